Source: an optimization exercise on an open RTL-to-GDS flow (aim: small area). Production flows keep margins and buffers that such runs may drop.
At most, simulation tests tie the RTL to the original design; equivalence was not proved.
The runs stand in the order in which they began. Some may have run side by side, so a run need not build on the results above it, and the first need not be the original design.
Not every run is shown, and edits may drop behaviour that the tests do not exercise.
Function not checked in runs 3 and 4: the RTL went through the layout flow alone.

==> flow/design.v <==
module sha512_engine (
  input  wire        clk,
  input  wire        rst,           
  input  wire        req_valid,
  input  wire        req_we,
  input  wire [6:0]  req_addr,
  input  wire [63:0] req_wdata,
  output wire        req_ready,
  output reg         rsp_valid,
  output reg  [63:0] rsp_rdata
);
  localparam [2:0] P_IDLE  = 3'd0,
                   P_LDIV  = 3'd1,
                   P_LDWV  = 3'd2,
                   P_ROUND = 3'd3,
                   P_SCHED = 3'd4,
                   P_FEED  = 3'd5;
  localparam [6:0] A_CMD    = 7'h08,
                   A_STATUS = 7'h09;
  reg [63:0] H   [0:7];
  reg [63:0] M   [0:31];
  reg [63:0] WIN [0:16];
  reg [63:0] wv_a, wv_b, wv_c, wv_d, wv_e, wv_f, wv_g, wv_h;
  reg [2:0]  phase;
  reg        two;
  reg        blk;
  reg [6:0]  t;       
  reg [6:0]  u;       
  reg        done;
  wire busy = (phase != P_IDLE);
  function automatic [63:0] rotr(input [63:0] x, input integer n);
    rotr = (x >> n) | (x << (64 - n));
  endfunction
  function automatic [63:0] bsig0(input [63:0] x);
    bsig0 = rotr(x, 28) ^ rotr(x, 34) ^ rotr(x, 39);
  endfunction
  function automatic [63:0] bsig1(input [63:0] x);
    bsig1 = rotr(x, 14) ^ rotr(x, 18) ^ rotr(x, 41);
  endfunction
  function automatic [63:0] ssig0(input [63:0] x);
    ssig0 = rotr(x, 1) ^ rotr(x, 8) ^ (x >> 7);
  endfunction
  function automatic [63:0] ssig1(input [63:0] x);
    ssig1 = rotr(x, 19) ^ rotr(x, 61) ^ (x >> 6);
  endfunction
  function automatic [63:0] ch(input [63:0] x, input [63:0] y, input [63:0] z);
    ch = (x & y) ^ (~x & z);
  endfunction
  function automatic [63:0] maj(input [63:0] x, input [63:0] y, input [63:0] z);
    maj = (x & y) ^ (x & z) ^ (y & z);
  endfunction
  reg [63:0] k_t;
  always @* begin
    case (t)
      7'd0: k_t = 64'h428a2f98d728ae22;
      7'd1: k_t = 64'h7137449123ef65cd;
      7'd2: k_t = 64'hb5c0fbcfec4d3b2f;
      7'd3: k_t = 64'he9b5dba58189dbbc;
      7'd4: k_t = 64'h3956c25bf348b538;
      7'd5: k_t = 64'h59f111f1b605d019;
      7'd6: k_t = 64'h923f82a4af194f9b;
      7'd7: k_t = 64'hab1c5ed5da6d8118;
      7'd8: k_t = 64'hd807aa98a3030242;
      7'd9: k_t = 64'h12835b0145706fbe;
      7'd10: k_t = 64'h243185be4ee4b28c;
      7'd11: k_t = 64'h550c7dc3d5ffb4e2;
      7'd12: k_t = 64'h72be5d74f27b896f;
      7'd13: k_t = 64'h80deb1fe3b1696b1;
      7'd14: k_t = 64'h9bdc06a725c71235;
      7'd15: k_t = 64'hc19bf174cf692694;
      7'd16: k_t = 64'he49b69c19ef14ad2;
      7'd17: k_t = 64'hefbe4786384f25e3;
      7'd18: k_t = 64'h0fc19dc68b8cd5b5;
      7'd19: k_t = 64'h240ca1cc77ac9c65;
      7'd20: k_t = 64'h2de92c6f592b0275;
      7'd21: k_t = 64'h4a7484aa6ea6e483;
      7'd22: k_t = 64'h5cb0a9dcbd41fbd4;
      7'd23: k_t = 64'h76f988da831153b5;
      7'd24: k_t = 64'h983e5152ee66dfab;
      7'd25: k_t = 64'ha831c66d2db43210;
      7'd26: k_t = 64'hb00327c898fb213f;
      7'd27: k_t = 64'hbf597fc7beef0ee4;
      7'd28: k_t = 64'hc6e00bf33da88fc2;
      7'd29: k_t = 64'hd5a79147930aa725;
      7'd30: k_t = 64'h06ca6351e003826f;
      7'd31: k_t = 64'h142929670a0e6e70;
      7'd32: k_t = 64'h27b70a8546d22ffc;
      7'd33: k_t = 64'h2e1b21385c26c926;
      7'd34: k_t = 64'h4d2c6dfc5ac42aed;
      7'd35: k_t = 64'h53380d139d95b3df;
      7'd36: k_t = 64'h650a73548baf63de;
      7'd37: k_t = 64'h766a0abb3c77b2a8;
      7'd38: k_t = 64'h81c2c92e47edaee6;
      7'd39: k_t = 64'h92722c851482353b;
      7'd40: k_t = 64'ha2bfe8a14cf10364;
      7'd41: k_t = 64'ha81a664bbc423001;
      7'd42: k_t = 64'hc24b8b70d0f89791;
      7'd43: k_t = 64'hc76c51a30654be30;
      7'd44: k_t = 64'hd192e819d6ef5218;
      7'd45: k_t = 64'hd69906245565a910;
      7'd46: k_t = 64'hf40e35855771202a;
      7'd47: k_t = 64'h106aa07032bbd1b8;
      7'd48: k_t = 64'h19a4c116b8d2d0c8;
      7'd49: k_t = 64'h1e376c085141ab53;
      7'd50: k_t = 64'h2748774cdf8eeb99;
      7'd51: k_t = 64'h34b0bcb5e19b48a8;
      7'd52: k_t = 64'h391c0cb3c5c95a63;
      7'd53: k_t = 64'h4ed8aa4ae3418acb;
      7'd54: k_t = 64'h5b9cca4f7763e373;
      7'd55: k_t = 64'h682e6ff3d6b2b8a3;
      7'd56: k_t = 64'h748f82ee5defb2fc;
      7'd57: k_t = 64'h78a5636f43172f60;
      7'd58: k_t = 64'h84c87814a1f0ab72;
      7'd59: k_t = 64'h8cc702081a6439ec;
      7'd60: k_t = 64'h90befffa23631e28;
      7'd61: k_t = 64'ha4506cebde82bde9;
      7'd62: k_t = 64'hbef9a3f7b2c67915;
      7'd63: k_t = 64'hc67178f2e372532b;
      7'd64: k_t = 64'hca273eceea26619c;
      7'd65: k_t = 64'hd186b8c721c0c207;
      7'd66: k_t = 64'heada7dd6cde0eb1e;
      7'd67: k_t = 64'hf57d4f7fee6ed178;
      7'd68: k_t = 64'h06f067aa72176fba;
      7'd69: k_t = 64'h0a637dc5a2c898a6;
      7'd70: k_t = 64'h113f9804bef90dae;
      7'd71: k_t = 64'h1b710b35131c471b;
      7'd72: k_t = 64'h28db77f523047d84;
      7'd73: k_t = 64'h32caab7b40c72493;
      7'd74: k_t = 64'h3c9ebe0a15c9bebc;
      7'd75: k_t = 64'h431d67c49c100d4c;
      7'd76: k_t = 64'h4cc5d4becb3e42b6;
      7'd77: k_t = 64'h597f299cfc657e2a;
      7'd78: k_t = 64'h5fcb6fab3ad6faec;
      7'd79: k_t = 64'h6c44198c4a475817;
      default: k_t = 64'h0;
    endcase
  end
  function automatic [63:0] iv_rom(input [2:0] idx);
    case (idx)
      3'd0: iv_rom = 64'h6a09e667f3bcc908;
      3'd1: iv_rom = 64'hbb67ae8584caa73b;
      3'd2: iv_rom = 64'h3c6ef372fe94f82b;
      3'd3: iv_rom = 64'ha54ff53a5f1d36f1;
      3'd4: iv_rom = 64'h510e527fade682d1;
      3'd5: iv_rom = 64'h9b05688c2b3e6c1f;
      3'd6: iv_rom = 64'h1f83d9abfb41bd6b;
      default: iv_rom = 64'h5be0cd19137e2179;
    endcase
  endfunction
  function automatic [63:0] wget(input [6:0] j);
    if (j < 7'd16)
      wget = M[{blk, j[3:0]}];
    else
      wget = WIN[j % 17];
  endfunction
  wire [63:0] w_new = ssig1(wget(u - 7'd2)) + wget(u - 7'd7)
                    + ssig0(wget(u - 7'd15)) + wget(u - 7'd16);
  wire [6:0]  sched_last = (t == 7'd67) ? 7'd79 : t + 7'd16;
  wire [63:0] w_t  = wget(t);
  wire [63:0] t1   = wv_h + bsig1(wv_e) + ch(wv_e, wv_f, wv_g) + k_t + w_t;
  wire [63:0] t2   = bsig0(wv_a) + maj(wv_a, wv_b, wv_c);
  wire is_status_rd = !req_we && (req_addr == A_STATUS);
  assign req_ready  = !busy || is_status_rd;
  wire acc          = req_valid && req_ready;
  wire acc_wr       = acc && req_we;
  wire acc_rd       = acc && !req_we;
  reg [63:0] rd_value;
  always @* begin
    if (req_addr[6:3] == 4'b0000)
      rd_value = H[req_addr[2:0]];
    else if (req_addr == A_STATUS)
      rd_value = {62'd0, done, busy};
    else if (req_addr[6:5] == 2'b01)
      rd_value = M[req_addr[4:0]];
    else
      rd_value = 64'd0;
  end
  always @(posedge clk) begin
    if (rst) begin
      rsp_valid <= 1'b0;
      rsp_rdata <= 64'd0;
    end else begin
      rsp_valid <= acc_rd;
      if (acc_rd)
        rsp_rdata <= rd_value;
    end
  end
  integer i;
  always @(posedge clk) begin
    if (rst) begin
      phase <= P_IDLE;
      two   <= 1'b0;
      blk   <= 1'b0;
      t     <= 7'd0;
      u     <= 7'd0;
      done  <= 1'b0;
    end else begin
      case (phase)
        P_IDLE: begin
          if (acc_wr) begin
            if (req_addr[6:3] == 4'b0000)
              H[req_addr[2:0]] <= req_wdata;
            else if (req_addr[6:5] == 2'b01)
              M[req_addr[4:0]] <= req_wdata;
            else if (req_addr == A_CMD) begin
              if (req_wdata == 64'd1) begin
                two   <= 1'b0;
                blk   <= 1'b0;
                done  <= 1'b0;
                phase <= P_LDWV;
              end else if (req_wdata == 64'd2) begin
                two   <= 1'b1;
                blk   <= 1'b0;
                done  <= 1'b0;
                phase <= P_LDIV;
              end
            end
          end
        end
        P_LDIV: begin
          for (i = 0; i < 8; i = i + 1)
            H[i] <= iv_rom(i[2:0]);
          phase <= P_LDWV;
        end
        P_LDWV: begin
          wv_a <= H[0]; wv_b <= H[1]; wv_c <= H[2]; wv_d <= H[3];
          wv_e <= H[4]; wv_f <= H[5]; wv_g <= H[6]; wv_h <= H[7];
          t <= 7'd0;
          phase <= P_ROUND;
        end
        P_ROUND: begin
          wv_h <= wv_g;
          wv_g <= wv_f;
          wv_f <= wv_e;
          wv_e <= wv_d + t1;
          wv_d <= wv_c;
          wv_c <= wv_b;
          wv_b <= wv_a;
          wv_a <= t1 + t2;
          t <= t + 7'd1;
          if (t == 7'd79)
            phase <= P_FEED;
          else if (t == 7'd15 || t == 7'd32 || t == 7'd49 || t == 7'd66) begin
            u     <= t + 7'd1;
            phase <= P_SCHED;
          end
        end
        P_SCHED: begin
          WIN[u % 17] <= w_new;
          if (u == sched_last)
            phase <= P_ROUND;
          else
            u <= u + 7'd1;
        end
        P_FEED: begin
          H[0] <= H[0] + wv_a; H[1] <= H[1] + wv_b; H[2] <= H[2] + wv_c; H[3] <= H[3] + wv_d;
          H[4] <= H[4] + wv_e; H[5] <= H[5] + wv_f; H[6] <= H[6] + wv_g; H[7] <= H[7] + wv_h;
          if (two && !blk) begin
            blk   <= 1'b1;
            phase <= P_LDWV;
          end else begin
            done  <= 1'b1;
            phase <= P_IDLE;
          end
        end
        default: phase <= P_IDLE;
      endcase
    end
  end
endmodule
==> flow/run.sh <==
#!/bin/bash
# synth_recipe.tcl (not shown) runs the flow's synth.tcl, then flattens the netlist and writes it again
# the make line also repeats each setting of config.mk as NAME=value (left out here)
make -C /OpenROAD-flow-scripts/flow DESIGN_CONFIG=/design/flow/config.mk WORK_HOME=/design/flow/orfs CLKGATE_MAP_FILE= SYNTH_SCRIPT=/design/flow/synth_recipe.tcl finish
==> flow/config.mk <==
export PLATFORM = sky130hd
export DESIGN_NAME = sha512_engine
export DESIGN_NICKNAME = sha512_engine
export VERILOG_FILES = /design/flow/design.v
export SDC_FILE = /design/flow/constraint.sdc
export NUM_CORES = 8
export LEC_CHECK = 0
export CAP_MARGIN = 20
export CORE_MARGIN = 2
export CORE_UTILIZATION = 30
export PLACE_DENSITY = 0.5
export SLEW_MARGIN = 20
export SYNTH_MEMORY_MAX_BITS = 16384
==> flow/constraint.sdc <==
create_clock -name core_clock -period 16.0 [get_ports {clk}]
set_input_delay 3.2000 -clock core_clock [delete_from_list [all_inputs] [get_ports {clk}]]
set_output_delay 3.2000 -clock core_clock [all_outputs]
set_load 0.01 [all_outputs]
==> impl_results.md, run 1 <==
- Met2 track utilization from global routing: between 40 and 50%
- Number of buffer cells added on primary ports: 140
- Max-Slew Margin vs Limit: a little over a tenth
- Synthesized instance count: 28552
- Vert. Die Dim: 1.06 mm
- Commonest cells post-synth: 5160 x sky130_fd_sc_hd__nand2_1, 4160 x sky130_fd_sc_hd__edfxtp_1, 3724 x sky130_fd_sc_hd__mux4_2
- Yosys top cell area share: 37.1%
- Proportion of register bits with asynchronous set or reset after synthesis: 0%
- Die Outline Area: ~1100000 um^2
- Routability congestion estimate from global placement: between 1 and 1.5
- Register-to-register setup slack: 370 ps
- Post-route DRC violation count: 0
- Slowest cell delay on critical path: 1000 ps
- RSZ-0062 raised after global routing: false
- Global-route wire length before repair: 2340 mm
- Routed len/inst: ~40 um
- Max Cap Viol: 0
- Final nets: 29501
- Filler-free cell count of the finished design: 43644
- R2R Path End: wv_a[63]
- Status: timing/DRC/antenna clean
- Half-perimeter wire length after placement: 1200 mm
- Reg2reg start: t[4]
- Slew at the pin with the worst max-slew slack: between 1000 and 1500 ps
- Classification of the worst-slack hold path: reg -> reg
- Count of warnings emitted by yosys: 1
- Top cells by area in the synthesized netlist: sky130_fd_sc_hd__edfxtp_1 37%, sky130_fd_sc_hd__mux4_2 25%, sky130_fd_sc_hd__nand2_1 5.7%
- Critical Path Sink: wv_a[63]
- Met3 Use GR: between 10% and 20%
- Share of the yosys chip area belonging to registers: about 38%
- Skew-Pair Late Insertion Delay: between 1000 and 1500 ps
- Worst setup path start: t[4]
- Placement row count: ~400
- Category of the worst setup path capture point: flip-flop
- Total grt overflow: 0
- First-pass detailed-route iteration total: 6
- Number of buffers inserted during clock tree synthesis: roughly 570
- Arr. time, crit path: about 16000 ps
- Antenna violations before repair: between 150 and 200
- Routed vias: about 280k
- Most frequent cell after synthesis: sky130_fd_sc_hd__nand2_1
- Cts hold-fix bufs: 0
- # clock sinks: 4309
- GR Util All Layers: 29.7%
- Clock tree from TritonCTS: built
- Final setup violation count: 0
- Required time reported for the critical path endpoint: approximately 17000 ps
- Buffer levels on the longest clock path: 5
- Routed Wire Length: ~1700 mm
- Layout cell share with drive strength beyond 1: 22.7%
- Cell variety after synth: approximately 110
- Flops & latches, synth: roughly 4300
- Startpoint type of the worst setup path: flip-flop
- Horiz. Die Dim: between 1 and 1.5 mm
- Most common flop cell mapped by yosys: sky130_fd_sc_hd__edfxtp_1
- Type of the worst setup path: reg -> reg
- Avg Synthesized Cell Area: 11.8 um^2
- Via-to-Cell Ratio: between 6 and 7
- CTS Root Buffer Type: sky130_fd_sc_hd__clkbuf_16
- Synthesized Nets: about 30000
- Shortest clock period the worst path allows after layout: ~16000 ps
- Placeable core region: roughly 1100000 um^2
- Total count of max-transition violations in the final report: 0
- Post-synthesis to final-layout area growth: 12.5%
- Count of placed standard cells including taps: ~42000
- DRC violation total after the first TritonRoute iteration: ~44000
- Worst-case clock skew: between 100 and 150 ps
- Starting Density: approximately 30%
- GRT busiest layer: met2
- Boundary pin count: 141
- Critical path's slowest cell: sky130_fd_sc_hd__o21ai_2
- Final period util: 97.7%
- Via count of the first global-routing pass: roughly 270k
- Clock edge transition at the registers on the reported setup and hold paths: about 60 ps
- Mapped Area: roughly 340000 um^2
- Final number of hold-violating endpoints: 0
- Post-DRT Antenna Nets: 0
- Global routing usage on met1: 37.7%
- FF-to-FF path depth: 54
- Number of H-tree branching levels: 6
- Timing-limited maximum frequency: 64.0 MHz
- Maximum fanout along the worst path: 22
- Cell type contributing the most total cell area after synthesis: sky130_fd_sc_hd__edfxtp_1
- Count of flip-flops with a built-in enable after synthesis: roughly 4200
- Pin count of the biggest net entering global routing: around 160
[kinds of logic after synthesis]
group,count (synthesis),synth area share (%)
simple gates,8235,10.5
compound gates,5702,11.2
mux,4784,28.1
flops,4309,38.0
buf+inv,2989,3.42
fa+ha+maj,1287,5.60
xor+xnor,1246,3.26
[stage by stage]
step                      TNS, ps  hold WS [ps]  worst slack (ps)  cell area [um^2]  util [%]
after detailed placement     -290           490              -169            360000      32.1
after CTS                       0           500              84.6            378000      33.7
after global placement      -5050           487              -710            360000      32.1
final                           0           494               369            379000      33.8
after global routing            0           515              33.0            379000      33.8
after floorplan                 0           433              1650            337000         -
[sequential cells by signal (all words and copies together) (netlist names)]
register,flops
H,512
M,2048
WIN,1088
blk,1
done,1
k_t,64
phase,3
rsp_rdata,64
rsp_valid,1
t,7
two,1
u,7
wv_a,64
wv_b,64
wv_c,64
wv_d,64
wv_e,64
wv_f,64
wv_g,64
wv_h,64
[per-layer routing]
layer	part of all wire, %	wire length, um	vias up
met5	0.033	575	-
met4	7.4	130000	90
met3	14	250000	4230
met2	41	724000	22153
met1	37	643000	145433
li1	-	-	111327
[worst max-delay path: cells and delay by family (launching register included)]
family	cells	cell delay, ps
flip-flops	1	330
buffers and inverters	10	2270
adder cells (fa/ha/maj)	9	3660
XOR/XNOR	4	1300
multiplexers	2	470
AO/OA/AOI/OAI	19	5200
AND/OR/NAND/NOR	10	1980
[worst min-delay path by stage]
stage	from	endpoint	slack (ps)	cells after the start
finish	rsp_rdata[18]	rsp_rdata[18]	490	2
global route	rsp_rdata[57]	rsp_rdata[57]	510	2
CTS	rsp_rdata[5]	rsp_rdata[5]	500	2
detailed placement	rsp_rdata[57]	rsp_rdata[57]	490	2
global placement	rsp_rdata[22]	rsp_rdata[22]	490	2
floorplan	done	done	430	2
[layout by cell type (no fill, tap or decap), drive strengths merged, types with 414 or more instances in the layout]
cell	instances
nand2	5161
mux4	3724
clkbuf	701
edfxtp	4160
xor2	414
a21o	536
a311oi	450
xnor2	831
o21ai	1170
a21oi	1496
ha	834
buf	1322
nand3	816
nor2	888
mux2i	898
inv	680
[repair_timing]
| action | 4_1_cts | 5_1_grt |
|---|---|---|
| setup buffers | 4 | 17 |
| pin swaps | 1 | 5 |
| endpoints found under the setup margin | 9 | 55 |
| gates resized for setup | 3 | 28 |
| gates cloned | 0 | 2 |
[layout make-up]
class                   instances  area [um^2]
inverters                     661         2500
repair buffers               1404        12300
clock buffers                 698        15200
well taps                   14858        18600
diodes                        155          388
multi-input cells           21254       200000
fillers                    110203       742000
clock inverters               305         2710
flip-flops and latches       4309       128000
Power of run 1 is not shown: the default activity estimate is doubtful for this run.
==> run 2, diff against run 1 <==
==> flow/design.v (replaced) <==
module sha512_engine (
  input  wire        clk,
  input  wire        rst,           
  input  wire        req_valid,
  input  wire        req_we,
  input  wire [6:0]  req_addr,
  input  wire [63:0] req_wdata,
  output wire        req_ready,
  output reg         rsp_valid,
  output wire [63:0] rsp_rdata
);
  localparam [1:0] P_IDLE  = 2'd0,
                   P_LOAD  = 2'd1,
                   P_ROUND = 2'd2,
                   P_FEED  = 2'd3;
  reg [2047:0] Mf;        
  reg [511:0]  Hf;        
  reg [255:0]  ad;        
  reg [255:0]  eh;        
  reg [1023:0] wq;        
  reg [1:0]  phase;
  reg        two;
  reg        blk;
  reg        done;
  reg [6:0]  wc;          
  reg [3:0]  dg;          
  wire busy    = (phase != P_IDLE);
  wire p_round = (phase == P_ROUND);
  wire p_feed  = (phase == P_FEED);
  wire [2:0] wk = ~wc[2:0];    
  function automatic [63:0] k_word(input [6:0] t);
    case (t)
      7'd0: k_word = 64'h428a2f98d728ae22;
      7'd1: k_word = 64'h7137449123ef65cd;
      7'd2: k_word = 64'hb5c0fbcfec4d3b2f;
      7'd3: k_word = 64'he9b5dba58189dbbc;
      7'd4: k_word = 64'h3956c25bf348b538;
      7'd5: k_word = 64'h59f111f1b605d019;
      7'd6: k_word = 64'h923f82a4af194f9b;
      7'd7: k_word = 64'hab1c5ed5da6d8118;
      7'd8: k_word = 64'hd807aa98a3030242;
      7'd9: k_word = 64'h12835b0145706fbe;
      7'd10: k_word = 64'h243185be4ee4b28c;
      7'd11: k_word = 64'h550c7dc3d5ffb4e2;
      7'd12: k_word = 64'h72be5d74f27b896f;
      7'd13: k_word = 64'h80deb1fe3b1696b1;
      7'd14: k_word = 64'h9bdc06a725c71235;
      7'd15: k_word = 64'hc19bf174cf692694;
      7'd16: k_word = 64'he49b69c19ef14ad2;
      7'd17: k_word = 64'hefbe4786384f25e3;
      7'd18: k_word = 64'h0fc19dc68b8cd5b5;
      7'd19: k_word = 64'h240ca1cc77ac9c65;
      7'd20: k_word = 64'h2de92c6f592b0275;
      7'd21: k_word = 64'h4a7484aa6ea6e483;
      7'd22: k_word = 64'h5cb0a9dcbd41fbd4;
      7'd23: k_word = 64'h76f988da831153b5;
      7'd24: k_word = 64'h983e5152ee66dfab;
      7'd25: k_word = 64'ha831c66d2db43210;
      7'd26: k_word = 64'hb00327c898fb213f;
      7'd27: k_word = 64'hbf597fc7beef0ee4;
      7'd28: k_word = 64'hc6e00bf33da88fc2;
      7'd29: k_word = 64'hd5a79147930aa725;
      7'd30: k_word = 64'h06ca6351e003826f;
      7'd31: k_word = 64'h142929670a0e6e70;
      7'd32: k_word = 64'h27b70a8546d22ffc;
      7'd33: k_word = 64'h2e1b21385c26c926;
      7'd34: k_word = 64'h4d2c6dfc5ac42aed;
      7'd35: k_word = 64'h53380d139d95b3df;
      7'd36: k_word = 64'h650a73548baf63de;
      7'd37: k_word = 64'h766a0abb3c77b2a8;
      7'd38: k_word = 64'h81c2c92e47edaee6;
      7'd39: k_word = 64'h92722c851482353b;
      7'd40: k_word = 64'ha2bfe8a14cf10364;
      7'd41: k_word = 64'ha81a664bbc423001;
      7'd42: k_word = 64'hc24b8b70d0f89791;
      7'd43: k_word = 64'hc76c51a30654be30;
      7'd44: k_word = 64'hd192e819d6ef5218;
      7'd45: k_word = 64'hd69906245565a910;
      7'd46: k_word = 64'hf40e35855771202a;
      7'd47: k_word = 64'h106aa07032bbd1b8;
      7'd48: k_word = 64'h19a4c116b8d2d0c8;
      7'd49: k_word = 64'h1e376c085141ab53;
      7'd50: k_word = 64'h2748774cdf8eeb99;
      7'd51: k_word = 64'h34b0bcb5e19b48a8;
      7'd52: k_word = 64'h391c0cb3c5c95a63;
      7'd53: k_word = 64'h4ed8aa4ae3418acb;
      7'd54: k_word = 64'h5b9cca4f7763e373;
      7'd55: k_word = 64'h682e6ff3d6b2b8a3;
      7'd56: k_word = 64'h748f82ee5defb2fc;
      7'd57: k_word = 64'h78a5636f43172f60;
      7'd58: k_word = 64'h84c87814a1f0ab72;
      7'd59: k_word = 64'h8cc702081a6439ec;
      7'd60: k_word = 64'h90befffa23631e28;
      7'd61: k_word = 64'ha4506cebde82bde9;
      7'd62: k_word = 64'hbef9a3f7b2c67915;
      7'd63: k_word = 64'hc67178f2e372532b;
      7'd64: k_word = 64'hca273eceea26619c;
      7'd65: k_word = 64'hd186b8c721c0c207;
      7'd66: k_word = 64'heada7dd6cde0eb1e;
      7'd67: k_word = 64'hf57d4f7fee6ed178;
      7'd68: k_word = 64'h06f067aa72176fba;
      7'd69: k_word = 64'h0a637dc5a2c898a6;
      7'd70: k_word = 64'h113f9804bef90dae;
      7'd71: k_word = 64'h1b710b35131c471b;
      7'd72: k_word = 64'h28db77f523047d84;
      7'd73: k_word = 64'h32caab7b40c72493;
      7'd74: k_word = 64'h3c9ebe0a15c9bebc;
      7'd75: k_word = 64'h431d67c49c100d4c;
      7'd76: k_word = 64'h4cc5d4becb3e42b6;
      7'd77: k_word = 64'h597f299cfc657e2a;
      7'd78: k_word = 64'h5fcb6fab3ad6faec;
      7'd79: k_word = 64'h6c44198c4a475817;
      default: k_word = 64'h0;
    endcase
  endfunction
  function automatic [63:0] iv_word(input [2:0] idx);
    case (idx)
      3'd0: iv_word = 64'h6a09e667f3bcc908;
      3'd1: iv_word = 64'hbb67ae8584caa73b;
      3'd2: iv_word = 64'h3c6ef372fe94f82b;
      3'd3: iv_word = 64'ha54ff53a5f1d36f1;
      3'd4: iv_word = 64'h510e527fade682d1;
      3'd5: iv_word = 64'h9b05688c2b3e6c1f;
      3'd6: iv_word = 64'h1f83d9abfb41bd6b;
      default: iv_word = 64'h5be0cd19137e2179;
    endcase
  endfunction
  function automatic tap(input [63:0] x, input [63:0] y, input [3:0] d, input integer p);
    tap = ({d, 2'b00} + p >= 64) ? y[p] : x[p];
  endfunction
  function automatic shr(input [63:0] x, input [3:0] d, input integer p);
    shr = ({d, 2'b00} + p >= 64) ? 1'b0 : x[p];
  endfunction
  wire is_status_rd = !req_we && (req_addr == 7'h09);
  assign req_ready  = !busy || is_status_rd;
  wire acc          = req_valid && req_ready;
  wire acc_rd       = acc && !req_we;
  wire acc_wr       = acc && req_we;
  wire wr_h         = acc_wr && (req_addr[6:3] == 4'b0000);
  wire wr_m         = acc_wr && (req_addr[6:5] == 2'b01);
  wire wr_cmd       = acc_wr && (req_addr == 7'h08);
  wire cmd1         = (req_wdata == 64'd1);
  wire cmd2         = (req_wdata == 64'd2);
  reg  [5:0] addr_q;
  reg        sts_q;
  reg        rsv_q;
  reg  [1:0] st_q;
  always @(posedge clk) begin
    addr_q <= {req_addr[5], req_addr[4:0]};
    sts_q  <= (req_addr == 7'h09);
    rsv_q  <= !((req_addr[6:3] == 4'b0000) || (req_addr[6:5] == 2'b01) || (req_addr == 7'h09));
    st_q   <= {done, busy};
  end
  always @(posedge clk) begin
    if (rst) rsp_valid <= 1'b0;
    else     rsp_valid <= acc_rd;
  end
  wire [5:0] eaddr = p_round ? {1'b1, blk, wc[3:0]} : {3'b000, wk};
  wire [5:0] rsel  = busy ? eaddr : addr_q;
  reg  [63:0] rdword;
  integer r;
  always @* begin
    rdword = 64'd0;
    for (r = 0; r < 32; r = r + 1)
      if (rsel[5] && rsel[4:0] == r) rdword = Mf[64*r +: 64];
    for (r = 0; r < 8; r = r + 1)
      if (!rsel[5] && rsel[2:0] == r) rdword = Hf[64*r +: 64];
  end
  assign rsp_rdata = (sts_q || rsv_q) ? {62'd0, sts_q ? st_q : 2'b00} : rdword;
  wire [3:0] rdig = rdword[{dg, 2'b00} +: 4];
  wire [63:0] ivw = iv_word(wk);
  wire [3:0] ivdig = ivw[{dg, 2'b00} +: 4];
  wire [3:0] src  = (two && !blk) ? ivdig : rdig;
  wire [63:0] kw  = k_word(wc);
  wire [3:0] kdig = kw[{dg, 2'b00} +: 4];
  wire [63:0] wa = ad[255:192], wb = ad[191:128];
  wire [63:0] we_ = eh[255:192], wf = eh[191:128];
  wire [63:0] x15 = wq[127:64],  y15 = wq[63:0];
  wire [63:0] x2  = wq[959:896], y2  = wq[895:832];
  wire [3:0] a_d = ad[195:192], b_d = ad[131:128], c_d = ad[67:64], d_d = ad[3:0];
  wire [3:0] e_d = eh[195:192], f_d = eh[131:128], g_d = eh[67:64], h_d = eh[3:0];
  wire [3:0] w7_d = wq[579:576], w16_d = wq[3:0];
  reg [3:0] S0, S1, s0, s1;
  integer k;
  always @* begin
    for (k = 0; k < 4; k = k + 1) begin
      S0[k] = tap(wa, wb, dg, (k + 28) % 64) ^ tap(wa, wb, dg, (k + 34) % 64) ^ tap(wa, wb, dg, (k + 39) % 64);
      S1[k] = tap(we_, wf, dg, (k + 14) % 64) ^ tap(we_, wf, dg, (k + 18) % 64) ^ tap(we_, wf, dg, (k + 41) % 64);
      s0[k] = tap(x15, y15, dg, (k + 1) % 64) ^ tap(x15, y15, dg, (k + 8) % 64) ^ shr(x15, dg, k + 7);
      s1[k] = tap(x2, y2, dg, (k + 19) % 64) ^ tap(x2, y2, dg, (k + 61) % 64) ^ shr(x2, dg, k + 6);
    end
  end
  wire [3:0] chd = (e_d & f_d) ^ (~e_d & g_d);
  wire [3:0] mjd = (a_d & b_d) ^ (a_d & c_d) ^ (b_d & c_d);
  reg  [2:0] c1_q;
  reg  [1:0] ca_q;
  reg        ce_q;
  reg  [1:0] cw_q;
  reg        cf_q;
  wire first = (dg == 4'd0);
  wire [5:0] sumw = s1 + w7_d + s0 + w16_d + (first ? 2'd0 : cw_q);
  wire [3:0] wd   = (wc < 7'd16) ? rdig : sumw[3:0];
  wire [6:0] sum1 = h_d + S1 + chd + kdig + wd + (first ? 3'd0 : c1_q);
  wire [3:0] t1d  = sum1[3:0];
  wire [5:0] suma = t1d + S0 + mjd + (first ? 2'd0 : ca_q);
  wire [4:0] sume = d_d + t1d + (first ? 1'b0 : ce_q);
  wire [4:0] sumf = src + (p_feed ? h_d : 4'd0) + (first ? 1'b0 : cf_q);
  wire [3:0] a_in = p_round ? suma[3:0] : sumf[3:0];
  wire [3:0] e_in = p_round ? sume[3:0] : d_d;
  always @(posedge clk) begin
    c1_q <= sum1[6:4];
    ca_q <= suma[5:4];
    ce_q <= sume[4];
    cw_q <= sumw[5:4];
    cf_q <= sumf[4];
    ad   <= {a_in, ad[255:4]};
    eh   <= {e_in, eh[255:4]};
    wq   <= {wd, wq[1023:4]};
  end
  integer j, i;
  always @(posedge clk) begin
    for (j = 0; j < 32; j = j + 1)
      if (wr_m && req_addr[4:0] == j)
        Mf[64*j +: 64] <= req_wdata;
    for (j = 0; j < 8; j = j + 1)
      for (i = 0; i < 16; i = i + 1)
        if ((wr_h && req_addr[2:0] == j) || (p_feed && wk == j && dg == i))
          Hf[64*j + 4*i +: 4] <= busy ? sumf[3:0] : req_wdata[4*i +: 4];
  end
  always @(posedge clk) begin
    if (rst) begin
      phase <= P_IDLE;
      done  <= 1'b0;
      dg    <= 4'd0;
    end else begin
      dg <= busy ? dg + 4'd1 : 4'd0;
      case (phase)
        P_IDLE: begin
          if (wr_cmd && (cmd1 || cmd2)) begin
            two   <= cmd2;
            blk   <= 1'b0;
            done  <= 1'b0;
            wc    <= 7'd0;
            phase <= P_LOAD;
          end
        end
        P_LOAD: begin
          if (dg == 4'd15) begin
            if (wc[2:0] == 3'd7) begin
              wc    <= 7'd0;
              phase <= P_ROUND;
            end else
              wc <= wc + 7'd1;
          end
        end
        P_ROUND: begin
          if (dg == 4'd15) begin
            if (wc == 7'd79) begin
              wc    <= 7'd0;
              phase <= P_FEED;
            end else
              wc <= wc + 7'd1;
          end
        end
        default: begin   
          if (dg == 4'd15) begin
            if (wc[2:0] == 3'd7) begin
              wc <= 7'd0;
              if (two && !blk) begin
                blk   <= 1'b1;
                phase <= P_ROUND;
              end else begin
                done  <= 1'b1;
                phase <= P_IDLE;
              end
            end else
              wc <= wc + 7'd1;
          end
        end
      endcase
    end
  end
endmodule
==> run 2 against run 1 <==
Die area fell by 57%. Maximum frequency rose by 26%. Worst hold slack worse by 230 ps. Utilization rose by 1.5 points. Final cell count fell by 61%. Sequential share of layout area grew 30 points. Critical path depth decreased by 39. Setup slack better by 3300 ps. Synthesized cell count down 65%. Highest routed layer unchanged.
==> impl_results.md, run 2 <==
- Count of flip-flops with a built-in enable after synthesis: 2569 (-38%)
- Die Outline Area: 492000 um^2 (-57%)
- Mapped Area: 146000 um^2 (-57%)
- Worst-case clock skew: 121 ps (-19.6 ps)
- Final number of hold-violating endpoints: 0 (unchanged)
- Routed len/inst: 41.5 um (+3.6%)
- Final worst setup slack: 3620 ps (+3250 ps)
- Global-route wire length before repair: 934 mm (-60%)
- Boundary pin count: 141 (unchanged)
- Worst setup slack after placement: 4620 ps (+4790 ps)
- Pin count of the biggest net entering global routing: 115 (-27%)
- Critical path's slowest cell: sky130_fd_sc_hd__a222oi_1
- Avg Synthesized Cell Area: 14.7 um^2 (+24%)
- Summed area of non-filler cells in the final layout: 171000 um^2 (-55%)
- Via count of the first global-routing pass: 98169 (-63%)
- Total of cells resized after clock tree synthesis: 0 (-3)
- Most common flop cell mapped by yosys: sky130_fd_sc_hd__edfxtp_1
- Flops & latches, synth: 4196 (-2.6%)
- Buffer levels on the longest clock path: 4 (-1)
- Routability congestion estimate from global placement: 1.04 (+2.7%)
- Total count of max-transition violations in the final report: 0 (unchanged)
- Routed vias: 106366 (-62%)
- Commonest cells post-synth: 2569 x sky130_fd_sc_hd__edfxtp_1, 1627 x sky130_fd_sc_hd__dfxtp_1, 563 x sky130_fd_sc_hd__o21ai_0
- Placeable core region: 485000 um^2 (-57%)
- Synthesized Nets: 10127 (-66%)
- First-pass detailed-route iteration total: 7 (+1)
- Post-DRT Antenna Nets: 0 (unchanged)
- Half-perimeter wire length after placement: 455 mm (-62%)
- Post-synthesis to final-layout area growth: 17.5%
- Count of warnings emitted by yosys: 1 (unchanged)
- Ordered cell list for the critical path: inv_1 -> ha_1 -> buf_4 -> and3_1 -> o31a_2 -> buf_4 -> buf_12 -> o31ai_1 -> a222oi_1 -> o2111ai_1 -> a2111oi_0 -> buf_4 -> nor4_1 -> nor3_2 -> clkdlybuf4s50_1
- Number of buffers inserted during clock tree synthesis: 416 (-27%)
- Clock edge transition at the registers on the reported setup and hold paths: 60 ps (about the same)
- Max Cap Viol: 0 (unchanged)
- Category of the worst setup path capture point: output pin
- Number of H-tree branching levels: 5 (-1)
- Final setup violation count: 0 (unchanged)
- Gate family responsible for the most delay along the worst path: compound AO/OA/AOI/OAI gates
- Number of buffer cells added on primary ports: 140 (unchanged)
- Proportion of register bits with asynchronous set or reset after synthesis: 0% (unchanged)
- Layout cell share with drive strength beyond 1: 13.7% (-9.0 points)
- Post-route DRC violation count: 0 (unchanged)
- Final nets: 10495 (-64%)
- CTS Root Buffer Type: sky130_fd_sc_hd__clkbuf_16
- Maximum fanout along the worst path: 63 (+190%)
- Cell variety after synth: 123 (+9.8%)
- Total Neg Setup Slack: 0 ps (unchanged)
- Flip-flop count of the largest register, all copies and words added: 2048 (unchanged)
- Clock tree from TritonCTS: built
- Classification of the worst-slack hold path: reg -> reg
- Library cell appearing most often on the critical path: sky130_fd_sc_hd__buf_4
- # clock sinks: 4196 (-2.6%)
- Most frequent cell after synthesis: sky130_fd_sc_hd__edfxtp_1
- Shortest clock period the worst path allows after layout: 12380 ps (-3250 ps)
- Skew-Pair Late Insertion Delay: 1060 ps (-60 ps)
- Leading cell type in the layout, fill and taps excluded: sky130_fd_sc_hd__edfxtp_1
- Vert. Die Dim: 701 um (-34%)
- Routed Wire Length: 714 mm (-59%)
- Sum of buffers and inverters on the critical path: 6 (-4)
- Timing-limited maximum frequency: 80.8 MHz (+26%)
- Arr. time, crit path: 9180 ps (-7220 ps)
- Top cells by area in the synthesized netlist: sky130_fd_sc_hd__edfxtp_1 53%, sky130_fd_sc_hd__dfxtp_1 22%, sky130_fd_sc_hd__o21ai_0 1.9%
- Yosys top cell area share: 52.9% (+16 points)
- Cts hold-fix bufs: 0 (unchanged)
- Cell type contributing the most total cell area after synthesis: sky130_fd_sc_hd__edfxtp_1
- Horiz. Die Dim: 701 um (-34%)
- Required time reported for the critical path endpoint: 12800 ps (-3970 ps)
- Final period util: 77.4% (-20 points)
- GR Util All Layers: 28.0% (-1.7 points)
- Startpoint type of the worst setup path: flip-flop
- Slowest cell delay on critical path: 1000 ps (about the same)
- Max-Slew Margin vs Limit: 7.37% (-3.6 points)
- Final Util: 35.3% (+1.5 points)
- Total grt overflow: 0 (unchanged)
- Setup fix buffers added after clock tree synthesis: 0 (-4)
- Type of the worst setup path: reg -> out
- Share of the yosys chip area belonging to registers: 75.2% (+37 points)
- Synthesized instance count: 9957 (-65%)
- DRC violation total after the first TritonRoute iteration: 19974 (-55%)
- Commonest cells after routing, fill and taps aside: 2569 x sky130_fd_sc_hd__edfxtp_1, 1625 x sky130_fd_sc_hd__dfxtp_1, 551 x sky130_fd_sc_hd__o21ai_0
- RSZ-0062 raised after global routing: false
- Placement row count: 256 (-34%)
- Starting Density: 30.1% (about the same)
- Status: timing/DRC/antenna clean
- Fill count: 46250 (-58%)
- Slew at the pin with the worst max-slew slack: 1380 ps (+57.1 ps)
- Post-Place Cell Area: 157000 um^2 (-56%)
- Antenna violations before repair: 132 (-24%)
- Via-to-Cell Ratio: 6.18 (-4.7%)
run 2: logic make-up after synthesis:
kind of cell,Yosys count,share of synthesized area (%)
adder cells (fa/ha/maj),97,1.03
XOR/XNOR,61,0.384
AO/OA/AOI/OAI,2941,14.2
multiplexers,90,0.808
buffers and inverters,823,2.49
flip-flops,4196,75.2
AND/OR/NAND/NOR,1749,5.86
run 2: cell type report:
type                       instances  area [um^2]  share of cell area, %
tap                             6450         8070                   4.71
clock buffer                     526        11300                   6.60
clock inverter                   249         2740                   1.60
multi-input combinational       4938        33700                   19.6
inverter                         143          537                  0.313
timing repair buffer             630         5250                   3.06
sequential                      4196       110000                   64.0
antenna                           72          180                  0.105
run 2: layer usage:
| metal | track usage, % | up-vias | routed length, um |
|---|---|---|---|
| met1 | 36.3 | 54223 | 263000 |
| met5 | 0.284 | - | 614 |
| met2 | 39.0 | 10007 | 288000 |
| li1 | - | 39814 | - |
| met4 | 17.5 | 58 | 54300 |
| met3 | 10.8 | 2264 | 107000 |
run 2: per-stage QoR:
| step | hold WS [ps] | std cells |
|---|---|---|
| after detailed placement | 312 | 16356 |
| after floorplan | 310 | 9957 |
| after CTS | 248 | 17131 |
| after global routing | 266 | 17139 |
| final | 260 | 17204 |
| after global placement | 310 | 16351 |
run 2: path summary, 6_finish.rpt:
kind	from	slack [ps]	cells after the start	endpoint
max	phase[0]	3620	15	rsp_rdata[8]
min	wq[825]	260	0	wq[821]
max reg2reg	phase[0]	4130	32	ad[255]
min reg2reg	wq[825]	260	0	wq[821]
Power of run 2 is not shown: the default activity estimate is doubtful for this run.
==> run 3, diff against run 2 <==
--- a/flow/design.v
+++ b/flow/design.v
@@ -11,6 +11,8 @@
 );
-  localparam [1:0] P_IDLE  = 2'd0,
-                   P_LOAD  = 2'd1,
-                   P_ROUND = 2'd2,
-                   P_FEED  = 2'd3;
+  localparam [2:0] P_IDLE  = 3'd0,
+                   P_PRE   = 3'd1,
+                   P_LOAD  = 3'd2,
+                   P_ROUND = 3'd3,
+                   P_REST  = 3'd4,
+                   P_FEED  = 3'd5;
   reg [2047:0] Mf;        
@@ -19,4 +21,5 @@
   reg [255:0]  eh;        
-  reg [1023:0] wq;        
-  reg [1:0]  phase;
+  reg [63:0]   acc;       
+  reg [11:0]   side;      
+  reg [2:0]  phase;
   reg        two;
@@ -27,3 +30,6 @@
   wire busy    = (phase != P_IDLE);
+  wire p_pre   = (phase == P_PRE);
+  wire p_load  = (phase == P_LOAD);
   wire p_round = (phase == P_ROUND);
+  wire p_rest  = (phase == P_REST);
   wire p_feed  = (phase == P_FEED);
@@ -127,2 +133,8 @@
   endfunction
+  function automatic [63:0] ssig0(input [63:0] x);
+    ssig0 = {x[0], x[63:1]} ^ {x[7:0], x[63:8]} ^ (x >> 7);
+  endfunction
+  function automatic [63:0] ssig1(input [63:0] x);
+    ssig1 = {x[18:0], x[63:19]} ^ {x[60:0], x[63:61]} ^ (x >> 6);
+  endfunction
   function automatic tap(input [63:0] x, input [63:0] y, input [3:0] d, input integer p);
@@ -130,10 +142,7 @@
   endfunction
-  function automatic shr(input [63:0] x, input [3:0] d, input integer p);
-    shr = ({d, 2'b00} + p >= 64) ? 1'b0 : x[p];
-  endfunction
   wire is_status_rd = !req_we && (req_addr == 7'h09);
   assign req_ready  = !busy || is_status_rd;
-  wire acc          = req_valid && req_ready;
-  wire acc_rd       = acc && !req_we;
-  wire acc_wr       = acc && req_we;
+  wire acc_ok       = req_valid && req_ready;
+  wire acc_rd       = acc_ok && !req_we;
+  wire acc_wr       = acc_ok && req_we;
   wire wr_h         = acc_wr && (req_addr[6:3] == 4'b0000);
@@ -157,3 +166,13 @@
   end
-  wire [5:0] eaddr = p_round ? {1'b1, blk, wc[3:0]} : {3'b000, wk};
+  wire [1:0] k      = dg[1:0];
+  wire [5:0] rr     = {wc[3:0], dg[3:2]};           
+  wire       feed_ld = p_feed && two && !blk && (wc[2:0] == 3'd7) && (dg == 4'd15);
+  wire       ld0    = p_pre || feed_ld;              
+  wire       opc    = ld0 || p_rest || (p_round && dg[3:2] == 2'b11);
+  wire [3:0] base   = p_round ? wc[3:0] + 4'd1 : ~rr[3:0];
+  wire [3:0] off    = (k == 2'd0) ? 4'd0 : (k == 2'd1) ? 4'd1 : (k == 2'd2) ? 4'd9 : 4'd14;
+  wire [3:0] slot   = ld0 ? 4'd0 : base + off;
+  wire       oblk   = p_pre ? 1'b0 : (feed_ld ? 1'b1 : blk);
+  wire       mport  = p_pre || p_round || p_rest || feed_ld;
+  wire [5:0] eaddr = mport ? {1'b1, oblk, slot} : {3'b000, wk};
   wire [5:0] rsel  = busy ? eaddr : addr_q;
@@ -169,23 +188,33 @@
   assign rsp_rdata = (sts_q || rsv_q) ? {62'd0, sts_q ? st_q : 2'b00} : rdword;
-  wire [3:0] rdig = rdword[{dg, 2'b00} +: 4];
-  wire [63:0] ivw = iv_word(wk);
+  wire        first_op = ld0 || (k == 2'd0);
+  wire        sub      = p_rest && !first_op;
+  wire        zero_op  = p_round && (wc < 7'd15) && !first_op;
+  wire [63:0] opnd     = zero_op ? 64'd0 :
+                         (k == 2'd1 && !ld0) ? ssig0(rdword) :
+                         (k == 2'd3 && !ld0) ? ssig1(rdword) : rdword;
+  wire [63:0] acc_nx   = (first_op ? 64'd0 : acc) + (sub ? ~opnd : opnd) + {63'd0, sub};
+  always @(posedge clk) begin
+    if (opc)
+      acc <= acc_nx;
+    if (dg == 4'd12)
+      side <= acc[63:52];
+  end
+  wire [3:0] rdig  = rdword[{dg, 2'b00} +: 4];
+  wire [63:0] ivw  = iv_word(wk);
   wire [3:0] ivdig = ivw[{dg, 2'b00} +: 4];
-  wire [3:0] src  = (two && !blk) ? ivdig : rdig;
-  wire [63:0] kw  = k_word(wc);
-  wire [3:0] kdig = kw[{dg, 2'b00} +: 4];
+  wire [3:0] src   = (two && !blk) ? ivdig : rdig;
+  wire [63:0] kw   = k_word(wc);
+  wire [3:0] kdig  = kw[{dg, 2'b00} +: 4];
+  wire [63:0] wsrc = (dg > 4'd12) ? {side, acc[51:0]} : acc;
+  wire [3:0] wd    = wsrc[{dg, 2'b00} +: 4];
   wire [63:0] wa = ad[255:192], wb = ad[191:128];
   wire [63:0] we_ = eh[255:192], wf = eh[191:128];
-  wire [63:0] x15 = wq[127:64],  y15 = wq[63:0];
-  wire [63:0] x2  = wq[959:896], y2  = wq[895:832];
   wire [3:0] a_d = ad[195:192], b_d = ad[131:128], c_d = ad[67:64], d_d = ad[3:0];
   wire [3:0] e_d = eh[195:192], f_d = eh[131:128], g_d = eh[67:64], h_d = eh[3:0];
-  wire [3:0] w7_d = wq[579:576], w16_d = wq[3:0];
-  reg [3:0] S0, S1, s0, s1;
-  integer k;
+  reg [3:0] S0, S1;
+  integer n;
   always @* begin
-    for (k = 0; k < 4; k = k + 1) begin
-      S0[k] = tap(wa, wb, dg, (k + 28) % 64) ^ tap(wa, wb, dg, (k + 34) % 64) ^ tap(wa, wb, dg, (k + 39) % 64);
-      S1[k] = tap(we_, wf, dg, (k + 14) % 64) ^ tap(we_, wf, dg, (k + 18) % 64) ^ tap(we_, wf, dg, (k + 41) % 64);
-      s0[k] = tap(x15, y15, dg, (k + 1) % 64) ^ tap(x15, y15, dg, (k + 8) % 64) ^ shr(x15, dg, k + 7);
-      s1[k] = tap(x2, y2, dg, (k + 19) % 64) ^ tap(x2, y2, dg, (k + 61) % 64) ^ shr(x2, dg, k + 6);
+    for (n = 0; n < 4; n = n + 1) begin
+      S0[n] = tap(wa, wb, dg, n + 28) ^ tap(wa, wb, dg, n + 34) ^ tap(wa, wb, dg, n + 39);
+      S1[n] = tap(we_, wf, dg, n + 14) ^ tap(we_, wf, dg, n + 18) ^ tap(we_, wf, dg, n + 41);
     end
@@ -197,7 +226,4 @@
   reg        ce_q;
-  reg  [1:0] cw_q;
   reg        cf_q;
   wire first = (dg == 4'd0);
-  wire [5:0] sumw = s1 + w7_d + s0 + w16_d + (first ? 2'd0 : cw_q);
-  wire [3:0] wd   = (wc < 7'd16) ? rdig : sumw[3:0];
   wire [6:0] sum1 = h_d + S1 + chd + kdig + wd + (first ? 3'd0 : c1_q);
@@ -206,3 +232,5 @@
   wire [4:0] sume = d_d + t1d + (first ? 1'b0 : ce_q);
-  wire [4:0] sumf = src + (p_feed ? h_d : 4'd0) + (first ? 1'b0 : cf_q);
+  wire [3:0] srcg = (p_load || p_feed) ? src : 4'd0;
+  wire [3:0] fadd = (p_feed || p_rest) ? h_d : 4'd0;
+  wire [4:0] sumf = srcg + fadd + (first ? 1'b0 : cf_q);
   wire [3:0] a_in = p_round ? suma[3:0] : sumf[3:0];
@@ -213,3 +241,2 @@
     ce_q <= sume[4];
-    cw_q <= sumw[5:4];
     cf_q <= sumf[4];
@@ -217,4 +244,7 @@
     eh   <= {e_in, eh[255:4]};
-    wq   <= {wd, wq[1023:4]};
   end
+  wire       wm_eng = (p_round && dg == 4'd0 && wc >= 7'd16) ||
+                      (p_rest && k == 2'd0 && rr != 6'd0) ||
+                      (p_feed && wc == 7'd0 && dg == 4'd0);
+  wire [3:0] wslot  = p_round ? wc[3:0] : ~rr[3:0] + 4'd1;
   integer j, i;
@@ -222,4 +252,4 @@
     for (j = 0; j < 32; j = j + 1)
-      if (wr_m && req_addr[4:0] == j)
-        Mf[64*j +: 64] <= req_wdata;
+      if ((wr_m && req_addr[4:0] == j) || (wm_eng && {blk, wslot} == j))
+        Mf[64*j +: 64] <= busy ? acc : req_wdata;
     for (j = 0; j < 8; j = j + 1)
@@ -235,3 +265,3 @@
     end else begin
-      dg <= busy ? dg + 4'd1 : 4'd0;
+      dg <= (busy && !p_pre) ? dg + 4'd1 : 4'd0;
       case (phase)
@@ -243,5 +273,7 @@
             wc    <= 7'd0;
-            phase <= P_LOAD;
+            phase <= P_PRE;
           end
         end
+        P_PRE:
+          phase <= P_LOAD;
         P_LOAD: begin
@@ -259,2 +291,11 @@
               wc    <= 7'd0;
+              phase <= P_REST;
+            end else
+              wc <= wc + 7'd1;
+          end
+        end
+        P_REST: begin
+          if (dg == 4'd15) begin
+            if (wc[3:0] == 4'd15) begin
+              wc    <= 7'd0;
               phase <= P_FEED;
--- a/flow/config.mk
+++ b/flow/config.mk
@@ -9,4 +9,5 @@
 export CORE_MARGIN = 2
-export CORE_UTILIZATION = 30
-export PLACE_DENSITY = 0.5
+export CORE_UTILIZATION = 55
+export CTS_BUF_LIST = sky130_fd_sc_hd__clkbuf_2 sky130_fd_sc_hd__clkbuf_4 sky130_fd_sc_hd__clkbuf_8
+export PLACE_DENSITY = 0.65
 export SLEW_MARGIN = 20
==> run 3 against run 2 <==
Critical path depth increased by 7. Flip-flop and latch count decreased by 949. Register-to-register slack got worse by 1400 ps. Critical endpoint is now rsp_rdata[35]. Final cell count decreased by 17%. Sequential share of layout area decreased by 3.8 points. Largest cell class unchanged. Via count decreased by 4.7%. Worst hold slack got worse by 40 ps. Setup slack got worse by 1400 ps. Wire length decreased by 22%. Still clean. Die area decreased by 49%. Clock skew increased by 47 ps. Count of clock-buffer cells in the layout increased by 212.
==> impl_results.md, run 3 <==
- Status: timing/DRC/antenna clean
- Reg2reg start: phase[2]
- Compound-gate portion of the synthesized area: 14.5% (+0.27 points)
- Register-to-register setup slack: 2760 ps (-1370 ps)
- Flip-flop count of the largest register, all copies and words added: 2048 (unchanged)
- Maximum fanout along the worst path: 32 (-49%)
- Via-to-Cell Ratio: 7.08 (+14%)
- Starting Density: 55.4% (+25 points)
- GR Util All Layers: 44.0% (+16 points)
- Post-synthesis to final-layout area growth: 12.9%
- Final setup violation count: 0 (unchanged)
- Commonest cells post-synth: 2645 x sky130_fd_sc_hd__edfxtp_1, 1281 x sky130_fd_sc_hd__nand2_1, 663 x sky130_fd_sc_hd__a21oi_1
- Cts hold-fix bufs: 0 (unchanged)
- Count of warnings emitted by yosys: 1 (unchanged)
- Leading cell type in the layout, fill and taps excluded: sky130_fd_sc_hd__edfxtp_1
- Category of the worst setup path capture point: output pin
- Required time reported for the critical path endpoint: 12800 ps (about the same)
- Worst-case clock skew: 168 ps (+47.2 ps)
- Top cells by area in the synthesized netlist: sky130_fd_sc_hd__edfxtp_1 59%, sky130_fd_sc_hd__dfxtp_1 9.0%, sky130_fd_sc_hd__nand2_1 3.6%
- Worst hold path endpoint: eh[107]
- Final Util: 62.5% (+27 points)
- Setup fix buffers added after clock tree synthesis: 0 (unchanged)
- Post-DRT Antenna Nets: 0 (unchanged)
- Cell type contributing the most total cell area after synthesis: sky130_fd_sc_hd__edfxtp_1
- Simple logic cell fraction of the synthesized area: 8.19% (+2.3 points)
- Horiz. Die Dim: 499 um (-29%)
- Placeable core region: 243000 um^2 (-50%)
- Number of buffer cells added on primary ports: 140 (unchanged)
- Placement row count: 181 (-29%)
- Yosys top cell area share: 59.0% (+6.1 points)
- Buffer levels on the longest clock path: 4 (unchanged)
- Total grt overflow: 0 (unchanged)
- Adder-Cell Fraction of Synth Area: 1.59% (+0.56 points)
- Avg Synthesized Cell Area: 13.1 um^2 (-11%)
- Vert. Die Dim: 499 um (-29%)
- Number of buffers inserted during clock tree synthesis: 540 (+30%)
- Classification of the worst-slack hold path: reg -> reg
- Pin count of the biggest net entering global routing: 118 (+2.6%)
- Post-Place Cell Area: 142000 um^2 (-9.9%)
- Most frequent cell after synthesis: sky130_fd_sc_hd__edfxtp_1
- Flops & latches, synth: 3247 (-23%)
- Timing-limited maximum frequency: 72.7 MHz (-10%)
- Total Neg Setup Slack: 0 ps (unchanged)
- Slew at the pin with the worst max-slew slack: 1310 ps (-73.0 ps)
- RSZ-0062 raised after global routing: false
- Commonest cells after routing, fill and taps aside: 2645 x sky130_fd_sc_hd__edfxtp_1, 1255 x sky130_fd_sc_hd__nand2_1, 654 x sky130_fd_sc_hd__a21oi_1
- Cell variety after synth: 121 (-1.6%)
- Boundary pin count: 141 (unchanged)
- Routed len/inst: 38.9 um (-6.3%)
- Global-route wire length before repair: 764 mm (-18%)
- Hold path cells: 0 (unchanged)
- First-pass detailed-route iteration total: 8 (+1)
- Proportion of register bits with asynchronous set or reset after synthesis: 0% (unchanged)
- Multiplexer fraction of the synthesized cell area: 2.82% (+2.0 points)
- Final number of hold-violating endpoints: 0 (unchanged)
- Synthesized Nets: 10498 (+3.7%)
- Shortest clock period the worst path allows after layout: 13760 ps (+1390 ps)
- Total of cells resized after clock tree synthesis: 0 (unchanged)
- Routed vias: 101356 (-4.7%)
- Startpoint type of the worst setup path: flip-flop
- Count of flip-flops with a built-in enable after synthesis: 2645 (+3.0%)
- R2R Path End: acc[60]
- Hold wc startpoint: eh[111]
- Total count of max-transition violations in the final report: 0 (unchanged)
- Clock edge transition at the registers on the reported setup and hold paths: 60 ps (about the same)
- # clock sinks: 3247 (-23%)
- Summed area of non-filler cells in the final layout: 152000 um^2 (-11%)
- Mapped Area: 135000 um^2 (-7.7%)
- DRC violation total after the first TritonRoute iteration: 18145 (-9.2%)
- Clock tree from TritonCTS: built
- Antenna violations before repair: 42 (-68%)
- Routability congestion estimate from global placement: 1.01 (-2.4%)
- Layout cell share with drive strength beyond 1: 14.6% (+0.91 points)
- FF-to-FF path depth: 42 (+31%)
- Share of the yosys chip area belonging to registers: 67.9% (-7.3 points)
- Most common flop cell mapped by yosys: sky130_fd_sc_hd__edfxtp_1
- Post-route DRC violation count: 0 (unchanged)
- Synthesized instance count: 10271 (+3.2%)
- Type of the worst setup path: reg -> out
- Via count of the first global-routing pass: 96035 (-2.2%)
- Arr. time, crit path: 10560 ps (+1380 ps)
- Die Outline Area: 249000 um^2 (-49%)
- Number of H-tree branching levels: 6 (+1)
- Final period util: 86.0% (+8.7 points)
- Fill count: 18554 (-60%)
- Fraction of synthesized cell area in xor and xnor cells: 2.47% (+2.1 points)
- Combinational family with the most area after synthesis: compound AO/OA/AOI/OAI gates
- Max Cap Viol: 0 (unchanged)
- Final nets: 10957 (+4.4%)
- Max-Slew Margin vs Limit: 12.2% (+4.8 points)
- CTS Root Buffer Type: sky130_fd_sc_hd__clkbuf_8
- Half-perimeter wire length after placement: 367 mm (-19%)
- Skew-Pair Late Insertion Delay: 1170 ps (+110 ps)
- Routed Wire Length: 557 mm (-22%)
[run 3: changes by cell type after synthesis, moves of 76 or more]
cell,before,now
sky130_fd_sc_hd__a22oi_1,343,172
sky130_fd_sc_hd__nand2_1,463,1281
sky130_fd_sc_hd__o21ai_0,563,639
sky130_fd_sc_hd__and2_1,34,116
sky130_fd_sc_hd__buf_2,238,114
sky130_fd_sc_hd__xnor2_1,46,287
sky130_fd_sc_hd__a21oi_1,467,663
sky130_fd_sc_hd__mux2i_1,51,155
sky130_fd_sc_hd__edfxtp_1,2569,2645
sky130_fd_sc_hd__clkbuf_1,331,439
sky130_fd_sc_hd__nand4_1,133,44
sky130_fd_sc_hd__dfxtp_1,1627,602
sky130_fd_sc_hd__o22ai_1,140,241
[run 3: worst max path at each step]
| stage | startpoint | endpoint | slack, ps | depth (start not counted) |
|---|---|---|---|---|
| final | phase[2] | rsp_rdata[35] | 2240 | 22 |
| after global placement | phase[2] | acc[60] | 3360 | 45 |
| after detailed placement | phase[2] | acc[60] | 3360 | 45 |
| after CTS | phase[2] | rsp_rdata[40] | 2750 | 23 |
| after global routing | phase[2] | rsp_rdata[35] | 2070 | 22 |
| after floorplan | phase[2] | acc[60] | 6440 | 52 |
[run 3: metrics by stage]
stage	worst slack [ps]	std cells	hold WS, ps
floorplan	6440	10271	310
global placement	3360	13385	310
detailed placement	3360	13387	312
CTS	2750	14299	204
global route	2070	14306	220
finish	2240	14321	220
[run 3: kinds of logic after synthesis]
family	after synthesis
adder cells (fa/ha/maj)	152
AND/OR/NAND/NOR	2529
AO/OA/AOI/OAI	2937
multiplexers	261
buffers and inverters	768
XOR/XNOR	377
flip-flops	3247
[run 3: critical path, cell delays in order (launching register included)]
cell                              delay, ps
sky130_fd_sc_hd__dfxtp_1               1010
sky130_fd_sc_hd__nand3b_1               200
sky130_fd_sc_hd__buf_4                  370
sky130_fd_sc_hd__nor2_1                  70
sky130_fd_sc_hd__a21oi_1                290
sky130_fd_sc_hd__ha_1                   240
sky130_fd_sc_hd__inv_1                   70
sky130_fd_sc_hd__fa_1                   440
sky130_fd_sc_hd__xnor2_1                190
sky130_fd_sc_hd__a21o_1                 260
sky130_fd_sc_hd__or3_2                  840
sky130_fd_sc_hd__nor3_1                 420
sky130_fd_sc_hd__nand2_1                180
sky130_fd_sc_hd__buf_4                  360
sky130_fd_sc_hd__o32a_1                 350
sky130_fd_sc_hd__a311oi_1              1030
sky130_fd_sc_hd__o21ai_0                630
sky130_fd_sc_hd__a221oi_1               550
sky130_fd_sc_hd__o211ai_1               190
sky130_fd_sc_hd__a222oi_1               830
sky130_fd_sc_hd__buf_4                  340
sky130_fd_sc_hd__nor2_1                  80
sky130_fd_sc_hd__clkdlybuf4s50_1        530
[run 3: cell type report]
class                           count  area [um^2]  area share [%]
Antenna cell                       19         47.5          0.0313
Clock buffer                      738         9080            5.97
Clock inverter                    174         1180           0.774
Inverter                           87          327           0.215
Multi-Input combinational cell   6256        40900            26.9
Sequential cell                  3247        91500            60.2
Tap cell                         3202         4010            2.63
Timing Repair Buffer              598         5040            3.31
[run 3: per-layer routing]
metal	track usage [%]	routed length [um]
met5	0	203
met4	28.3	44500
met1	58.1	196000
met2	62.7	234000
met3	14.1	82300
Power of run 3 is not shown: the default activity estimate is doubtful for this run.
==> run 4, diff against run 3 <==
==> flow/flow/run.sh (new file) <==
#!/bin/bash
# Own layout flow: the standard ORFS flow with an area-oriented ABC
# script in synthesis and a clock tree built from smaller buffers without
# dummy loads.  Each tool's output is in orfs/logs/; make's own output in
# flow_make.log.
set -euo pipefail
WORK=$PWD
export AREA_ABC_SCRIPT=$WORK/flow/area.abc
CTS="-sink_clustering_enable -repair_clock_nets -dont_use_dummy_load"
CTS="$CTS -buf_list {sky130_fd_sc_hd__clkbuf_4 sky130_fd_sc_hd__clkbuf_8}"
CTS="$CTS -sink_clustering_size 24"
bash standard.sh SYNTH_SCRIPT=$WORK/flow/synth_area.tcl "CTS_ARGS=$CTS" finish > $WORK/flow_make.log 2>&1
==> flow/flow/area.abc (new file) <==
strash
&get -n
&st
&syn2
&dch
&nf -R 1000
&put
strash
&get -n
&st
&synch2
&dch -f
&nf -a -R 1000
&put
strash
&get -n
&st
&synch2
&dch -f
&nf -p -a -R 1000
&put
topo
stime -c
buffer -c
upsize -c
dnsize -c
stime -c
==> flow/flow/synth_area.tcl (new file) <==
# synth_recipe.tcl with one change: Yosys's abc pass runs flow/area.abc, an
# area-oriented mapping script, in place of ORFS's default script.
proc synth {args} { yosys synth -nofsm -noshare {*}$args }
proc abc {args} {
  set i [lsearch -exact $args -script]
  if { $i >= 0 } { lset args [expr { $i + 1 }] $::env(AREA_ABC_SCRIPT) }
  yosys abc {*}$args
}
source $::env(SCRIPTS_DIR)/synth.tcl
# left out here: clear keep_hierarchy, flatten, clean up, hide names made inside functions, write 1_2_yosys.v
==> flow/standard.sh (new file) <==
#!/bin/bash
# synth_recipe.tcl (not shown) runs the flow's synth.tcl, then flattens the netlist and writes it again
# the make line also repeats each setting of config.mk as NAME=value (left out here)
make -C /OpenROAD-flow-scripts/flow DESIGN_CONFIG=/design/flow/config.mk WORK_HOME=/design/flow/orfs CLKGATE_MAP_FILE= SYNTH_SCRIPT=/design/flow/synth_recipe.tcl "${@:-finish}"
--- a/flow/config.mk
+++ b/flow/config.mk
@@ -10,3 +10,2 @@
 export CORE_UTILIZATION = 55
-export CTS_BUF_LIST = sky130_fd_sc_hd__clkbuf_2 sky130_fd_sc_hd__clkbuf_4 sky130_fd_sc_hd__clkbuf_8
 export PLACE_DENSITY = 0.65
removed: flow/run.sh
==> run 4 against run 3 <==
Critical path depth rose by 73. Setup slack lost 1200 ps. Maximum frequency decreased by 8.0%. Via count fell by 10%. Wire length decreased by 10%. First-iteration DRC count decreased by 4.7%. Flip-flop and latch count unchanged.
==> impl_results.md, run 4 <==
- Final setup violation count: 0 (unchanged)
- Clock tree from TritonCTS: built
- Die Outline Area: 234000 um^2 (-5.9%)
- Combinational family with the most area after synthesis: compound AO/OA/AOI/OAI gates
- Count of warnings emitted by yosys: 1 (unchanged)
- DRC violation total after the first TritonRoute iteration: 17295 (-4.7%)
- Via count of the first global-routing pass: 85913 (-11%)
- Routability congestion estimate from global placement: 1.02 (+0.55%)
- Share of the yosys chip area belonging to registers: 72.2% (+4.3 points)
- Filler-free cell count of the finished design: 12703 (-11%)
- Final period util: 93.5% (+7.5 points)
- Starting Density: 55.2% (-0.18 points)
- Half-perimeter wire length after placement: 333 mm (-9.4%)
- Register-to-register setup slack: 1030 ps (-1730 ps)
- Number of buffers inserted during clock tree synthesis: 531 (-1.7%)
- Proportion of register bits with asynchronous set or reset after synthesis: 0% (unchanged)
- Total grt overflow: 0 (unchanged)
- Timing-limited maximum frequency: 66.8 MHz (-8.0%)
- Number of buffer cells added on primary ports: 140 (unchanged)
- Antenna violations before repair: 54 (+29%)
- Vert. Die Dim: 484 um (-3.0%)
- Routed Wire Length: 501 mm (-10%)
- Final number of hold-violating endpoints: 0 (unchanged)
- Clock edge transition at the registers on the reported setup and hold paths: 60 ps (about the same)
- # clock sinks: 3247 (unchanged)
- Commonest cells after routing, fill and taps aside: 2645 x sky130_fd_sc_hd__edfxtp_1, 766 x sky130_fd_sc_hd__nand2_1, 639 x sky130_fd_sc_hd__a21oi_1
- Slew at the pin with the worst max-slew slack: 1350 ps (+38.9 ps)
- Yosys top cell area share: 62.7% (+3.7 points)
- Horiz. Die Dim: 484 um (-3.0%)
- Most common flop cell mapped by yosys: sky130_fd_sc_hd__edfxtp_1
- Post-DRT Antenna Nets: 0 (unchanged)
- GR Util All Layers: 42.0% (-2.0 points)
- Post-synthesis to final-layout area growth: 12.7%
- Cell variety after synth: 93 (-23%)
- Classification of the worst-slack hold path: reg -> reg
- Boundary pin count: 141 (unchanged)
- Arr. time, crit path: 15740 ps (+5180 ps)
- Skew-Pair Late Insertion Delay: 1150 ps (-20 ps)
- Total count of max-transition violations in the final report: 0 (unchanged)
- Required time reported for the critical path endpoint: 16770 ps (+3970 ps)
- Final nets: 9885 (-9.8%)
- Fraction of synthesized cell area in xor and xnor cells: 2.57% (+0.098 points)
- Routed vias: 90736 (-10%)
- Flops & latches, synth: 3247 (unchanged)
- Pin count of the biggest net entering global routing: 99 (-16%)
- Synthesized Nets: 9222 (-12%)
- Startpoint type of the worst setup path: flip-flop
- Slowest cell delay on critical path: 440 ps (-590 ps)
- First-pass detailed-route iteration total: 10 (+2)
- Cell type contributing the most total cell area after synthesis: sky130_fd_sc_hd__edfxtp_1
- Flip-flop count of the largest register, all copies and words added: 2048 (unchanged)
- Mapped Area: 127000 um^2 (-6.0%)
- Routed len/inst: 39.4 um (+1.3%)
- Top cells by area in the synthesized netlist: sky130_fd_sc_hd__edfxtp_1 63%, sky130_fd_sc_hd__dfxtp_1 9.5%, sky130_fd_sc_hd__a222oi_1 2.6%
- Synthesized instance count: 8995 (-12%)
- Status: timing/DRC/antenna clean
- Global-route wire length before repair: 685 mm (-10%)
- Post-route DRC violation count: 0 (unchanged)
- Max-Slew Margin vs Limit: 9.98% (-2.2 points)
- Buffer levels on the longest clock path: 4 (unchanged)
- Placement row count: 176 (-2.8%)
- Multiplexer fraction of the synthesized cell area: 0.957% (-1.9 points)
- Avg Synthesized Cell Area: 14.1 um^2 (+7.4%)
- Compound-gate portion of the synthesized area: 13.8% (-0.67 points)
- Layout cell share with drive strength beyond 1: 13.8% (-0.78 points)
- Library cell appearing most often on the critical path: sky130_fd_sc_hd__a21oi_1
- Maximum fanout along the worst path: 4 (-88%)
- Worst-case clock skew: 159 ps (-8.72 ps)
- Adder-Cell Fraction of Synth Area: 1.69% (+0.10 points)
- Simple logic cell fraction of the synthesized area: 6.83% (-1.4 points)
- Max Cap Viol: 0 (unchanged)
- Fill count: 17279 (-6.9%)
- Type of the worst setup path: reg -> reg
- Placeable core region: 229000 um^2 (-5.7%)
- Most frequent cell after synthesis: sky130_fd_sc_hd__edfxtp_1
- Leading cell type in the layout, fill and taps excluded: sky130_fd_sc_hd__edfxtp_1
- Critical path's slowest cell: sky130_fd_sc_hd__fa_1
- Count of flip-flops with a built-in enable after synthesis: 2645 (unchanged)
- Commonest cells post-synth: 2645 x sky130_fd_sc_hd__edfxtp_1, 791 x sky130_fd_sc_hd__nand2_1, 648 x sky130_fd_sc_hd__a21oi_1
- Count of placed standard cells including taps: 12143 (-9.3%)
- Category of the worst setup path capture point: flip-flop
- CTS Root Buffer Type: sky130_fd_sc_hd__clkbuf_8
- Via-to-Cell Ratio: 7.14 (+0.92%)
- Shortest clock period the worst path allows after layout: 14970 ps (+1200 ps)
- Number of H-tree branching levels: 6 (unchanged)
run 4: cell types whose count changed in the layout (fill, tap and decap cells not counted), sizes merged, moves of 126 or more:
cell    delta
nand2    -491
a222oi   +279
clkinv   -129
a22oi    +135
clkbuf   -205
a31oi    -126
run 4: cell type report:
class                      instances  area, um^2  area share, %
antenna                           21        52.6         0.0368
clock buffer                     531        7310           5.12
multi-input combinational       5124       33900           23.8
timing repair buffer             683        5860           4.11
sequential                      3247       91500           64.1
tap                             3026        3790           2.65
inverter                          71         268          0.188
run 4: per-stage QoR:
stage | utilization (%) | setup TNS [ps] | worst slack [ps] | hold slack [ps] | instance area, um^2
floorplan | - | 0 | 1450 | 310 | 127000
global placement | 58.9 | 0 | 468 | 309 | 135000
detailed placement | 58.9 | 0 | 720 | 312 | 135000
CTS | 62.1 | 0 | 657 | 231 | 142000
global route | 62.1 | -77.3 | -59.5 | 247 | 143000
finish | 62.2 | 0 | 1030 | 243 | 143000
run 4: layer usage:
metal	vias up	track usage, %	routed length, um
li1	36166	-	-
met1	45025	57.2	182000
met2	7881	60.5	213000
met3	1644	13.3	74200
met4	20	22.1	31500
met5	-	0.265	197
run 4: what timing repair did:
action	4_1_cts	5_1_grt
setup endpoints to repair	0	7
setup buffers	0	3
gates resized for setup	0	18
hold buffers	0	0
run 4: cells by family (layout without fill, tap and decap cells):
kind of cell	count (synthesis)	count (layout)
AOI/OAI and AO/OA	2579	2579
muxes	76	76
adders and majority gates	152	152
and+or+nand+nor	1946	1946
DFF	3247	3247
xor gates and xnor gates	371	371
other	0	21
buffers and inverters	624	1285
run 4: worst paths after layout:
check                 end  cells past startpoint  startpoint
setup / recovery  acc[62]                     95       wc[0]
hold / removal    eh[248]                      0     eh[252]
setup reg to reg  acc[62]                     95       wc[0]
hold reg to reg   eh[248]                      0     eh[252]
run 4: worst max-delay path, delay by kind of cell (launching register included):
family | cells | cell delay (ps)
AO/OA/AOI/OAI | 64 | 10110
adder cells (fa/ha/maj) | 3 | 1070
buffers and inverters | 4 | 520
AND/OR/NAND/NOR | 19 | 1850
flip-flops | 1 | 390
XOR/XNOR | 5 | 810
Power of run 4 is not shown: the default activity estimate is doubtful for this run.
==> run 5, diff against run 4 <==
--- a/flow/design.v
+++ b/flow/design.v
@@ -29,2 +29,6 @@
   reg [3:0]  dg;          
+  reg [2:0]  phase_n;
+  reg        two_n, blk_n, done_n;
+  reg [6:0]  wc_n;
+  reg [3:0]  dg_n;
   wire busy    = (phase != P_IDLE);
@@ -152,10 +156,6 @@
   wire cmd2         = (req_wdata == 64'd2);
-  reg  [5:0] addr_q;
   reg        sts_q;
-  reg        rsv_q;
   reg  [1:0] st_q;
   always @(posedge clk) begin
-    addr_q <= {req_addr[5], req_addr[4:0]};
     sts_q  <= (req_addr == 7'h09);
-    rsv_q  <= !((req_addr[6:3] == 4'b0000) || (req_addr[6:5] == 2'b01) || (req_addr == 7'h09));
     st_q   <= {done, busy};
@@ -171,11 +171,33 @@
   wire       opc    = ld0 || p_rest || (p_round && dg[3:2] == 2'b11);
-  wire [3:0] base   = p_round ? wc[3:0] + 4'd1 : ~rr[3:0];
-  wire [3:0] off    = (k == 2'd0) ? 4'd0 : (k == 2'd1) ? 4'd1 : (k == 2'd2) ? 4'd9 : 4'd14;
-  wire [3:0] slot   = ld0 ? 4'd0 : base + off;
-  wire       oblk   = p_pre ? 1'b0 : (feed_ld ? 1'b1 : blk);
-  wire       mport  = p_pre || p_round || p_rest || feed_ld;
-  wire [5:0] eaddr = mport ? {1'b1, oblk, slot} : {3'b000, wk};
-  wire [5:0] rsel  = busy ? eaddr : addr_q;
-  reg  [63:0] rdword;
+  function automatic [5:0] eaddr_f(input [2:0] ph, input [6:0] c, input [3:0] d,
+                                   input b, input tw);
+    reg [1:0] kk;
+    reg [5:0] rs;
+    reg       fl, l0, mp;
+    reg [3:0] bs, of, sl;
+    begin
+      kk = d[1:0];
+      rs = {c[3:0], d[3:2]};
+      fl = (ph == P_FEED) && tw && !b && (c[2:0] == 3'd7) && (d == 4'd15);
+      l0 = (ph == P_PRE) || fl;
+      bs = (ph == P_ROUND) ? c[3:0] + 4'd1 : ~rs[3:0];
+      of = (kk == 2'd0) ? 4'd0 : (kk == 2'd1) ? 4'd1 : (kk == 2'd2) ? 4'd9 : 4'd14;
+      sl = l0 ? 4'd0 : bs + of;
+      mp = (ph == P_PRE) || (ph == P_ROUND) || (ph == P_REST) || fl;
+      eaddr_f = mp ? {1'b1, (ph == P_PRE) ? 1'b0 : (fl ? 1'b1 : b), sl} : {3'b000, ~c[2:0]};
+    end
+  endfunction
+  wire [5:0] eaddr_n = eaddr_f(phase_n, wc_n, dg_n, blk_n, two_n);
+  wire       hsel_m  = (req_addr[6:5] == 2'b01);
+  wire       hsel_h  = (req_addr[6:3] == 4'b0000);
+  wire       eng_n   = (phase_n != P_IDLE);
+  wire [5:0] rsel_n  = eng_n ? eaddr_n : {req_addr[5], req_addr[4:0]};
+  wire       rsm_n   = eng_n ? eaddr_n[5]  : hsel_m;
+  wire       rsh_n   = eng_n ? !eaddr_n[5] : hsel_h;
+  reg  [39:0] oh;         
   integer r;
+  always @(posedge clk)
+    for (r = 0; r < 40; r = r + 1)
+      oh[r] <= (r < 32) ? (rsm_n && rsel_n[4:0] == r) : (rsh_n && rsel_n[2:0] == r - 32);
+  reg  [63:0] rdword;
   always @* begin
@@ -183,10 +205,10 @@
     for (r = 0; r < 32; r = r + 1)
-      if (rsel[5] && rsel[4:0] == r) rdword = Mf[64*r +: 64];
+      rdword = rdword | (Mf[64*r +: 64] & {64{oh[r]}});
     for (r = 0; r < 8; r = r + 1)
-      if (!rsel[5] && rsel[2:0] == r) rdword = Hf[64*r +: 64];
+      rdword = rdword | (Hf[64*r +: 64] & {64{oh[32+r]}});
   end
-  assign rsp_rdata = (sts_q || rsv_q) ? {62'd0, sts_q ? st_q : 2'b00} : rdword;
-  wire        first_op = ld0 || (k == 2'd0);
+  assign rsp_rdata = sts_q ? {62'd0, st_q} : rdword;
+  wire        first_op = ld0 || (opc && k == 2'd0);
   wire        sub      = p_rest && !first_op;
-  wire        zero_op  = p_round && (wc < 7'd15) && !first_op;
+  wire        zero_op  = !opc || (p_round && (wc < 7'd15) && !first_op);
   wire [63:0] opnd     = zero_op ? 64'd0 :
@@ -196,4 +218,3 @@
   always @(posedge clk) begin
-    if (opc)
-      acc <= acc_nx;
+    acc <= acc_nx;
     if (dg == 4'd12)
@@ -259,66 +280,78 @@
   end
-  always @(posedge clk) begin
-    if (rst) begin
-      phase <= P_IDLE;
-      done  <= 1'b0;
-      dg    <= 4'd0;
-    end else begin
-      dg <= (busy && !p_pre) ? dg + 4'd1 : 4'd0;
-      case (phase)
-        P_IDLE: begin
-          if (wr_cmd && (cmd1 || cmd2)) begin
-            two   <= cmd2;
-            blk   <= 1'b0;
-            done  <= 1'b0;
-            wc    <= 7'd0;
-            phase <= P_PRE;
-          end
+  always @* begin
+    phase_n = phase;
+    two_n   = two;
+    blk_n   = blk;
+    done_n  = done;
+    wc_n    = wc;
+    dg_n    = (busy && !p_pre) ? dg + 4'd1 : 4'd0;
+    case (phase)
+      P_IDLE: begin
+        if (wr_cmd && (cmd1 || cmd2)) begin
+          two_n   = cmd2;
+          blk_n   = 1'b0;
+          done_n  = 1'b0;
+          wc_n    = 7'd0;
+          phase_n = P_PRE;
         end
-        P_PRE:
-          phase <= P_LOAD;
-        P_LOAD: begin
-          if (dg == 4'd15) begin
-            if (wc[2:0] == 3'd7) begin
-              wc    <= 7'd0;
-              phase <= P_ROUND;
-            end else
-              wc <= wc + 7'd1;
-          end
+      end
+      P_PRE:
+        phase_n = P_LOAD;
+      P_LOAD: begin
+        if (dg == 4'd15) begin
+          if (wc[2:0] == 3'd7) begin
+            wc_n    = 7'd0;
+            phase_n = P_ROUND;
+          end else
+            wc_n = wc + 7'd1;
         end
-        P_ROUND: begin
-          if (dg == 4'd15) begin
-            if (wc == 7'd79) begin
-              wc    <= 7'd0;
-              phase <= P_REST;
-            end else
-              wc <= wc + 7'd1;
-          end
+      end
+      P_ROUND: begin
+        if (dg == 4'd15) begin
+          if (wc == 7'd79) begin
+            wc_n    = 7'd0;
+            phase_n = P_REST;
+          end else
+            wc_n = wc + 7'd1;
         end
-        P_REST: begin
-          if (dg == 4'd15) begin
-            if (wc[3:0] == 4'd15) begin
-              wc    <= 7'd0;
-              phase <= P_FEED;
-            end else
-              wc <= wc + 7'd1;
-          end
+      end
+      P_REST: begin
+        if (dg == 4'd15) begin
+          if (wc[3:0] == 4'd15) begin
+            wc_n    = 7'd0;
+            phase_n = P_FEED;
+          end else
+            wc_n = wc + 7'd1;
         end
-        default: begin   
-          if (dg == 4'd15) begin
-            if (wc[2:0] == 3'd7) begin
-              wc <= 7'd0;
-              if (two && !blk) begin
-                blk   <= 1'b1;
-                phase <= P_ROUND;
-              end else begin
-                done  <= 1'b1;
-                phase <= P_IDLE;
-              end
-            end else
-              wc <= wc + 7'd1;
-          end
+      end
+      default: begin   
+        if (dg == 4'd15) begin
+          if (wc[2:0] == 3'd7) begin
+            wc_n = 7'd0;
+            if (two && !blk) begin
+              blk_n   = 1'b1;
+              phase_n = P_ROUND;
+            end else begin
+              done_n  = 1'b1;
+              phase_n = P_IDLE;
+            end
+          end else
+            wc_n = wc + 7'd1;
         end
-      endcase
+      end
+    endcase
+    if (rst) begin
+      phase_n = P_IDLE;
+      done_n  = 1'b0;
+      dg_n    = 4'd0;
     end
   end
+  always @(posedge clk) begin
+    phase <= phase_n;
+    two   <= two_n;
+    blk   <= blk_n;
+    done  <= done_n;
+    wc    <= wc_n;
+    dg    <= dg_n;
+  end
 endmodule
==> flow/flow/run.sh (replaced) <==
#!/bin/bash
# Own layout flow: the standard ORFS flow with an area-oriented ABC
# script in synthesis, the smallest buffer on each port, a clock tree without
# dummy loads, and more antenna-repair rounds after detailed routing.  Each
# tool's output is in orfs/logs/; make's own output in flow_make.log.
set -euo pipefail
WORK=$PWD
export AREA_ABC_SCRIPT=$WORK/flow/area.abc
CTS="-sink_clustering_enable -repair_clock_nets -dont_use_dummy_load -sink_buffer_max_cap_derate 1.0 -buf_list {sky130_fd_sc_hd__clkbuf_8} -sink_clustering_size 16 -sink_clustering_max_diameter 40"
bash standard.sh SYNTH_SCRIPT=$WORK/flow/synth_area.tcl "CTS_ARGS=$CTS" \
  "BUFFER_PORTS_ARGS=-buffer_cell sky130_fd_sc_hd__buf_1" MAX_REPAIR_ANTENNAS_ITER_DRT=8 \
  finish > $WORK/flow_make.log 2>&1
--- a/flow/config.mk
+++ b/flow/config.mk
@@ -9,4 +9,4 @@
 export CORE_MARGIN = 2
-export CORE_UTILIZATION = 55
-export PLACE_DENSITY = 0.65
+export CORE_UTILIZATION = 50
+export PLACE_DENSITY = 0.6
 export SLEW_MARGIN = 20
==> run 5 against run 4 <==
Setup slack gained 3600 ps. Still clean on timing, DRC and antenna. Highest routed layer unchanged. Die area rose by 7.5%. Flip-flop and latch count is 31 lower. Critical path type unchanged. Global-route usage is 1.8 points higher.
==> impl_results.md, run 5 <==
- Status: timing/DRC/antenna clean
- Startpoint type of the worst setup path: flip-flop
- Post-DRT Antenna Nets: 0 (unchanged)
- Final hold slack: 273 ps (+30.9 ps)
- Hold path cells: 0 (unchanged)
- Classification of the worst-slack hold path: reg -> reg
- First-pass detailed-route iteration total: 17 (+7)
- Avg Synthesized Cell Area: 14.5 um^2 (+3.0%)
- Number of buffer cells added on primary ports: 140 (unchanged)
- Share of the yosys chip area belonging to registers: 72.8% (+0.54 points)
- FF-to-FF path depth: 47 (-51%)
- Most frequent cell after synthesis: sky130_fd_sc_hd__edfxtp_1
- Arr. time, crit path: 12240 ps (-3500 ps)
- Via-to-Cell Ratio: 7.47 (+4.6%)
- Simple logic cell fraction of the synthesized area: 7.14% (+0.31 points)
- Number of buffers inserted during clock tree synthesis: 405 (-24%)
- Multiplexer fraction of the synthesized cell area: 0.610% (-0.35 points)
- Cell type contributing the most total cell area after synthesis: sky130_fd_sc_hd__edfxtp_1
- Cts hold-fix bufs: 0 (unchanged)
- Placement row count: 182 (+3.4%)
- Worst setup path start: dg[1]
- GR Util All Layers: 43.8% (+1.8 points)
- Count of flip-flops with a built-in enable after synthesis: 2575 (-2.6%)
- Total grt overflow: 0 (unchanged)
- Buffer levels on the longest clock path: 4 (unchanged)
- Die Outline Area: 252000 um^2 (+7.5%)
- Worst hold path endpoint: ad[70]
- Layout cell share with drive strength beyond 1: 10.4% (-3.5 points)
- Required time reported for the critical path endpoint: 16920 ps (+150 ps)
- Timing-limited maximum frequency: 88.3 MHz (+32%)
- Cell variety after synth: 90 (-3.2%)
- Shortest clock period the worst path allows after layout: 11320 ps (-3640 ps)
- Skew-Pair Late Insertion Delay: 1090 ps (-60 ps)
- Max-Slew Margin vs Limit: 13.7% (+3.7 points)
- Worst setup slack after placement: 4960 ps (+4240 ps)
- Horiz. Die Dim: 502 um (+3.7%)
- Maximum fanout along the worst path: 70 (+66)
- Category of the worst setup path capture point: flip-flop
- # clock sinks: 3216 (-0.95%)
- Number of H-tree branching levels: 5 (-1)
- Final period util: 70.8% (-23 points)
- Total of cells resized after clock tree synthesis: 0 (unchanged)
- Critical path's slowest cell: sky130_fd_sc_hd__dfxtp_4
- Most common flop cell mapped by yosys: sky130_fd_sc_hd__edfxtp_1
- Routed Wire Length: 562 mm (+12%)
- Top cells by area in the synthesized netlist: sky130_fd_sc_hd__edfxtp_1 62%, sky130_fd_sc_hd__dfxtp_1 10%, sky130_fd_sc_hd__a222oi_1 3.7%
- Synthesized instance count: 8544 (-5.0%)
- Sum of buffers and inverters on the critical path: 2 (-2)
- Routed len/inst: 46.0 um (+17%)
- Compound-gate portion of the synthesized area: 12.9% (-0.91 points)
- Synthesized Nets: 8781 (-4.8%)
- Reg2reg start: dg[1]
- Final setup violation count: 0 (unchanged)
- Global-route wire length before repair: 743 mm (+8.4%)
- Leading cell type in the layout, fill and taps excluded: sky130_fd_sc_hd__edfxtp_1
- Hold wc startpoint: ad[74]
- Max Cap Viol: 0 (unchanged)
- Flip-flop count of the largest register, all copies and words added: 2048 (unchanged)
- Post-synthesis to final-layout area growth: 9.25%
- Half-perimeter wire length after placement: 332 mm (-0.12%)
- Count of warnings emitted by yosys: 1 (unchanged)
- Slowest cell delay on critical path: 760 ps (+320 ps)
- Mapped Area: 124000 um^2 (-2.2%)
- Gate family responsible for the most delay along the worst path: compound AO/OA/AOI/OAI gates
- Final number of hold-violating endpoints: 0 (unchanged)
- Post-route DRC violation count: 0 (unchanged)
- Fill count: 20030 (+16%)
- Commonest cells post-synth: 2575 x sky130_fd_sc_hd__edfxtp_1, 745 x sky130_fd_sc_hd__nand2_1, 641 x sky130_fd_sc_hd__dfxtp_1
- Antenna violations before repair: 47 (-13%)
- Vert. Die Dim: 502 um (+3.7%)
- Via count of the first global-routing pass: 84054 (-2.2%)
- RSZ-0062 raised after global routing: false
- Setup fix buffers added after clock tree synthesis: 0 (unchanged)
- Total Neg Setup Slack: 0 ps (unchanged)
- Fraction of synthesized cell area in xor and xnor cells: 2.70% (+0.13 points)
- Starting Density: 50.3% (-4.9 points)
- Boundary pin count: 141 (unchanged)
- Combinational family with the most area after synthesis: compound AO/OA/AOI/OAI gates
- Routability congestion estimate from global placement: 1.01 (-0.52%)
- Yosys top cell area share: 62.4% (-0.30 points)
- Type of the worst setup path: reg -> reg
- DRC violation total after the first TritonRoute iteration: 19140 (+11%)
- Flops & latches, synth: 3216 (-0.95%)
- R2R Path End: acc[62]
- Pin count of the biggest net entering global routing: 86 (-13%)
- Clock edge transition at the registers on the reported setup and hold paths: 60 ps (about the same)
- CTS Root Buffer Type: sky130_fd_sc_hd__clkbuf_8
- Final nets: 9054 (-8.4%)
- Final worst setup slack: 4680 ps (+3640 ps)
- Worst-case clock skew: 182 ps (+22.4 ps)
- Register-to-register setup slack: 4680 ps (+3640 ps)
- Slew at the pin with the worst max-slew slack: 1290 ps (-60.1 ps)
- Final Util: 55.0% (-7.2 points)
- Commonest cells after routing, fill and taps aside: 2575 x sky130_fd_sc_hd__edfxtp_1, 729 x sky130_fd_sc_hd__nand2_1, 596 x sky130_fd_sc_hd__dfxtp_1
- Total count of max-transition violations in the final report: 0 (unchanged)
- Routed vias: 91198 (+0.51%)
- Adder-Cell Fraction of Synth Area: 1.80% (+0.11 points)
- Clock tree from TritonCTS: built
- Placeable core region: 246000 um^2 (+7.3%)
- Proportion of register bits with asynchronous set or reset after synthesis: 0% (unchanged)
run 5: cell types whose count changed after synthesis, moves of 46 or more:
cell	previous run	this run
sky130_fd_sc_hd__nand4_1	92	148
sky130_fd_sc_hd__nor2b_1	31	79
sky130_fd_sc_hd__edfxtp_1	2645	2575
sky130_fd_sc_hd__a31oi_1	31	77
sky130_fd_sc_hd__buf_1	73	133
sky130_fd_sc_hd__o22ai_1	156	58
sky130_fd_sc_hd__a21oi_1	648	286
sky130_fd_sc_hd__and3_1	21	81
sky130_fd_sc_hd__a22o_1	44	113
sky130_fd_sc_hd__nand2_1	791	745
sky130_fd_sc_hd__nor2_1	496	384
sky130_fd_sc_hd__and2_1	112	18
sky130_fd_sc_hd__a222oi_1	334	460
sky130_fd_sc_hd__o21ai_0	562	469
run 5: logic make-up after synthesis:
group,Yosys count
buffers and inverters,663
DFF,3216
xor gates and xnor gates,382
AOI/OAI and AO/OA,2171
and+or+nand+nor,1900
muxes,50
adders and majority gates,162
run 5: stage by stage:
stage          std cells  instance area, um^2
3_3_place_gp       11712               129000
3_5_place_dp       11717               129000
2_1_floorplan       8544               124000
4_1_cts            12122               135000
6_report           12206               135000
5_1_grt            12138               135000
run 5: how the worst max path moves through the flow:
stage	endpoint	cells after the start
4_1_cts	acc[62]	47
5_1_grt	acc[62]	47
3_5_place_dp	acc[62]	47
6_report	acc[62]	47
3_3_place_gp	acc[62]	47
2_1_floorplan	acc[62]	50
run 5: cell type report:
cell class | instances | area, um^2 | area share (%)
Inverter | 80 | 300 | 0.222
Tap cell | 3312 | 4140 | 3.06
Timing Repair Buffer | 449 | 3030 | 2.24
Clock buffer | 405 | 5570 | 4.12
Sequential cell | 3216 | 90300 | 66.7
Antenna cell | 79 | 198 | 0.146
Multi-Input combinational cell | 4665 | 31800 | 23.5
run 5: per-layer routing:
layer	routed length, um	part of all wire (%)	up-vias	GRT usage [%]
li1	-	-	34111	-
met1	199000	35	45596	59.1
met2	224000	40	9366	59.5
met3	96500	17	2095	17.4
met4	42400	7.5	30	25.5
met5	292	0.052	-	0.386
Power of run 5 is not shown: the default activity estimate is doubtful for this run.
==> run 6, diff against run 5 <==
--- a/flow/flow/run.sh
+++ b/flow/flow/run.sh
@@ -8,3 +8,3 @@
 export AREA_ABC_SCRIPT=$WORK/flow/area.abc
-CTS="-sink_clustering_enable -repair_clock_nets -dont_use_dummy_load -sink_buffer_max_cap_derate 1.0 -buf_list {sky130_fd_sc_hd__clkbuf_8} -sink_clustering_size 16 -sink_clustering_max_diameter 40"
+CTS="-sink_clustering_enable -repair_clock_nets -dont_use_dummy_load -buf_list {sky130_fd_sc_hd__clkbuf_4 sky130_fd_sc_hd__clkbuf_8} -sink_clustering_size 24"
 bash standard.sh SYNTH_SCRIPT=$WORK/flow/synth_area.tcl "CTS_ARGS=$CTS" \
==> run 6 against run 5 <==
Clock skew grew 43 ps. Non-clock buffer count is the same. Highest routed layer unchanged. Final cell count grew 0.83%. Cell area grew 0.95%. Setup slack lost 110 ps. Synthesized cell count is the same. Still clean on timing, DRC and antenna. Via count grew 0.57%. Critical path type unchanged.
==> impl_results.md, run 6 <==
- Commonest cells post-synth: 2575 x sky130_fd_sc_hd__edfxtp_1, 745 x sky130_fd_sc_hd__nand2_1, 641 x sky130_fd_sc_hd__dfxtp_1
- Cell variety after synth: 90 (unchanged)
- RSZ-0062 raised after global routing: false
- Via count of the first global-routing pass: 84782 (+0.87%)
- Category of the worst setup path capture point: flip-flop
- Layout cell share with drive strength beyond 1: 11.3% (+0.94 points)
- Leading cell type in the layout, fill and taps excluded: sky130_fd_sc_hd__edfxtp_1
- Skew-Pair Late Insertion Delay: 1230 ps (+140 ps)
- Count of flip-flops with a built-in enable after synthesis: 2575 (unchanged)
- Clock edge transition at the registers on the reported setup and hold paths: 60 ps (about the same)
- Pin count of the biggest net entering global routing: 86 (unchanged)
- Share of the yosys chip area belonging to registers: 72.8% (unchanged)
- Slowest cell delay on critical path: 780 ps (+20 ps)
- Top cells by area in the synthesized netlist: sky130_fd_sc_hd__edfxtp_1 62%, sky130_fd_sc_hd__dfxtp_1 10%, sky130_fd_sc_hd__a222oi_1 3.7%
- Synthesized instance count: 8544 (unchanged)
- Simple logic cell fraction of the synthesized area: 7.14% (unchanged)
- GR Util All Layers: 43.9% (+0.13 points)
- Multiplexer fraction of the synthesized cell area: 0.610% (unchanged)
- Startpoint type of the worst setup path: flip-flop
- Count of warnings emitted by yosys: 1 (unchanged)
- Reg2reg start: dg[1]
- Combinational family with the most area after synthesis: compound AO/OA/AOI/OAI gates
- Total of cells resized after clock tree synthesis: 0 (unchanged)
- Final setup violation count: 0 (unchanged)
- # clock sinks: 3216 (unchanged)
- Yosys top cell area share: 62.4% (unchanged)
- First-pass detailed-route iteration total: 12 (-5)
- Horiz. Die Dim: 502 um (unchanged)
- FF-to-FF path depth: 47 (unchanged)
- Avg Synthesized Cell Area: 14.5 um^2 (unchanged)
- Final worst setup slack: 4570 ps (-106 ps)
- GRT busiest layer: met2
- Met2 track utilization from global routing: 59.4% (-0.11 points)
- Synthesized Nets: 8781 (unchanged)
- Total Neg Setup Slack: 0 ps (unchanged)
- Maximum fanout along the worst path: 70 (unchanged)
- Most common flop cell mapped by yosys: sky130_fd_sc_hd__edfxtp_1
- Max-Slew Margin vs Limit: 13.5% (-0.18 points)
- Hold wc startpoint: ad[209]
- Routed vias: 91721 (+0.57%)
- Shortest clock period the worst path allows after layout: 11430 ps (+106 ps)
- Total count of max-transition violations in the final report: 0 (unchanged)
- Proportion of register bits with asynchronous set or reset after synthesis: 0% (unchanged)
- Placeable core region: 246000 um^2 (unchanged)
- Cts hold-fix bufs: 0 (unchanged)
- Flops & latches, synth: 3216 (unchanged)
- Starting Density: 50.3% (unchanged)
- Required time reported for the critical path endpoint: 16940 ps (+20 ps)
- Number of H-tree branching levels: 5 (unchanged)
- Fraction of synthesized cell area in xor and xnor cells: 2.70% (unchanged)
- Routed len/inst: 45.7 um (-0.71%)
- Commonest cells after routing, fill and taps aside: 2575 x sky130_fd_sc_hd__edfxtp_1, 729 x sky130_fd_sc_hd__nand2_1, 596 x sky130_fd_sc_hd__dfxtp_1
- Register-to-register setup slack: 4570 ps (-110 ps)
- Die Outline Area: 252000 um^2 (unchanged)
- Status: timing/DRC/antenna clean
- Antenna violations before repair: 46 (-2.1%)
- Clock tree from TritonCTS: built
- Total grt overflow: 0 (unchanged)
- Type of the worst setup path: reg -> reg
- Routed Wire Length: 562 mm (+0.11%)
- Final hold slack: 226 ps (-47.4 ps)
- Fill count: 19937 (-0.46%)
- Cell type contributing the most total cell area after synthesis: sky130_fd_sc_hd__edfxtp_1
- Global-route wire length before repair: 745 mm (+0.26%)
- Max Cap Viol: 0 (unchanged)
- Final number of hold-violating endpoints: 0 (unchanged)
- Boundary pin count: 141 (unchanged)
- Final period util: 71.4% (+0.66 points)
- Via-to-Cell Ratio: 7.45 (-0.25%)
- DRC violation total after the first TritonRoute iteration: 19317 (+0.92%)
- Worst setup path start: dg[1]
- Critical path's slowest cell: sky130_fd_sc_hd__dfxtp_4
- Slew at the pin with the worst max-slew slack: 1290 ps (+2.67 ps)
- Classification of the worst-slack hold path: reg -> reg
- CTS Root Buffer Type: sky130_fd_sc_hd__clkbuf_8
- Buffer levels on the longest clock path: 4 (unchanged)
- Global routing usage on met1: 59.4% (+0.21 points)
- Arr. time, crit path: 12370 ps (+130 ps)
- Vert. Die Dim: 502 um (unchanged)
- Hold path cells: 0 (unchanged)
- Timing-limited maximum frequency: 87.5 MHz (-0.93%)
- Most frequent cell after synthesis: sky130_fd_sc_hd__edfxtp_1
- Placement row count: 182 (unchanged)
- Post-DRT Antenna Nets: 0 (unchanged)
- Worst setup slack after placement: 4960 ps (unchanged)
- Post-route DRC violation count: 0 (unchanged)
- Routability congestion estimate from global placement: 1.01 (unchanged)
- Half-perimeter wire length after placement: 332 mm (unchanged)
- Worst-case clock skew: 225 ps (+43.1 ps)
- Final nets: 9145 (+1.0%)
- Adder-Cell Fraction of Synth Area: 1.80% (unchanged)
- Met3 Use GR: 17.6% (+0.19 points)
- Flip-flop count of the largest register, all copies and words added: 2048 (unchanged)
- Compound-gate portion of the synthesized area: 12.9% (unchanged)
- Number of buffers inserted during clock tree synthesis: 496 (+22%)
- Post-synthesis to final-layout area growth: 10.3%
- Mapped Area: 124000 um^2 (unchanged)
- Number of buffer cells added on primary ports: 140 (unchanged)
- Setup fix buffers added after clock tree synthesis: 0 (unchanged)
==> run 6: logic make-up after synthesis <==
kind of cell	after synthesis
adders and majority gates	162
AOI/OAI and AO/OA	2171
muxes	50
and+or+nand+nor	1900
buffers and inverters	663
xor gates and xnor gates	382
DFF	3216
==> run 6: routing by layer <==
metal	share of wire, %	vias up
met3	17	2070
li1	-	34295
met4	7.5	30
met5	0.092	-
met1	35	45704
met2	40	9622
==> run 6: critical path: cells and delay by family, from the launching register on <==
| family | cells | cell delay (ps) |
|---|---|---|
| simple gates | 14 | 2170 |
| fa+ha+maj | 2 | 1020 |
| xor+xnor | 2 | 330 |
| buf+inv | 2 | 940 |
| compound gates | 27 | 5960 |
| flops | 1 | 780 |
==> run 6: worst paths after layout <==
kind | endpoint
max reg2reg | acc[62]
min | ad[205]
min reg2reg | ad[205]
max | acc[62]
==> run 6: cell type report <==
cell class	instances	area, um^2	share of cell area [%]
Timing Repair Buffer	449	3030	2.21
Sequential cell	3216	90300	66.1
Clock buffer	496	6830	5.00
Multi-Input combinational cell	4665	31800	23.3
Tap cell	3312	4140	3.03
Inverter	80	300	0.220
Antenna cell	89	223	0.163
==> run 6: stage by stage <==
stage	instances	utilization [%]	area, um^2
after floorplan	8544	-	124000
after global placement	11712	52.5	129000
after detailed placement	11717	52.6	129000
after CTS	12213	55.4	136000
after global routing	12239	55.4	136000
final	12307	55.5	137000
Power of run 6 is not shown: the default activity estimate is doubtful for this run.

afterwards: timing with drivers on the ports:
How much do the figures lean on ideal ports? The routed layouts below were timed once more, with nothing changed but the port constraints. Step 1 (the two cells are an assumption about what drives the block):
set clk [get_ports {clk}]
set_driving_cell -lib_cell sky130_fd_sc_hd__clkbuf_16 $clk
set_driving_cell -lib_cell sky130_fd_sc_hd__buf_2 [delete_from_list [all_inputs] $clk]
Step 2 times the ports against the registers' clock, not the clock port: input delays grow and output delays shrink by t, the midpoint of the rising clock arrivals with the driver on. Slacks: ideal ports / drivers / drivers and shift; pairs: ideal ports / drivers.
run | t, ns | setup slack, ns | hold WS [ns] | worst setup path at the end | worst register clock-pin slew, ns
run 1 | 1.220 | 0.369 / 0.369 / 0.369 | 0.494 / 0.494 / 0.494 | register to register | 0.08 / 0.08
run 2 | 1.097 | 3.622 / 3.511 / 3.846 | 0.260 / 0.260 / 0.260 | input to register | 0.08 / 0.08
run 3 | 1.194 | 2.237 / 2.131 / 2.765 | 0.220 / 0.220 / 0.220 | register to register | 0.07 / 0.07
run 4 | 1.156 | 1.033 / 1.033 / 1.033 | 0.243 / 0.243 / 0.243 | register to register | 0.07 / 0.07
run 5 | 1.093 | 4.676 / 4.676 / 4.676 | 0.273 / 0.273 / 0.273 | register to register | 0.10 / 0.10
run 6 | 1.208 | 4.570 / 4.570 / 4.570 | 0.226 / 0.226 / 0.226 | register to register | 0.07 / 0.07
After both steps every run listed still meets setup and hold.
